This is an optimization exercise on Yosys and OpenROAD, whose aim is small area, not a production implementation. At most, simulation tests tie the RTL to the original design; equivalence was not proved. Runs are listed by start time; runs that overlapped did not see each other's results, and the first one shown may already differ from the original design. The series may have gaps, and a smaller design here may also do less where the tests do not look. Function not checked in run 4: the RTL went through the layout flow alone. The flow treats the clock pin as an ideal source, which a real chip does not have.

File: design.v
module vm16_core (
    input  wire        clk,
    input  wire        rst,
    output reg         mem_valid,
    output reg         mem_we,
    output reg  [14:0] mem_addr,
    output reg  [15:0] mem_wdata,
    input  wire [15:0] mem_rdata,
    input  wire        mem_ready,
    output reg         out_valid,
    output wire [7:0]  out_byte,
    output reg         retire_valid,
    output wire [14:0] retire_pc,
    output reg         retire_we,
    output wire [2:0]  retire_rd,
    output reg  [15:0] retire_wdata,
    output wire        halted,
    output wire        faulted
);
    localparam OP_LUI   = 3'd0;
    localparam OP_AUIPC = 3'd1;
    localparam OP_JALR  = 3'd2;
    localparam OP_BEQ   = 3'd3;
    localparam OP_LW    = 3'd4;
    localparam OP_SW    = 3'd5;
    localparam OP_ADDI  = 3'd6;
    localparam OP_MATH  = 3'd7;
    localparam ALT_ADD  = 3'd0;
    localparam ALT_SUB  = 3'd1;
    localparam ALT_SLL  = 3'd2;
    localparam ALT_SRL  = 3'd3;
    localparam ALT_NAND = 3'd4;
    localparam ALT_AND  = 3'd5;
    localparam ALT_OR   = 3'd6;
    localparam ALT_LT   = 3'd7;
    localparam S_FETCH = 2'd0;
    localparam S_EXEC  = 2'd1;
    localparam S_MEM   = 2'd2;
    localparam S_FAULT = 2'd3;
    reg  [1:0]  state;
    reg  [14:0] pc;           
    reg  [15:0] ir;
    reg  [15:0] regs [1:7];   
    reg  [14:0] ea_q;         
    wire [2:0]  op   = ir[2:0];
    wire [2:0]  rd   = ir[5:3];
    wire [2:0]  r1   = ir[8:6];
    wire [2:0]  alt  = ir[11:9];
    wire [2:0]  r2   = ir[15:13];
    wire [15:0] imu  = {ir[15:6], 6'b0};             
    wire [15:0] im7  = {{9{ir[15]}}, ir[15:9]};      
    wire [15:0] x_rd = (rd == 3'd0) ? 16'd0 : regs[rd];
    wire [15:0] x_r1 = (r1 == 3'd0) ? 16'd0 : regs[r1];
    wire [15:0] x_r2 = (r2 == 3'd0) ? 16'd0 : regs[r2];
    wire [14:0] pc_inc = pc + 15'd1;                 
    wire [15:0] link   = {1'b0, pc_inc} + 16'd1;     
    wire [15:0] ea     = x_r1 + im7;                 
    reg [15:0] math_res;
    always @(*) begin
        case (alt)
            ALT_ADD:  math_res = x_r1 + x_r2;
            ALT_SUB:  math_res = x_r1 - x_r2;
            ALT_SLL:  math_res = (x_r2 > 16'd15) ? 16'd0 : (x_r1 << x_r2[3:0]);
            ALT_SRL:  math_res = (x_r2 > 16'd15) ? 16'd0 : (x_r1 >> x_r2[3:0]);
            ALT_NAND: math_res = ~(x_r1 & x_r2);
            ALT_AND:  math_res = x_r1 & x_r2;
            ALT_OR:   math_res = x_r1 | x_r2;
            default:  math_res = (x_r1 < x_r2) ? 16'd1 : 16'd0;
        endcase
    end
    reg [15:0] exec_res;
    reg        exec_we;
    reg [14:0] exec_npc;
    always @(*) begin
        exec_res = 16'd0;
        exec_we  = 1'b0;
        exec_npc = pc_inc;
        case (op)
            OP_LUI: begin
                exec_res = imu;
                exec_we  = 1'b1;
            end
            OP_AUIPC: begin
                exec_res = {1'b0, pc_inc} + imu;
                exec_we  = 1'b1;
            end
            OP_JALR: begin
                exec_res = link;
                exec_we  = 1'b1;
                if (rd != 3'd0 && rd == r1)
                    exec_npc = link[14:0] + im7[14:0];
                else
                    exec_npc = x_r1[14:0] + im7[14:0];
            end
            OP_BEQ: begin
                if (x_rd == x_r1)
                    exec_npc = pc_inc + im7[14:0];
            end
            OP_ADDI: begin
                exec_res = x_r1 + im7;
                exec_we  = 1'b1;
            end
            OP_MATH: begin
                exec_res = math_res;
                exec_we  = 1'b1;
            end
            default: ;
        endcase
    end
    wire is_mem = (op == OP_LW) || (op == OP_SW);
    assign retire_pc = pc;
    assign retire_rd = rd;
    assign halted    = (pc == 15'd0) && (state != S_FAULT);
    assign faulted   = (state == S_FAULT);
    wire port_store = (op == OP_SW) && (ea == 16'd1);
    assign out_byte = x_rd[7:0];
    always @(*) begin
        mem_valid    = 1'b0;
        mem_we       = 1'b0;
        mem_addr     = pc;
        mem_wdata    = x_rd;
        out_valid    = 1'b0;
        retire_valid = 1'b0;
        retire_we    = 1'b0;
        retire_wdata = exec_res;
        case (state)
            S_FETCH: mem_valid = (pc != 15'd0);
            S_EXEC: begin
                if (!is_mem) begin
                    retire_valid = 1'b1;
                    retire_we    = exec_we && (rd != 3'd0);
                end else if (port_store) begin
                    retire_valid = 1'b1;
                    out_valid    = (x_rd != 16'd0);
                end
            end
            S_MEM: begin
                mem_valid    = 1'b1;
                mem_we       = (op == OP_SW);
                mem_addr     = ea_q;
                retire_valid = mem_ready;
                retire_we    = (op == OP_LW) && (rd != 3'd0);
                retire_wdata = mem_rdata;
            end
            default: ;
        endcase
    end
    always @(posedge clk) begin
        if (rst) begin
            state <= S_FETCH;
            pc    <= 15'h0010;
        end else begin
            case (state)
                S_FETCH: begin
                    if (pc != 15'd0 && mem_ready) begin
                        ir    <= mem_rdata;
                        state <= S_EXEC;
                    end
                end
                S_EXEC: begin
                    if (is_mem) begin
                        if (ea[15]) begin
                            state <= S_FAULT;
                        end else if (port_store) begin
                            pc    <= pc_inc;
                            state <= S_FETCH;
                        end else begin
                            ea_q  <= ea[14:0];
                            state <= S_MEM;
                        end
                    end else begin
                        if (exec_we && rd != 3'd0)
                            regs[rd] <= exec_res;
                        pc    <= exec_npc;
                        state <= S_FETCH;
                    end
                end
                S_MEM: begin
                    if (mem_ready) begin
                        if (op == OP_LW && rd != 3'd0)
                            regs[rd] <= mem_rdata;
                        pc    <= pc_inc;
                        state <= S_FETCH;
                    end
                end
                default: ;  
            endcase
        end
    end
endmodule
File: run.sh
#!/bin/bash
# synth_recipe.tcl (not shown) runs the flow's synth.tcl, then flattens the netlist and writes it again
# the make line also repeats each setting of config.mk as NAME=value (left out here)
make -C /OpenROAD-flow-scripts/flow DESIGN_CONFIG=/design/flow/config.mk WORK_HOME=/design/flow/orfs CLKGATE_MAP_FILE= SYNTH_SCRIPT=/design/flow/synth_recipe.tcl finish
File: config.mk
export PLATFORM = sky130hd
export DESIGN_NAME = vm16_core
export DESIGN_NICKNAME = vm16_core
export VERILOG_FILES = /design/flow/design.v
export SDC_FILE = /design/flow/constraint.sdc
export NUM_CORES = 4
export LEC_CHECK = 0
export CAP_MARGIN = 20
export CORE_MARGIN = 2
export CORE_UTILIZATION = 40
export SLEW_MARGIN = 20
File: constraint.sdc
create_clock -name core_clock -period 10.0 [get_ports {clk}]
set_input_delay 2.0000 -clock core_clock [delete_from_list [all_inputs] [get_ports {clk}]]
set_output_delay 2.0000 -clock core_clock [all_outputs]
set_load 0.01 [all_outputs]
==> out/metrics.yaml, run 1 <==
hold_path:
  hp-class: "flop to flop"
logic_synthesis:
  async_flop_share_pct: 0
  synth_top_area_cell: "edfxtp_1"
  synth.top_cells.by_count: "nand2_1, nor2_1, edfxtp_1"
  synth_flop_cell: "edfxtp_1"
  syn-instance-count: 1901
  syn_area_um2: 17100
  synth_top_area_share_pct: 25.1
  synth_cell_types: 85
  ys_ff_latch: 169
  synth_edf_count: 143
  yosysSeqAreaShare_pct: 28.1
  synth.most_common_cell: "nand2_1"
  ys_top_cells_by_area: "edfxtp_1, ha_1, mux2i_1, mux4_2, nand2_1"
  syn_area_per_cell_um2: 9.01
  synth_nets: 2037
  yosysWarnings: 1
clock_network:
  cts_root_buffer: "clkbuf_16"
  insertion_delay_ns: 0.47
  cts_setup_buffers: 0
  htree_levels: 4
  hold_buffers: 0
  tritoncts: "built"
  numCtsBuffers: 17
  clock_sinks: 169
  clk_path_buf_depth: 2
  cts.clk_slew.worst_paths_ns: 0.08
  post_cts_resized: 0
finish:
  fin_cells: 2496
  layout-drive-gt1-share_pct: 11.2
  antennaDiodeCount: 0
  layout.nets: 2080
  area_growth_pct: 11.6
floorplan:
  die_height_um: 211
  die_area_um2: 44500
  ioPinCount: 99
  chipWidth_um: 211
  placeableCoreArea_um2: 42100
  num_rows: 75
  initial_core_util_pct: 40.7
sta:
  layout_setup_ws_ns: 1.63
  clock_skew_ns: 0.0155
  slew_headroom_pct: 28.6
  fin_crit_ns: 8.37
  max_freq_mhz: 119
  finalSetupTns_ns: 0
  final_hold_viol_count: 0
  setup_violations: 0
  rsz0062_at_grt: "false"
  slew_violations: 0
  worst_slew_pin_slew_ns: 1.06
  fin_crit_sh_pct: 83.7
worst_setup_path:
  critPathTopFamily: "simple AND/OR/NAND/NOR gates"
  worstPathArrival_ns: 6.37
  cp-start-kind: "flop"
  crit_path_max_incr_delay_ns: 0.64
  worst_ep_required_time_ns: 8.00
  slowest_stage: "a21oi_2"
  cp_num_buf_inv: 4
  critical_path_class: "flop to primary output"
  cp_common_cell: "inv_1"
  end_kind: "primary output"
  cp_max_fo: 11
  crit_chain: "o31ai_1 > buf_4 > inv_1 > a21oi_2 > inv_1 > ha_1 > o211ai_4 > a211oi_1 > a2111oi_2 > xnor2_1 > or4_1 > nor4_2 > nand4_2 > nor3_1 > clkdlybuf4s50_1"
routing:
  wirelength_um: 64500
  vias: 16000
  drt_iter0_drc: 1844
  routed_via_density: 6.41
  ant_nets: 0
  wire_per_inst_um: 25.9
  drc: 0
  firstDrtPassIters: 5
global_route:
  grt_first_pass_wirelength_um: 96500
  track_usage_pct: 28.9
  grt_pass1_vias: 15200
  antenna_found_initial: 0
  grt-ovfl-total: 0
  grt_max_degree: 49
placement:
  gp_congestion: 1.05
  dpl.cell_count: 2464
  port_buffers: 98
  dpl.hpwl_um: 48300
  post-place-ws_ns: 2.17
run_status:
  outcome: "complete, no violations"
flow_run:
  drv_cap: 0
-- worst paths after layout --
check	cells after the start	slack [ns]	endpoint	from
min	2	0.55	state[0]	state[0]
min reg2reg	2	0.55	state[0]	state[0]
max	15	1.63	out_valid	ir[7]
max reg2reg	16	3.44	pc[14]	ir[7]
-- cell families (layout without fill, tap and decap cells) --
family,after synthesis,count (layout),share of synthesized area [%]
simple gates,555,555,15.3
compound gates,498,498,19.8
buf+inv,234,290,6.16
mux,217,217,16.1
flops,169,169,28.1
fa+ha+maj,117,117,8.81
xor+xnor,111,111,5.67
-- worst reg2reg max path, cell delays in order, from the launching register on --
cell       delay, ns
edfxtp_1        0.52
o31ai_1         0.29
buf_4           0.23
inv_1           0.33
a21oi_2         0.64
inv_1           0.31
ha_1            0.47
o211ai_4        0.13
a211oi_1        0.42
a2111oi_2       0.08
xnor2_1         0.28
or4_1           0.59
nor4_2          0.26
nand4_2         0.33
a31oi_4         0.90
mux2_2          0.42
o31a_1          0.27
-- through the flow --
step	area, µm²	hold slack [ns]	util, %
final	19100	0.551	45.4
after global routing	19100	0.606	45.4
after CTS	19100	0.557	45.4
after detailed placement	18500	0.548	44.0
after global placement	18500	0.530	44.0
after floorplan	17100	0.504	-
-- cells in the final DEF, fill, tap and decap left out, types with 36 or more instances in the layout --
cell type and instances:
a21oi_1 108, buf_4 46, clkdlybuf4s50_1 98, edfxtp_1 143, ha_1 111, inv_1 108, mux2_2 42, mux2i_1 132
mux4_2 43, nand2_1 167, nor2_1 148, nor3_1 53, o21ai_0 86, o22ai_1 36, xnor2_1 65, xor2_1 46
-- sequential cells by signal (all words and copies together), names as in the netlist, named ones only --
| name | count |
|---|---|
| regs | 112 |
| pc | 15 |
| ea_q | 15 |
| state | 2 |
| ir | 16 |
-- cell type report --
cell class	count	area, µm²
Clock buffer	17	425
Multi-Input combinational cell	1498	11300
Sequential cell	169	4820
Inverter	114	430
Clock inverter	15	151
Tap cell	539	674
Fill cell	4031	23000
Timing Repair Buffer	144	1330
-- layer usage --
metal | global-route usage, % | share of wire [%]
met1 | 39.5 | 42
met2 | 45.0 | 45
met3 | 5.00 | 9.0
met4 | 12.5 | 4.3
met5 | 0 | 0
Power of run 1 is not shown: the default activity estimate is doubtful for this run.
==> run 2, diff against run 1 <==
==> design.v (replaced) <==
module vm16_core (
    input  wire        clk,
    input  wire        rst,
    output reg         mem_valid,
    output reg         mem_we,
    output wire [14:0] mem_addr,
    output wire [15:0] mem_wdata,
    input  wire [15:0] mem_rdata,
    input  wire        mem_ready,
    output reg         out_valid,
    output wire [7:0]  out_byte,
    output reg         retire_valid,
    output wire [14:0] retire_pc,
    output wire        retire_we,
    output wire [2:0]  retire_rd,
    output wire [15:0] retire_wdata,
    output wire        halted,
    output wire        faulted
);
    localparam S_BOOT  = 4'd0;
    localparam S_FW    = 4'd1;
    localparam S_R     = 4'd2;
    localparam S_MW    = 4'd3;
    localparam S_W     = 4'd4;
    localparam S_X     = 4'd5;
    localparam S_WR    = 4'd6;
    localparam S_Y     = 4'd7;
    localparam S_S1    = 4'd8;
    localparam S_PRE   = 4'd9;
    localparam S_ST    = 4'd10;
    localparam S_N     = 4'd11;
    localparam S_FAULT = 4'd12;
    reg  [2:0]  ph;           
    reg  [3:0]  st;
    reg         pend;         
    reg  [15:0] T;
    reg  [15:0] IR;
    reg  [14:0] P;
    reg  [2:0]  RS;           
    reg         wr;           
    reg         iri;          
    reg         c;            
    reg         f1;           
    reg  [2:0]  n;            
    reg         odd;          
    reg         sdir;         
    reg         wen;
    reg  [1:0]  wd;
    wire [1:0]  head [0:7];
    assign head[0] = 2'b00;
    genvar g;
    generate
        for (g = 1; g < 8; g = g + 1) begin : x
            reg [15:0] q;
            wire we = wen && (RS == g);
            always @(posedge clk)
                q <= {(we ? wd : q[1:0]), q[15:2]};
            assign head[g] = q[1:0];
        end
    endgenerate
    wire [2:0] op  = IR[2:0];
    wire [2:0] alt = IR[11:9];
    wire       last = (ph == 3'd7);
    wire       first = (ph == 3'd0);
    wire [1:0] A = head[IR[8:6]];
    wire [2:0] sb = (st == S_R && op == 3'd7) ? IR[15:13] : RS;
    wire [1:0] B = head[sb];
    reg [1:0] im7l, imul;
    always @(*) begin
        case (ph)
            3'd0:    im7l = IR[10:9];
            3'd1:    im7l = IR[12:11];
            3'd2:    im7l = IR[14:13];
            default: im7l = {2{IR[15]}};
        endcase
        case (ph)
            3'd3:    imul = IR[7:6];
            3'd4:    imul = IR[9:8];
            3'd5:    imul = IR[11:10];
            3'd6:    imul = IR[13:12];
            3'd7:    imul = IR[15:14];
            default: imul = 2'b00;
        endcase
    end
    wire [1:0] PL = last ? {1'b0, P[14]} : P[1:0];
    wire       pmax = &P;
    reg  [1:0] xa, xb;
    reg        cinit;
    wire       ci = first ? cinit : c;
    wire [2:0] s = {1'b0, xa} + {1'b0, xb} + {2'b00, ci};
    reg  [1:0] tin, pin, iin, res;
    reg        pen, ish, ild;
    reg  [3:0] nst;
    reg        npend;
    reg        c_n, f1_n;
    always @(*) begin
        xa = 2'b00; xb = 2'b00; cinit = 1'b0;
        wen = 1'b0; wd = s[1:0];
        tin = T[1:0];
        pen = 1'b0; pin = PL;
        ish = 1'b0; iin = 2'b00; ild = 1'b0;
        mem_valid = 1'b0; mem_we = 1'b0; out_valid = 1'b0;
        retire_valid = 1'b0;
        nst = st; npend = pend;
        c_n = s[2]; f1_n = f1;
        res = 2'b00;
        if (pend) begin
            if (last) npend = 1'b0;
        end else begin
            case (st)
                S_BOOT: begin
                    pen = 1'b1;
                    pin = {1'b0, ph == 3'd2};        
                    if (last) nst = S_FW;
                end
                S_FW: begin
                    mem_valid = (P != 15'd0);
                    if (mem_valid && mem_ready) begin
                        ild = 1'b1;
                        nst = S_R;
                        npend = !last;
                    end
                end
                S_R: begin
                    case (op)
                        3'd0: begin                  
                            xb = imul;
                            wen = 1'b1; tin = s[1:0];
                        end
                        3'd1: begin                  
                            xa = pmax ? 2'b00 : PL; xb = imul; cinit = !pmax;
                            pen = 1'b1;
                            wen = 1'b1; tin = s[1:0];
                        end
                        3'd2: begin                  
                            xa = pmax ? 2'b00 : PL; xb = {1'b0, first & !pmax};
                            cinit = 1'b1;
                            pen = 1'b1;
                            wen = 1'b1; tin = s[1:0];
                        end
                        3'd3: begin                  
                            f1_n = (first | f1) & (A == B);
                        end
                        3'd4, 3'd5: begin            
                            xa = A; xb = im7l;
                            pen = 1'b1; pin = s[1:0];
                            tin = PL;
                            f1_n = (first | f1) & (s[1:0] == {1'b0, first});
                        end
                        3'd6: begin                  
                            xa = A; xb = im7l;
                            wen = 1'b1; tin = s[1:0];
                        end
                        default: begin               
                            xa = A;
                            case (alt)
                                3'd0: begin
                                    xb = B;
                                    wen = 1'b1; tin = s[1:0];
                                end
                                3'd1: begin
                                    xb = ~B; cinit = 1'b1;
                                    wen = 1'b1; tin = s[1:0];
                                end
                                3'd2, 3'd3: begin    
                                    tin = A;
                                    f1_n = (ph[2] | ph[1]) & (f1 | B[0] | B[1]);
                                end
                                3'd4: begin
                                    wd = ~(A & B);
                                    wen = 1'b1; tin = wd;
                                end
                                3'd5: begin
                                    wd = A & B;
                                    wen = 1'b1; tin = wd;
                                end
                                3'd6: begin
                                    wd = A | B;
                                    wen = 1'b1; tin = wd;
                                end
                                default: begin       
                                    xb = ~B; cinit = 1'b1;
                                    wd = 2'b00;
                                    wen = 1'b1; tin = 2'b00;
                                end
                            endcase
                        end
                    endcase
                    if (last) begin
                        if (op == 3'd4 || op == 3'd5) begin
                            if (s[1])           nst = S_FAULT;
                            else if (op[0])     nst = S_X;
                            else                nst = S_MW;
                        end else if (op == 3'd7 && alt[2:1] == 2'b01)
                            nst = S_S1;
                        else
                            nst = S_N;
                    end
                end
                S_MW: begin
                    mem_valid = 1'b1;
                    if (mem_ready) begin
                        ild = 1'b1;
                        nst = S_W;
                        npend = !last;
                    end
                end
                S_W: begin                           
                    wd = IR[1:0];
                    wen = 1'b1; tin = IR[1:0];
                    ish = 1'b1;
                    pen = 1'b1; pin = T[1:0];
                    if (last) nst = S_N;
                end
                S_X: begin                           
                    ish = 1'b1; iin = B;
                    c_n = (!first & c) | B[0] | B[1];
                    if (last) nst = S_WR;
                end
                S_WR: begin
                    if (f1) begin
                        out_valid = c;
                        nst = S_Y;
                        npend = !last;
                    end else begin
                        mem_valid = 1'b1;
                        mem_we = 1'b1;
                        if (mem_ready) begin
                            nst = S_Y;
                            npend = !last;
                        end
                    end
                end
                S_Y: begin                           
                    pen = 1'b1; pin = T[1:0];
                    if (last) nst = S_N;
                end
                S_S1: begin                          
                    ish = 1'b1; iin = T[1:0];
                    c_n = 1'b0;
                    if (last) nst = sdir ? S_PRE : S_ST;
                end
                S_PRE: begin                         
                    ish = (ph < n);
                    if (last) nst = S_ST;
                end
                S_ST: begin
                    if (sdir) begin
                        ish = 1'b1;
                        res = odd ? IR[2:1] : IR[1:0];
                    end else if (ph < n) begin
                        c_n = 1'b0;
                    end else begin
                        ish = 1'b1;
                        res = odd ? {IR[0], c} : IR[1:0];
                        c_n = IR[1];
                    end
                    if (f1) res = 2'b00;
                    wd = res;
                    wen = 1'b1; tin = res;
                    if (last) nst = S_N;
                end
                S_N: begin
                    retire_valid = first;
                    if (iri && op == 3'd2) begin     
                        xa = A; xb = im7l;
                    end else begin
                        xa = PL; cinit = 1'b1;
                        if (iri && op == 3'd3 && f1) xb = im7l;
                    end
                    pen = 1'b1; pin = s[1:0];
                    if (first && iri && op == 3'd7 && alt == 3'd7) begin
                        wen = 1'b1; wd = {1'b0, ~c};
                    end
                    if (last) nst = S_FW;
                end
                default: ;                           
            endcase
        end
    end
    always @(posedge clk) begin
        ph <= rst ? 3'd0 : ph + 3'd1;
        if (rst) begin
            st   <= S_BOOT;
            pend <= 1'b0;
        end else begin
            st   <= nst;
            pend <= npend;
        end
        T <= {tin, T[15:2]};
        if (pen) begin
            if (last) P[14] <= pin[0];
            else      P[13:0] <= {pin, P[13:2]};
        end
        if (ild)      IR <= mem_rdata;
        else if (ish) IR <= {iin, IR[15:2]};
        c  <= c_n;
        f1 <= f1_n;
        if (ild && st == S_FW) begin
            RS  <= mem_rdata[5:3];
            wr  <= (mem_rdata[2:0] != 3'd3) && (mem_rdata[2:0] != 3'd5);
            iri <= 1'b1;
        end else if (ild || st == S_X || st == S_S1)
            iri <= 1'b0;
        if (st == S_R && !pend) begin
            if (first) begin
                odd  <= B[0];
                n[0] <= B[1];
                sdir <= alt[0];
            end
            if (ph == 3'd1) n[2:1] <= B;
        end
    end
    assign mem_addr     = P;
    assign retire_pc    = P;
    assign mem_wdata    = IR;
    assign out_byte     = IR[7:0];
    assign retire_rd    = RS;
    assign retire_we    = wr && (RS != 3'd0);
    assign retire_wdata = {T[15:1], T[0] | (iri && op == 3'd7 && alt == 3'd7 && !c)};
    assign halted       = (st == S_FW) && !pend && (P == 15'd0);
    assign faulted      = (st == S_FAULT);
endmodule
==> run 2 against run 1 <==
Compared with the run above:
- flip-flop and latch count rose by 10
- clock-buffer cell count is 1 higher
- routed wire length fell by 66%
- still clean on timing, DRC and antenna
- die area shrank 56%
- critical path type is now flop to flop
- sequential share of layout area rose by 20 points
==> out/metrics.yaml, run 2 <==
logic_synthesis:
  yosysWarnings: 1
  ys_ff_latch: 179
  syn_area_um2: 7410
  synthAdderAreaFrac_pct: 2.90
  async_flop_share_pct: 0
  syn_area_per_cell_um2: 10.8
  synth_top_area_share_pct: 37.3
  ys_top_cells_by_area: "dfxtp_1, edfxtp_1, mux2_2, buf_4, ha_1"
  syn-instance-count: 689
  synth-compound-area-share_pct: 14.9
  yosysSeqAreaShare_pct: 53.9
  synth.top_cells.by_count: "dfxtp_1, edfxtp_1, buf_4"
  synth_top_area_cell: "dfxtp_1"
  synth_edf_count: 41
  synthSimpleGateAreaFrac_pct: 14.6
  synthMuxAreaShare_pct: 5.84
  synth.most_common_cell: "dfxtp_1"
  synth-xor-area-share_pct: 0.236
  synth_nets: 724
  synth_comb_area_leader: "compound AO/OA/AOI/OAI gates"
  synth_cell_types: 83
  synth_flop_cell: "dfxtp_1"
clock_network:
  numCtsBuffers: 17
  tritoncts: "built"
  cts_root_buffer: "clkbuf_16"
  htree_levels: 4
  hold_buffers: 0
  clk_path_buf_depth: 2
  post_cts_resized: 0
  cts_setup_buffers: 0
  insertion_delay_ns: 0.44
  clock_sinks: 179
  cts.clk_slew.worst_paths_ns: 0.08
routing:
  routed_via_density: 5.73
  wirelength_um: 21700
  wire_per_inst_um: 22.2
  vias: 5589
  firstDrtPassIters: 25
  ant_nets: 0
  drc: 0
  drt_iter0_drc: 413
sta:
  clock_skew_ns: 0.0154
  fin_crit_sh_pct: 54.0
  worst_slew_pin_slew_ns: 1.05
  max_freq_mhz: 185
  fin_crit_ns: 5.40
  finalSetupTns_ns: 0
  rsz0062_at_grt: "false"
  slew_headroom_pct: 29.5
  slew_violations: 0
  setup_violations: 0
  final_hold_viol_count: 0
hold_path:
  hp-class: "flop to flop"
  min_from: "x[3].q[9]"
run_status:
  outcome: "complete, no violations"
global_route:
  grt_max_degree: 30
  grt_pass1_vias: 5456
  track_usage_pct: 22.2
  grt-ovfl-total: 0
  antenna_found_initial: 0
  grt_first_pass_wirelength_um: 32900
floorplan:
  num_rows: 49
  die_height_um: 140
  placeableCoreArea_um2: 18100
  ioPinCount: 99
  die_area_um2: 19600
  chipWidth_um: 140
  initial_core_util_pct: 41.0
finish:
  fillers: 1636
  antennaDiodeCount: 0
  layout-drive-gt1-share_pct: 10.9
  seq_area_um2: 3990
  largest_register_ff_count: 112
  top_regs: "x.q: 112 flops, IR: 16 flops, T: 16 flops"
  final_common_cell: "dfxtp_1"
  final_cell_mix: "dfxtp_1, clkdlybuf4s50_1, edfxtp_1, nand2_1, nor2_1"
  layout.nets: 768
  multiInputGateArea_um2: 2870
  largest-register: "x.q"
  area_growth_pct: 19.8
worst_setup_path:
  worst_ep_required_time_ns: 10.29
  cp_max_fo: 29
  critical_path_class: "flop to flop"
  cp-start-kind: "flop"
  worstPathArrival_ns: 5.69
  end_kind: "flop"
  cp-startpoint: "st[1]"
  timing.rr.start: "st[1]"
flow_run:
  drv_cap: 0
placement:
  port_buffers: 98
  dpl.hpwl_um: 15700
  gp_congestion: 0.938
==> run 2: cell type report <==
cell class / instances / share of cell area [%]
Multi-Input combinational cell: 407 / 32.4
Clock buffer: 18 / 4.95
Timing Repair Buffer: 102 / 11.4
Clock inverter: 14 / 1.97
Inverter: 26 / 1.11
Sequential cell: 179 / 45.0
Tap cell: 229 / 3.23
==> run 2: worst max-delay path, cell delays in order (launching register included) <==
cell and delay, ns:
dfxtp_1 0.96, nor4b_4 0.99, nand2_2 0.19, a311oi_1 0.34
o22a_1 0.27, clkinv_2 0.16, mux2i_1 0.17, a21boi_1 0.10
fa_1 0.38, inv_1 0.07, fa_1 0.58, a22o_1 0.30
a22oi_1 0.24, and3_1 0.22, a211o_1 0.15, a31oi_1 0.11
==> run 2: layer usage <==
| metal | GRT usage (%) | vias up | wire [µm] |
|---|---|---|---|
| li1 | - | 2554 | - |
| met1 | 26.8 | 2720 | 9130 |
| met2 | 37.5 | 256 | 10400 |
| met3 | 5.40 | 59 | 1230 |
| met4 | 10.8 | 0 | 882 |
| met5 | 0 | - | 0 |
==> run 2: stage by stage <==
step	utilization, %	setup slack, ns	std cells	hold slack (ns)	cell area, µm²
finish	49.1	4.60	975	0.327	8880
global route	49.1	4.28	975	0.326	8880
CTS	49.1	4.64	975	0.326	8880
detailed placement	45.7	4.68	943	0.312	8260
global placement	45.6	4.77	943	0.310	8250
floorplan	-	6.15	689	0.310	7410
==> run 2: logic make-up after synthesis <==
logic type | after synthesis
AND/OR/NAND/NOR | 196
AO/OA/AOI/OAI | 155
adder cells (fa/ha/maj) | 16
multiplexers | 38
buffers and inverters | 103
flip-flops | 179
XOR/XNOR | 2
==> run 2: worst paths after layout <==
kind / to / slack [ns] / cells after the start
hold reg to reg: x[3].q[7] / 0.33 / 0
hold / removal: x[3].q[7] / 0.33 / 0
setup / recovery: T[15] / 4.60 / 15
setup reg to reg: T[15] / 4.60 / 15
Power of run 2 is not shown: the default activity estimate is doubtful for this run.
==> run 3, diff against run 2 <==
--- a/config.mk
+++ b/config.mk
@@ -9,3 +9,4 @@
 export CORE_MARGIN = 2
-export CORE_UTILIZATION = 40
+export CORE_UTILIZATION = 60
+export CTS_BUF_LIST = sky130_fd_sc_hd__clkbuf_8
 export SLEW_MARGIN = 20
==> run 3 against run 2 <==
Compared with the run above:
- still clean on timing, DRC and antenna
- cell count is 8.5% lower
- synthesized cell count unchanged
- core utilization grew 22 points
- clock skew is 0.0013 ns lower
- worst hold slack gained 0.0041 ns
- global-route usage up 10 points
- cell area shrank 3.4%
- flip-flop and latch count unchanged
- die area decreased by 32%
- non-clock buffer count fell by 1
- clock-buffer cell count shrank 1
- fmax up 9.3%
- largest cell class unchanged
- highest routed layer unchanged
==> out/metrics.yaml, run 3 <==
run_status:
  outcome: "complete, no violations"
finish:
  top_regs: "x.q: 112 flops, IR: 16 flops, T: 16 flops"
  fin_cells: 892
  area_growth_pct: 15.8
  fillers: 836
  layout.nets: 767
  largest-register: "x.q"
  final_cell_mix: "dfxtp_1, clkdlybuf4s50_1, edfxtp_1, nand2_1, nor2_1"
  final_common_cell: "dfxtp_1"
  antennaDiodeCount: 0
  largest_register_ff_count: 112
  layout-drive-gt1-share_pct: 10.6
logic_synthesis:
  synth_nets: 724
  ys_top_cells_by_area: "dfxtp_1, edfxtp_1, mux2_2, buf_4, ha_1"
  async_flop_share_pct: 0
  syn_area_per_cell_um2: 10.8
  synth_flop_cell: "dfxtp_1"
  synth_edf_count: 41
  synth_top_area_share_pct: 37.3
  yosysSeqAreaShare_pct: 53.9
  synth.most_common_cell: "dfxtp_1"
  syn_area_um2: 7410
  synth.top_cells.by_count: "dfxtp_1, edfxtp_1, buf_4"
  syn-instance-count: 689
  yosysWarnings: 1
  ys_ff_latch: 179
  synth_top_area_cell: "dfxtp_1"
  synth_cell_types: 83
sta:
  fin_crit_ns: 4.94
  worst_slew_pin_slew_ns: 0.970
  final_hold_viol_count: 0
  rsz0062_at_grt: "false"
  layout_setup_ws_ns: 5.06
  setup_violations: 0
  fin_crit_sh_pct: 49.4
  max_freq_mhz: 202
  slew_violations: 0
  clock_skew_ns: 0.0141
  slew_headroom_pct: 35.4
  finalSetupTns_ns: 0
clock_network:
  cts_setup_buffers: 0
  clk_path_buf_depth: 2
  post_cts_resized: 0
  clock_sinks: 179
  insertion_delay_ns: 0.48
  htree_levels: 4
  cts.clk_slew.worst_paths_ns: 0.11
  cts_root_buffer: "clkbuf_8"
  numCtsBuffers: 17
  hold_buffers: 0
  tritoncts: "built"
worst_setup_path:
  cp-startpoint: "st[3]"
  crit_chain: "nor2b_1 > nand3_1 > nor3_1 > clkdlybuf4s50_1"
  critPathTopFamily: "simple AND/OR/NAND/NOR gates"
  critical_path_class: "flop to primary output"
  crit_path_end: "retire_valid"
  r2r_slack_ns: 5.28
  cp.depth: 4
  cp_max_fo: 21
  crit_path_max_incr_delay_ns: 0.83
  ff2ff_path_depth: 14
  cp-start-kind: "flop"
  worstPathArrival_ns: 2.94
  r2r_end: "x[5].q[15]"
  timing.rr.start: "st[1]"
  slowest_stage: "dfxtp_1"
  worst_ep_required_time_ns: 8.00
  cp_num_buf_inv: 1
  end_kind: "primary output"
placement:
  post-place-ws_ns: 5.43
  dpl.cell_count: 859
  gp_congestion: 0.990
  dpl.hpwl_um: 14400
  port_buffers: 98
floorplan:
  num_rows: 40
  die_height_um: 115
  ioPinCount: 99
  die_area_um2: 13300
  chipWidth_um: 115
  placeableCoreArea_um2: 12000
  initial_core_util_pct: 61.7
global_route:
  grt_pass1_vias: 5585
  grt-ovfl-total: 0
  track_usage_pct: 32.3
  grt_max_degree: 30
  antenna_found_initial: 0
  grt_first_pass_wirelength_um: 31900
routing:
  drt_iter0_drc: 627
  wirelength_um: 20600
  routed_via_density: 6.45
  vias: 5755
  wire_per_inst_um: 23.1
  ant_nets: 0
  firstDrtPassIters: 16
  drc: 0
hold_path:
  hp-class: "flop to flop"
flow_run:
  drv_cap: 0
run 3: per-layer routing:
metal / vias up / global-route usage [%] / share of wire [%]
li1: 2553 / - / -
met2: 349 / 54.6 / 50
met5: - / 0 / 0
met3: 75 / 8.17 / 7.9
met1: 2778 / 38.6 / 38
met4: 0 / 15.7 / 4.1
run 3: through the flow:
stage | instance area (µm²) | util (%) | hold WS (ns)
after CTS | 8560 | 71.3 | 0.330
after global routing | 8580 | 71.4 | 0.330
after detailed placement | 8140 | 67.7 | 0.312
final | 8580 | 71.4 | 0.331
after floorplan | 7410 | - | 0.310
after global placement | 8140 | 67.7 | 0.311
run 3: worst reg2reg max path, stage by stage (launching register included):
cell and delay [ns]:
dfxtp_1 0.91, nor4b_4 0.37, buf_4 0.29, nand2_2 0.13
a311oi_1 0.29, o22a_1 0.24, clkinv_2 0.14, mux2i_1 0.17
a21boi_1 0.10, fa_1 0.39, inv_1 0.08, fa_1 0.55
o21ai_0 0.17, nand3_1 0.36, mux2_2 0.42
run 3: worst min-delay path by stage:
stage	startpoint	end	slack (ns)	depth (start not counted)
2_1_floorplan	x[1].q[2]	x[1].q[0]	0.31	0
3_3_place_gp	x[5].q[9]	x[5].q[7]	0.31	0
3_5_place_dp	x[7].q[12]	x[7].q[10]	0.31	0
4_1_cts	x[2].q[15]	x[2].q[13]	0.33	0
5_1_grt	x[4].q[13]	x[4].q[11]	0.33	0
6_report	x[2].q[15]	x[2].q[13]	0.33	0
run 3: cells by family (layout without fill, tap and decap cells):
family	count (synthesis)	count (layout)	synth area share [%]
DFF	179	179	53.9
and+or+nand+nor	196	196	14.6
muxes	38	38	5.84
adders and majority gates	16	16	2.90
xor gates and xnor gates	2	2	0.236
AOI/OAI and AO/OA	155	155	14.9
buffers and inverters	103	159	7.55
run 3: final cells by class:
type | count | area [µm²] | share of cell area [%]
clock inverter | 15 | 194 | 2.26
timing repair buffer | 101 | 1000 | 11.7
multi-input combinational | 407 | 2870 | 33.5
clock buffer | 17 | 234 | 2.73
inverter | 26 | 98.8 | 1.15
tap | 147 | 184 | 2.14
sequential | 179 | 3990 | 46.6
Power of run 3 is not shown: the default activity estimate is doubtful for this run.
==> run 4, diff against run 3 <==
--- a/design.v
+++ b/design.v
@@ -32,2 +32,3 @@
     localparam S_FAULT = 4'd12;
+    localparam S_NP    = 4'd13;      
     reg  [2:0]  ph;           
@@ -39,4 +40,2 @@
     reg  [2:0]  RS;           
-    reg         wr;           
-    reg         iri;          
     reg         c;            
@@ -212,3 +211,3 @@
                     pen = 1'b1; pin = T[1:0];
-                    if (last) nst = S_N;
+                    if (last) nst = S_NP;
                 end
@@ -235,3 +234,3 @@
                     pen = 1'b1; pin = T[1:0];
-                    if (last) nst = S_N;
+                    if (last) nst = S_NP;
                 end
@@ -260,3 +259,3 @@
                     wen = 1'b1; tin = res;
-                    if (last) nst = S_N;
+                    if (last) nst = S_NP;
                 end
@@ -264,3 +263,3 @@
                     retire_valid = first;
-                    if (iri && op == 3'd2) begin     
+                    if (op == 3'd2) begin            
                         xa = A; xb = im7l;
@@ -268,6 +267,6 @@
                         xa = PL; cinit = 1'b1;
-                        if (iri && op == 3'd3 && f1) xb = im7l;
+                        if (op == 3'd3 && f1) xb = im7l;
                     end
                     pen = 1'b1; pin = s[1:0];
-                    if (first && iri && op == 3'd7 && alt == 3'd7) begin
+                    if (first && op == 3'd7 && alt == 3'd7) begin
                         wen = 1'b1; wd = {1'b0, ~c};
@@ -276,2 +275,8 @@
                 end
+                S_NP: begin
+                    retire_valid = first;
+                    xa = PL; cinit = 1'b1;
+                    pen = 1'b1; pin = s[1:0];
+                    if (last) nst = S_FW;
+                end
                 default: ;                           
@@ -298,8 +303,4 @@
         f1 <= f1_n;
-        if (ild && st == S_FW) begin
-            RS  <= mem_rdata[5:3];
-            wr  <= (mem_rdata[2:0] != 3'd3) && (mem_rdata[2:0] != 3'd5);
-            iri <= 1'b1;
-        end else if (ild || st == S_X || st == S_S1)
-            iri <= 1'b0;
+        if (ild && st == S_FW) RS <= mem_rdata[5:3];
+        else if (st == S_WR)   RS <= 3'd0;
         if (st == S_R && !pend) begin
@@ -318,4 +319,4 @@
     assign retire_rd    = RS;
-    assign retire_we    = wr && (RS != 3'd0);
-    assign retire_wdata = {T[15:1], T[0] | (iri && op == 3'd7 && alt == 3'd7 && !c)};
+    assign retire_we    = (RS != 3'd0) && !(st == S_N && op == 3'd3);
+    assign retire_wdata = {T[15:1], T[0] | (st == S_N && op == 3'd7 && alt == 3'd7 && !c)};
     assign halted       = (st == S_FW) && !pend && (P == 15'd0);
==> flow/run.sh (new file) <==
#!/bin/bash
# The standard layout (standard.sh) with three changes:
#  - synthesis maps the combinational logic with flow/abc_area.script
#    (flow/synth.tcl wraps synth_recipe.tcl; registers are unchanged);
#  - every port gets a buffer of the smallest buffer cell (buf_1);
#  - the clock tree is built from clkbuf_8 without dummy loads.
set -euo pipefail
export FLOW_WORK=$PWD
export FLOW_ABC_SCRIPT=$PWD/flow/abc_area.script
export BUFFER_PORTS_ARGS="-buffer_cell sky130_fd_sc_hd__buf_1"
export CTS_ARGS="-sink_clustering_enable -repair_clock_nets -buf_list sky130_fd_sc_hd__clkbuf_8 -dont_use_dummy_load"
sed "s#SYNTH_SCRIPT=[^ ]*#SYNTH_SCRIPT=$PWD/flow/synth.tcl#" standard.sh > flow_standard.sh
grep -q "SYNTH_SCRIPT=$PWD/flow/synth.tcl" flow_standard.sh
bash flow_standard.sh > flow.log 2>&1
==> flow/abc_area.script (new file) <==
strash
balance
rewrite
refactor
balance
rewrite
rewrite -z
balance
refactor -z
rewrite -z
balance
dch -f
map -a
strash
dch -f
map -a
topo
==> flow/synth.tcl (new file) <==
# The standard flow's synthesis script, with the ABC technology mapping of the
# combinational logic done by flow/abc_area.script instead of ORFS's script.
# Flip-flop mapping, register names, flattening and renaming are unchanged.
proc abc {args} {
  set i [lsearch $args -script]
  if {$i >= 0 && ![string match *retime* [lindex $args [expr {$i + 1}]]]} {
    set args [lreplace $args $i [expr {$i + 1}] -script $::env(FLOW_ABC_SCRIPT)]
  }
  yosys abc {*}$args
}
source $::env(FLOW_WORK)/synth_recipe.tcl
==> standard.sh (new file) <==
#!/bin/bash
# synth_recipe.tcl (not shown) runs the flow's synth.tcl, then flattens the netlist and writes it again
# the make line also repeats each setting of config.mk as NAME=value (left out here)
make -C /OpenROAD-flow-scripts/flow DESIGN_CONFIG=/design/flow/config.mk WORK_HOME=/design/flow/orfs CLKGATE_MAP_FILE= SYNTH_SCRIPT=/design/flow/synth_recipe.tcl "${@:-finish}"
--- a/config.mk
+++ b/config.mk
@@ -7,2 +7,3 @@
 export LEC_CHECK = 0
+export ABC_AREA = 1
 export CAP_MARGIN = 20
@@ -10,3 +11,2 @@
 export CORE_UTILIZATION = 60
-export CTS_BUF_LIST = sky130_fd_sc_hd__clkbuf_8
 export SLEW_MARGIN = 20
removed: run.sh
==> run 4 against run 3 <==
Compared with the run above:
- via count decreased by 6.6%
- global-route usage shrank 0.28 points
- still clean
- area after synthesis is 10% lower
- highest routed layer unchanged
==> out/metrics.yaml, run 4 <==
sta:
  fin_crit_sh_pct: 54.4
  fin_crit_ns: 5.44
  slew_headroom_pct: 48.2
  final_hold_viol_count: 0
  worst_slew_pin_slew_ns: 0.775
  max_freq_mhz: 184
  rsz0062_at_grt: "false"
  clock_skew_ns: 0.0288
  setup_violations: 0
  slew_violations: 0
  finalSetupTns_ns: 0
logic_synthesis:
  synth.top_cells.by_count: "dfxtp_1, nor2_1, clkinv_1"
  ys_ff_latch: 177
  async_flop_share_pct: 0
  synth-xor-area-share_pct: 0
  synth_comb_area_leader: "simple AND/OR/NAND/NOR gates"
  synth_top_area_cell: "dfxtp_1"
  synth_edf_count: 40
  yosysSeqAreaShare_pct: 59.4
  ys_top_cells_by_area: "dfxtp_1, edfxtp_1, nor2_1, clkinv_1, buf_4"
  synth_cell_types: 34
  synthAdderAreaFrac_pct: 3.24
  synth.most_common_cell: "dfxtp_1"
  yosysWarnings: 1
  synth_flop_cell: "dfxtp_1"
  synth-compound-area-share_pct: 13.2
  synthMuxAreaShare_pct: 0.151
  synthSimpleGateAreaFrac_pct: 14.9
  syn-instance-count: 691
  syn_area_um2: 6640
  synth_nets: 726
  synth_top_area_share_pct: 41.3
  syn_area_per_cell_um2: 9.61
clock_network:
  cts_root_buffer: "clkbuf_8"
  numCtsBuffers: 17
  insertion_delay_ns: 0.46
  hold_buffers: 0
  htree_levels: 4
  clk_path_buf_depth: 2
  clock_sinks: 177
  cts_setup_buffers: 0
  cts.clk_slew.worst_paths_ns: 0.08
  post_cts_resized: 0
  tritoncts: "built"
placement:
  port_buffers: 98
  gp_congestion: 0.984
  dpl.hpwl_um: 13500
routing:
  drt_iter0_drc: 699
  wire_per_inst_um: 20.1
  ant_nets: 0
  routed_via_density: 5.90
  drc: 0
  vias: 5373
  wirelength_um: 18300
  firstDrtPassIters: 5
global_route:
  grt_first_pass_wirelength_um: 27700
  track_usage_pct: 32.1
  grt-ovfl-total: 0
  grt_max_degree: 29
  antenna_found_initial: 0
  grt_pass1_vias: 5007
floorplan:
  die_height_um: 109
  ioPinCount: 99
  die_area_um2: 11900
  num_rows: 38
  initial_core_util_pct: 61.3
  placeableCoreArea_um2: 10800
  chipWidth_um: 109
worst_setup_path:
  cp-startpoint: "IR[2]"
  cp_max_fo: 8
  r2r_slack_ns: 4.56
  timing.rr.start: "IR[2]"
  cp-start-kind: "flop"
  end_kind: "flop"
  critical_path_class: "flop to flop"
  worst_ep_required_time_ns: 10.32
  worstPathArrival_ns: 5.76
run_status:
  outcome: "complete, no violations"
hold_path:
  min_from: "x[4].q[6]"
  hp-class: "flop to flop"
finish:
  fillers: 877
  layout.nets: 807
  top_regs: "x.q: 112 flops, IR: 16 flops, T: 16 flops"
  antennaDiodeCount: 0
  area_growth_pct: 7.95
  final_cell_mix: "dfxtp_1, buf_1, nor2_1, clkinv_1, nand2_1"
  largest-register: "x.q"
  largest_register_ff_count: 112
  layout-drive-gt1-share_pct: 3.64
  final_common_cell: "dfxtp_1"
flow_run:
  drv_cap: 0
[run 4: cell families (layout without fill, tap and decap cells)]
| kind of cell | count (synthesis) | after routing |
|---|---|---|
| AO/OA/AOI/OAI | 143 | 143 |
| adder cells (fa/ha/maj) | 16 | 16 |
| buffers and inverters | 123 | 202 |
| flip-flops | 177 | 177 |
| multiplexers | 1 | 1 |
| AND/OR/NAND/NOR | 231 | 231 |
[run 4: final timing paths]
kind,depth (start not counted),endpoint
setup / recovery,22,T[15]
hold / removal,0,x[4].q[4]
setup reg to reg,22,T[15]
hold reg to reg,0,x[4].q[4]
[run 4: routing by layer]
layer | global-route usage (%) | up-vias | routed length, µm
met4 | 12.7 | 0 | 439
met5 | 0 | - | 0
met2 | 49.6 | 315 | 8220
met3 | 7.41 | 46 | 1810
met1 | 43.8 | 2511 | 7780
li1 | - | 2501 | -
[run 4: layout make-up]
class | count | area, µm² | area share (%)
timing repair buffer | 100 | 383 | 5.34
inverter | 85 | 319 | 4.45
clock buffer | 17 | 234 | 3.26
multi-input combinational | 391 | 2120 | 29.5
tap | 140 | 175 | 2.44
sequential | 177 | 3940 | 55.0
[run 4: critical path, cell delays in order (launching register included)]
cell and delay, ns:
edfxtp_1 0.51, clkinv_1 0.24, nor3_1 0.30, clkinv_1 0.18, nor2_1 0.26, nand2_1 0.08, o21ai_0 0.23, or2_2 0.22
nor2_1 0.05, a22oi_1 0.17, nand2_1 0.07, nor2_1 0.36, clkinv_1 0.27, o21ai_0 0.21, o221a_2 0.19, o21ai_0 0.11
fa_1 0.43, clkinv_1 0.07, fa_1 0.45, clkinv_1 0.16, o21ai_0 0.11, o311ai_0 0.46, a31oi_1 0.14
[run 4: through the flow]
| stage | cell area (µm²) | hold slack, ns | setup slack (ns) | cells | util, % |
|---|---|---|---|---|---|
| 2_1_floorplan | 6640 | 0.310 | 5.61 | 691 | - |
| 3_3_place_gp | 6920 | 0.310 | 4.91 | 892 | 63.8 |
| 3_5_place_dp | 6930 | 0.312 | 4.72 | 893 | 63.9 |
| 4_1_cts | 7160 | 0.318 | 4.71 | 910 | 66.1 |
| 5_1_grt | 7170 | 0.325 | 4.14 | 910 | 66.2 |
| 6_report | 7170 | 0.318 | 4.56 | 910 | 66.2 |
Power of run 4 is not shown: the default activity estimate is doubtful for this run.
==> run 5, diff against run 4 <==
==> design.v (replaced) <==
module vm16_core (
    input  wire        clk,
    input  wire        rst,
    output wire        mem_valid,
    output wire        mem_we,
    output wire [14:0] mem_addr,
    output wire [15:0] mem_wdata,
    input  wire [15:0] mem_rdata,
    input  wire        mem_ready,
    output wire        out_valid,
    output wire [7:0]  out_byte,
    output wire        retire_valid,
    output wire [14:0] retire_pc,
    output wire        retire_we,
    output wire [2:0]  retire_rd,
    output wire [15:0] retire_wdata,
    output wire        halted,
    output wire        faulted
);
    localparam S_BOOT  = 4'd0;
    localparam S_FW    = 4'd1;
    localparam S_R     = 4'd2;
    localparam S_MW    = 4'd3;
    localparam S_W     = 4'd4;
    localparam S_X     = 4'd5;
    localparam S_WR    = 4'd6;
    localparam S_Y     = 4'd7;
    localparam S_S1    = 4'd8;
    localparam S_PRE   = 4'd9;
    localparam S_ST    = 4'd10;
    localparam S_N     = 4'd11;
    localparam S_FAULT = 4'd12;
    localparam S_NP    = 4'd13;
    reg  [2:0]  ph;           
    reg  [3:0]  st;
    reg         pend;         
    reg  [15:0] T;
    reg  [15:0] IR;
    reg  [14:0] P;
    reg  [2:0]  RS;           
    reg         c;            
    reg         f1;           
    reg  [2:0]  n;            
    reg         odd;          
    reg         sdir;         
    wire last  = (ph == 3'd7);
    wire first = (ph == 3'd0);
    wire act    = !pend;
    wire sBOOT  = act && st == S_BOOT;
    wire sFW    = act && st == S_FW;
    wire sR     = act && st == S_R;
    wire sMW    = act && st == S_MW;
    wire sW     = act && st == S_W;
    wire sX     = act && st == S_X;
    wire sWR    = act && st == S_WR;
    wire sY     = act && st == S_Y;
    wire sS1    = act && st == S_S1;
    wire sPRE   = act && st == S_PRE;
    wire sST    = act && st == S_ST;
    wire sN     = act && st == S_N;
    wire sNP    = act && st == S_NP;
    wire [2:0] op  = IR[2:0];
    wire [2:0] alt = IR[11:9];
    wire oLUI  = op == 3'd0;
    wire oAUI  = op == 3'd1;
    wire oJALR = op == 3'd2;
    wire oBEQ  = op == 3'd3;
    wire oMEM  = op[2:1] == 2'b10;            
    wire oADDI = op == 3'd6;
    wire oMATH = op == 3'd7;
    wire aSH   = alt[2:1] == 2'b01;           
    wire aLOG  = alt[2] && !(alt[1] && alt[0]);    
    wire aLT   = alt == 3'd7;
    wire        wen;
    wire [1:0]  wd;
    wire [1:0]  head [0:7];
    assign head[0] = 2'b00;
    genvar g;
    generate
        for (g = 1; g < 8; g = g + 1) begin : x
            reg [15:0] q;
            wire we = wen && (RS == g);
            always @(posedge clk)
                q <= {(we ? wd : q[1:0]), q[15:2]};
            assign head[g] = q[1:0];
        end
    endgenerate
    wire [1:0] A = head[IR[8:6]];
    wire [1:0] B = head[(st == S_R && oMATH) ? IR[15:13] : RS];
    reg [1:0] im7l, imul;
    always @(*) begin
        case (ph)
            3'd0:    im7l = IR[10:9];
            3'd1:    im7l = IR[12:11];
            3'd2:    im7l = IR[14:13];
            default: im7l = {2{IR[15]}};
        endcase
        case (ph)
            3'd3:    imul = IR[7:6];
            3'd4:    imul = IR[9:8];
            3'd5:    imul = IR[11:10];
            3'd6:    imul = IR[13:12];
            3'd7:    imul = IR[15:14];
            default: imul = 2'b00;
        endcase
    end
    wire [1:0] PL = last ? {1'b0, P[14]} : P[1:0];
    wire       pmax = &P;
    wire nJ   = sN && oJALR;                  
    wire useA = (sR && (oMEM || oADDI || oMATH)) || nJ;
    wire useP = (sR && (oAUI || oJALR) && !pmax) || (sN && !oJALR) || sNP;
    wire [1:0] xa = useA ? A : (useP ? PL : 2'b00);
    wire selI7 = (sR && (oMEM || oADDI)) || (sN && (oJALR || (oBEQ && f1)));
    wire [1:0] xb = (sR && oMATH) ? (B ^ {2{alt[0]}}) :
                    selI7 ? im7l :
                    (sR && oLUI) || (sR && oAUI) ? imul :
                    {1'b0, sR && oJALR && first && !pmax};
    wire cinit = (sR && ((oAUI && !pmax) || oJALR || (oMATH && alt[0]))) ||
                 (sN && !oJALR) || sNP;
    wire       ci = first ? cinit : c;
    wire       c1 = (xa[0] & xb[0]) | (ci & (xa[0] ^ xb[0]));
    wire [1:0] s  = {xa[1] ^ xb[1] ^ c1, xa[0] ^ xb[0] ^ ci};
    wire       co = (xa[1] & xb[1]) | (c1 & (xa[1] ^ xb[1]));
    wire phlt = ph < n;
    wire shold = !sdir && phlt;               
    wire [1:0] shr = f1 || shold ? 2'b00 :
                     !odd ? IR[1:0] :
                     sdir ? IR[2:1] : {IR[0], c};
    reg  [1:0] lg;
    always @(*) begin
        case (alt[1:0])
            2'd0:    lg = ~(A & B);
            2'd1:    lg = A & B;
            default: lg = A | B;
        endcase
    end
    wire nLT = sN && first && oMATH && aLT;   
    assign wd = sW ? IR[1:0] :
                sST ? shr :
                nLT ? {1'b0, ~c} :
                (oMATH && aLT) ? 2'b00 :
                (oMATH && aLOG) ? lg : s;
    assign wen = (sR && !oBEQ && !oMEM && !(oMATH && aSH)) || sW || sST || nLT;
    wire trot = pend || sMW || sX || sWR || sY;
    wire [1:0] tin = trot ? T[1:0] :
                     (sR && oMEM) ? PL :
                     (sR && oMATH && aSH) ? A : wd;
    wire pen = sBOOT || (sR && (oMEM || oAUI || oJALR)) || sW || sY || sN || sNP;
    wire [1:0] pin = (sW || sY) ? T[1:0] :
                     sBOOT ? {1'b0, ph == 3'd2} :                
                     (sR && !oMEM) ? PL : s;
    wire ish = sW || sX || sS1 || (sPRE && phlt) || (sST && !shold);
    wire [1:0] iin = sX ? B : (sS1 ? T[1:0] : 2'b00);
    wire pnz = P != 15'd0;
    assign mem_valid = (sFW && pnz) || sMW || (sWR && !f1);
    assign mem_we    = sWR;
    wire ild = ((sFW && pnz) || sMW) && mem_ready;
    wire wdone = sWR && (f1 || mem_ready);
    assign out_valid = sWR && f1 && c;
    wire c_n = sX  ? ((!first && c) || B[0] || B[1]) :
               sS1 ? 1'b0 :
               sST ? (shold ? 1'b0 : IR[1]) : co;
    wire f1_n = !sR ? f1 :
                oBEQ ? ((first || f1) && (A == B)) :
                oMEM ? ((first || f1) && (s == {1'b0, first})) :
                (ph[2] || ph[1]) && (f1 || B[0] || B[1]);
    reg [3:0] nst;
    always @(*) begin
        nst = st;
        if (act) begin
            case (st)
                S_BOOT:  if (last) nst = S_FW;
                S_FW:    if (ild) nst = S_R;
                S_R:     if (last) nst = oMEM ? (s[1] ? S_FAULT : (op[0] ? S_X : S_MW)) :
                                     (oMATH && aSH) ? S_S1 : S_N;
                S_MW:    if (ild) nst = S_W;
                S_W:     if (last) nst = S_NP;
                S_X:     if (last) nst = S_WR;
                S_WR:    if (wdone) nst = S_Y;
                S_Y:     if (last) nst = S_NP;
                S_S1:    if (last) nst = sdir ? S_PRE : S_ST;
                S_PRE:   if (last) nst = S_ST;
                S_ST:    if (last) nst = S_NP;
                S_N:     if (last) nst = S_FW;
                S_NP:    if (last) nst = S_FW;
                default: ;
            endcase
        end
    end
    always @(posedge clk) begin
        ph <= rst ? 3'd0 : ph + 3'd1;
        if (rst) begin
            st   <= S_BOOT;
            pend <= 1'b0;
        end else begin
            st   <= nst;
            pend <= pend ? !last : ((ild || wdone) && !last);
        end
        T <= {tin, T[15:2]};
        if (pen) begin
            if (last) P[14] <= pin[0];
            else      P[13:0] <= {pin, P[13:2]};
        end
        if (ild)      IR <= mem_rdata;
        else if (ish) IR <= {iin, IR[15:2]};
        c  <= c_n;
        f1 <= f1_n;
        if (sFW && ild) RS <= mem_rdata[5:3];
        else if (sWR)   RS <= 3'd0;
        if (sR) begin
            if (first) begin
                odd  <= B[0];
                n[0] <= B[1];
                sdir <= alt[0];
            end
            if (ph == 3'd1) n[2:1] <= B;
        end
    end
    assign mem_addr     = P;
    assign retire_pc    = P;
    assign mem_wdata    = IR;
    assign out_byte     = IR[7:0];
    assign retire_rd    = RS;
    assign retire_valid = (sN || sNP) && first;
    assign retire_we    = (RS != 3'd0) && !(sN && oBEQ);
    assign retire_wdata = {T[15:1], T[0] | (sN && oMATH && aLT && !c)};
    assign halted       = sFW && !pnz;
    assign faulted      = act && st == S_FAULT;
endmodule
==> run 5 against run 4 <==
Compared with the run above:
- clock skew up 0.030 ns
- first-iteration DRC count down 25%
- routed wire length down 6.5%
- global-route usage down 1.2 points
- critical path depth up 5
- worst setup slack worse by 0.51 ns
- cell count down 3.6%
- largest cell class unchanged
==> out/metrics.yaml, run 5 <==
logic_synthesis:
  synth_top_area_share_pct: 42.6
  synth.most_common_cell: "dfxtp_1"
  async_flop_share_pct: 0
  syn_area_per_cell_um2: 9.71
  syn-instance-count: 663
  yosysSeqAreaShare_pct: 61.2
  ys_top_cells_by_area: "dfxtp_1, edfxtp_1, nand2_1, nor2_1, buf_4"
  synth_edf_count: 40
  yosysWarnings: 1
  synth_cell_types: 29
  syn_area_um2: 6440
  synth_nets: 696
  synth.top_cells.by_count: "dfxtp_1, nand2_1, nor2_1"
  ys_ff_latch: 177
  synth_top_area_cell: "dfxtp_1"
  synth_flop_cell: "dfxtp_1"
floorplan:
  placeableCoreArea_um2: 10400
  die_area_um2: 11600
  initial_core_util_pct: 62.1
  ioPinCount: 99
  die_height_um: 108
  num_rows: 37
  chipWidth_um: 108
finish:
  final_common_cell: "dfxtp_1"
  area_growth_pct: 7.75
  top_regs: "x.q: 112 flops, IR: 16 flops, T: 16 flops"
  antennaDiodeCount: 0
  largest-register: "x.q"
  layout-drive-gt1-share_pct: 3.64
  final_cell_mix: "dfxtp_1, buf_1, nand2_1, nor2_1, clkinv_1"
  fin_cells: 877
  layout.nets: 776
  final_area_um2: 6940
  fillers: 822
  largest_register_ff_count: 112
clock_network:
  cts.clk_slew.worst_paths_ns: 0.12
  numCtsBuffers: 17
  htree_levels: 4
  hold_buffers: 0
  cts_root_buffer: "clkbuf_8"
  cts_setup_buffers: 0
  insertion_delay_ns: 0.46
  post_cts_resized: 0
  tritoncts: "built"
  clk_path_buf_depth: 2
  clock_sinks: 177
sta:
  fin_crit_sh_pct: 59.5
  max_freq_mhz: 168
  slew_headroom_pct: 22.6
  finalSetupTns_ns: 0
  clock_skew_ns: 0.0587
  rsz0062_at_grt: "false"
  slew_violations: 0
  final_hold_viol_count: 0
  fin_crit_ns: 5.95
  layout_setup_ws_ns: 4.05
  setup_violations: 0
  worst_slew_pin_slew_ns: 1.15
routing:
  firstDrtPassIters: 6
  drt_iter0_drc: 523
  wirelength_um: 17100
  routed_via_density: 5.81
  wire_per_inst_um: 19.5
  vias: 5092
  ant_nets: 0
  drc: 0
global_route:
  grtUsageMet3_pct: 7.14
  grt_max_degree: 30
  track_usage_pct: 30.9
  antenna_found_initial: 0
  grt_first_pass_wirelength_um: 26600
  grt_pass1_vias: 4920
  grt-ovfl-total: 0
  met1_usage_pct: 39.6
  use_met2_pct: 50.6
  busiest_layer: "met2"
worst_setup_path:
  crit_path_end: "T[15]"
  end_kind: "flop"
  worst_ep_required_time_ns: 10.34
  worstPathArrival_ns: 6.29
  timing.rr.start: "IR[1]"
  r2r_slack_ns: 4.05
  cp-start-kind: "flop"
  ff2ff_path_depth: 27
  critical_path_class: "flop to flop"
  r2r_end: "T[15]"
  cp_max_fo: 9
  cp-startpoint: "IR[1]"
placement:
  dpl.hpwl_um: 12500
  place_area_um2: 6700
  post-place-ws_ns: 4.30
  dpl.cell_count: 860
  gp_congestion: 0.973
  port_buffers: 98
hold_path:
  hp-class: "flop to flop"
  whs_path_depth: 0
run_status:
  outcome: "complete, no violations"
flow_run:
  drv_cap: 0
## run 5: changes by cell type after synthesis, sizes merged, moves of 6 or more
cell / change
a21oi: -15
nand4: -8
nor3: -9
o221ai: -6
clkinv: -9
nand2: +18
## run 5: final cells by class
class / count / area (µm²) / area share (%)
repair buffers: 99 / 375 / 5.41
flip-flops and latches: 177 / 3940 / 56.8
well taps: 136 / 170 / 2.45
clock buffers: 17 / 234 / 3.37
inverters: 76 / 285 / 4.11
multi-input cells: 372 / 1930 / 27.8
## run 5: cell families (layout without fill, tap and decap cells)
kind of cell | count (synthesis) | after routing | share of synthesized area (%)
flip-flops | 177 | 177 | 61.2
buffers and inverters | 114 | 192 | 8.86
AND/OR/NAND/NOR | 236 | 236 | 15.4
adder cells (fa/ha/maj) | 14 | 14 | 2.95
AO/OA/AOI/OAI | 122 | 122 | 11.5
## run 5: worst min-delay path by stage
stage	startpoint	to	slack [ns]
CTS	x[2].q[14]	x[2].q[12]	0.31
global placement	x[1].q[4]	x[1].q[2]	0.31
floorplan	x[1].q[2]	x[1].q[0]	0.31
finish	x[2].q[14]	x[2].q[12]	0.31
detailed placement	x[7].q[14]	x[7].q[12]	0.31
global route	x[6].q[10]	x[6].q[8]	0.32
## run 5: metal layers
metal  vias to the layer above  routed length (µm)
met2                       293                8310
met5                         -                   0
li1                       2384                   -
met3                        62                1420
met4                         0                 726
met1                      2353                6630
## run 5: per-stage QoR
stage	hold slack (ns)	util, %
4_1_cts	0.307	66.9
2_1_floorplan	0.310	-
3_3_place_gp	0.310	64.6
6_report	0.311	66.9
5_1_grt	0.319	66.9
3_5_place_dp	0.312	64.6
## run 5: worst max-delay path, cell delays in order, from the launching register on
cell	delay (ns)
edfxtp_1	0.57
clkinv_1	0.18
nor2_1	0.14
clkinv_1	0.11
nor2_1	0.17
clkinv_1	0.17
nor2_1	0.31
nand2_1	0.08
o21ai_0	0.19
clkinv_1	0.15
or2_2	0.32
nor2_1	0.19
a22oi_1	0.10
nand2_1	0.08
nor2_1	0.08
clkinv_1	0.13
nand2_1	0.06
a311o_2	0.33
fa_1	0.43
fa_1	0.58
clkinv_1	0.12
nor2_1	0.11
a21oi_1	0.05
o311ai_0	0.26
o21ai_0	0.47
a21oi_1	0.30
nor2_1	0.06
o22ai_1	0.11
Power of run 5 is not shown: the default activity estimate is doubtful for this run.
==> run 6, diff against run 5 <==
--- a/flow/run.sh
+++ b/flow/run.sh
@@ -10,3 +10,3 @@
 export BUFFER_PORTS_ARGS="-buffer_cell sky130_fd_sc_hd__buf_1"
-export CTS_ARGS="-sink_clustering_enable -repair_clock_nets -buf_list sky130_fd_sc_hd__clkbuf_8 -dont_use_dummy_load"
+export CTS_ARGS="-sink_clustering_enable -repair_clock_nets -buf_list sky130_fd_sc_hd__clkbuf_8 -sink_clustering_size 25 -sink_clustering_max_diameter 100 -dont_use_dummy_load"
 sed "s#SYNTH_SCRIPT=[^ ]*#SYNTH_SCRIPT=$PWD/flow/synth.tcl#" standard.sh > flow_standard.sh
==> run 6 against run 5 <==
Compared with the run above:
- via count unchanged
- cell area unchanged
- still clean on timing, DRC and antenna
- synthesized cell count unchanged
- first-iteration DRC count unchanged
- register-to-register slack about the same
- largest cell class unchanged
- critical path type unchanged
- critical path depth unchanged
- die area unchanged
==> out/metrics.yaml, run 6 <==
run_status:
  outcome: "complete, no violations"
worst_setup_path:
  cp-start-kind: "flop"
  critical_path_class: "flop to flop"
  cp-startpoint: "IR[1]"
  r2r_slack_ns: 4.05
  ff2ff_path_depth: 27
  crit_path_end: "T[15]"
  timing.rr.start: "IR[1]"
  cp_max_fo: 9
  r2r_end: "T[15]"
  worstPathArrival_ns: 6.29
  worst_ep_required_time_ns: 10.34
  end_kind: "flop"
global_route:
  grt_max_degree: 30
  grt-ovfl-total: 0
  grt_first_pass_wirelength_um: 26600
  track_usage_pct: 30.9
  grt_pass1_vias: 4920
  antenna_found_initial: 0
logic_synthesis:
  synth.top_cells.by_count: "dfxtp_1, nand2_1, nor2_1"
  synth_edf_count: 40
  ys_top_cells_by_area: "dfxtp_1, edfxtp_1, nand2_1, nor2_1, buf_4"
  synth.most_common_cell: "dfxtp_1"
  yosysSeqAreaShare_pct: 61.2
  synth_cell_types: 29
  synth_top_area_cell: "dfxtp_1"
  async_flop_share_pct: 0
  synth_nets: 696
  yosysWarnings: 1
  syn-instance-count: 663
  synth_flop_cell: "dfxtp_1"
  syn_area_um2: 6440
  syn_area_per_cell_um2: 9.71
  ys_ff_latch: 177
  synth_top_area_share_pct: 42.6
clock_network:
  cts_setup_buffers: 0
  clock_sinks: 177
  cts_root_buffer: "clkbuf_8"
  htree_levels: 4
  tritoncts: "built"
  hold_buffers: 0
  numCtsBuffers: 17
  insertion_delay_ns: 0.46
  post_cts_resized: 0
  clk_path_buf_depth: 2
  cts.clk_slew.worst_paths_ns: 0.12
sta:
  slew_headroom_pct: 22.6
  max_freq_mhz: 168
  final_hold_viol_count: 0
  fin_crit_ns: 5.95
  slew_violations: 0
  rsz0062_at_grt: "false"
  finalSetupTns_ns: 0
  clock_skew_ns: 0.0587
  fin_crit_sh_pct: 59.5
  worst_slew_pin_slew_ns: 1.15
  setup_violations: 0
placement:
  dpl.hpwl_um: 12500
  dpl.cell_count: 860
  port_buffers: 98
  gp_congestion: 0.973
floorplan:
  die_height_um: 108
  die_area_um2: 11600
  num_rows: 37
  placeableCoreArea_um2: 10400
  ioPinCount: 99
  chipWidth_um: 108
  initial_core_util_pct: 62.1
finish:
  layout-drive-gt1-share_pct: 3.64
  antennaDiodeCount: 0
  largest-register: "x.q"
  final_cell_mix: "dfxtp_1, buf_1, nand2_1, nor2_1, clkinv_1"
  final_common_cell: "dfxtp_1"
  area_growth_pct: 7.75
  fin_cells: 877
  largest_register_ff_count: 112
  top_regs: "x.q: 112 flops, IR: 16 flops, T: 16 flops"
  layout.nets: 776
hold_path:
  whs_path_depth: 0
  hp-class: "flop to flop"
routing:
  routed_via_density: 5.81
  firstDrtPassIters: 6
  wire_per_inst_um: 19.5
  vias: 5092
  wirelength_um: 17100
  drt_iter0_drc: 523
  ant_nets: 0
  drc: 0
flow_run:
  drv_cap: 0
## run 6: cell counts after synthesis
No cell type changed its count.
## run 6: cells by family after synthesis
kind of cell	Yosys count	share of synthesized area, %
compound gates	122	11.5
simple gates	236	15.4
flops	177	61.2
buf+inv	114	8.86
fa+ha+maj	14	2.95
## run 6: worst min path at each step
stage,start,endpoint,slack [ns]
global route,x[6].q[10],x[6].q[8],0.32
detailed placement,x[7].q[14],x[7].q[12],0.31
finish,x[2].q[14],x[2].q[12],0.31
global placement,x[1].q[4],x[1].q[2],0.31
CTS,x[2].q[14],x[2].q[12],0.31
floorplan,x[1].q[2],x[1].q[0],0.31
## run 6: worst max-delay path, stage by stage (launching register included)
cell,delay (ns)
edfxtp_1,0.57
clkinv_1,0.18
nor2_1,0.14
clkinv_1,0.11
nor2_1,0.17
clkinv_1,0.17
nor2_1,0.31
nand2_1,0.08
o21ai_0,0.19
clkinv_1,0.15
or2_2,0.32
nor2_1,0.19
a22oi_1,0.10
nand2_1,0.08
nor2_1,0.08
clkinv_1,0.13
nand2_1,0.06
a311o_2,0.33
fa_1,0.43
fa_1,0.58
clkinv_1,0.12
nor2_1,0.11
a21oi_1,0.05
o311ai_0,0.26
o21ai_0,0.47
a21oi_1,0.30
nor2_1,0.06
o22ai_1,0.11
## run 6: layer usage
layer  part of all wire [%]  track usage (%)  vias up
met5                      0                0        -
met4                    4.3             12.6        0
met3                    8.3             7.14       62
met2                     49             50.6      293
met1                     39             39.6     2353
li1                       -                -     2384
## run 6: area by class of cell
type                    count  area [µm²]
flip-flops and latches    177        3940
fillers                   822        3430
multi-input cells         372        1930
repair buffers             99         375
inverters                  76         285
clock buffers              17         234
well taps                 136         170
## run 6: through the flow
step / setup slack (ns) / utilization, % / hold WS (ns) / area, µm²
5_1_grt: 3.49 / 66.9 / 0.319 / 6940
3_3_place_gp: 4.66 / 64.6 / 0.310 / 6700
2_1_floorplan: 5.21 / - / 0.310 / 6440
3_5_place_dp: 4.30 / 64.6 / 0.312 / 6700
6_report: 4.05 / 66.9 / 0.311 / 6940
4_1_cts: 4.24 / 66.9 / 0.307 / 6940
Power of run 6 is not shown: the default activity estimate is doubtful for this run.
==> run 7, diff against run 6 <==
--- a/design.v
+++ b/design.v
@@ -123,3 +123,5 @@
     wire       co = (xa[1] & xb[1]) | (c1 & (xa[1] ^ xb[1]));
-    wire phlt = ph < n;
+    wire [7:0] ntab = {1'b0, &n, n[2] & n[1], n[2] & (n[1] | n[0]), n[2],
+                       n[2] | (n[1] & n[0]), n[2] | n[1], |n};
+    wire phlt = ntab[ph];
     wire shold = !sdir && phlt;               
--- a/flow/run.sh
+++ b/flow/run.sh
@@ -10,3 +10,3 @@
 export BUFFER_PORTS_ARGS="-buffer_cell sky130_fd_sc_hd__buf_1"
-export CTS_ARGS="-sink_clustering_enable -repair_clock_nets -buf_list sky130_fd_sc_hd__clkbuf_8 -sink_clustering_size 25 -sink_clustering_max_diameter 100 -dont_use_dummy_load"
+export CTS_ARGS="-sink_clustering_enable -repair_clock_nets -buf_list sky130_fd_sc_hd__clkbuf_8 -dont_use_dummy_load"
 sed "s#SYNTH_SCRIPT=[^ ]*#SYNTH_SCRIPT=$PWD/flow/synth.tcl#" standard.sh > flow_standard.sh
--- a/flow/abc_area.script
+++ b/flow/abc_area.script
@@ -16,2 +16,5 @@
 map -a
+strash
+dch -f
+map -a
 topo
==> run 7 against run 6 <==
Compared with the run above:
- via count down 3.5%
- flip-flop and latch count unchanged
- global-route usage down 1.7 points
- fmax down 1.5%
- routed wire length down 5.5%
- critical path depth down 2
- non-clock buffer count up 2
- register-to-register slack worse by 0.09 ns
- area after synthesis down 1.1%
- cell area down 0.83%
- core utilization down 0.26 points
- critical endpoint unchanged
- highest routed layer unchanged
==> out/metrics.yaml, run 7 <==
finish:
  largest-register: "x.q"
  largest_register_ff_count: 112
  fillers: 818
  area_growth_pct: 8.03
  multiInputGateArea_um2: 1880
  final_common_cell: "dfxtp_1"
  antennaDiodeCount: 0
  final_cell_mix: "dfxtp_1, buf_1, nor2_1, clkinv_1, nand2_1"
  layout-drive-gt1-share_pct: 3.49
  final_area_um2: 6880
  seq_area_um2: 3940
  top_regs: "x.q: 112 flops, IR: 16 flops, T: 16 flops"
  layout.nets: 750
worst_setup_path:
  cp_common_cell: "nor2_1"
  cp_num_buf_inv: 6
  critical_path_class: "flop to flop"
  slowest_stage: "a221oi_1"
  cp-start-kind: "flop"
  critPathTopFamily: "compound AO/OA/AOI/OAI gates"
  worst_ep_required_time_ns: 10.32
  end_kind: "flop"
  cp_max_fo: 9
  crit_path_max_incr_delay_ns: 0.58
  worstPathArrival_ns: 6.36
global_route:
  grt_first_pass_wirelength_um: 24900
  track_usage_pct: 29.2
  antenna_found_initial: 0
  grt-ovfl-total: 0
  grt_pass1_vias: 4627
  grt_max_degree: 24
logic_synthesis:
  syn_area_um2: 6370
  yosysWarnings: 1
  synth_cell_types: 31
  async_flop_share_pct: 0
  ys_top_cells_by_area: "dfxtp_1, edfxtp_1, nor2_1, buf_4, clkinv_1"
  synth_flop_cell: "dfxtp_1"
  synth_top_area_share_pct: 43.1
  syn-instance-count: 637
  synth.most_common_cell: "dfxtp_1"
  synth.top_cells.by_count: "dfxtp_1, nor2_1, clkinv_1, nand2_1, edfxtp_1"
  syn_area_per_cell_um2: 10.0
  synth_edf_count: 40
  yosysSeqAreaShare_pct: 61.9
  ys_ff_latch: 177
  synth_nets: 668
  synth_top_area_cell: "dfxtp_1"
sta:
  slew_violations: 0
  final_hold_viol_count: 0
  slew_headroom_pct: 38.0
  worst_slew_pin_slew_ns: 0.928
  setup_violations: 0
  fin_crit_ns: 6.04
  fin_crit_sh_pct: 60.4
  clock_skew_ns: 0.0326
  finalSetupTns_ns: 0
  rsz0062_at_grt: "false"
  max_freq_mhz: 165
clock_network:
  clock_sinks: 177
  numCtsBuffers: 17
  cts.clk_slew.worst_paths_ns: 0.08
  tritoncts: "built"
  hold_buffers: 0
  insertion_delay_ns: 0.45
  cts_setup_buffers: 0
  cts_root_buffer: "clkbuf_8"
  htree_levels: 4
  post_cts_resized: 0
  clk_path_buf_depth: 2
routing:
  vias: 4912
  wire_per_inst_um: 18.9
  drt_iter0_drc: 366
  wirelength_um: 16100
  drc: 0
  ant_nets: 0
  firstDrtPassIters: 8
  routed_via_density: 5.76
hold_path:
  hp-class: "flop to flop"
placement:
  dpl.hpwl_um: 12200
  gp_congestion: 0.986
  place_area_um2: 6640
  port_buffers: 98
floorplan:
  initial_core_util_pct: 61.7
  ioPinCount: 99
  die_area_um2: 11500
  placeableCoreArea_um2: 10300
  chipWidth_um: 107
  num_rows: 37
  die_height_um: 107
run_status:
  outcome: "complete, no violations"
flow_run:
  drv_cap: 0
==> run 7: cell types whose count changed in the layout (fill, tap and decap cells not counted), sizes merged, moves of 7 or more <==
cell / before / now
a21oi: 25 / 32
nand2: 91 / 71
o21ai: 46 / 31
nand4: 11 / 18
==> run 7: routing by layer <==
metal	part of all wire, %	global-route usage, %	vias up
met5	0	0	-
met1	41	38.3	2294
li1	-	-	2323
met4	3.8	14.2	0
met3	7.1	6.08	58
met2	48	46.2	237
==> run 7: final timing paths <==
path,endpoint,slack (ns),cells after the start,start
worst max-delay path,T[15],3.96,25,st[1]
worst min-delay path,x[3].q[6],0.31,0,x[3].q[8]
worst max register to register,T[15],3.96,25,st[1]
worst min register to register,x[3].q[6],0.31,0,x[3].q[8]
==> run 7: cells by family after synthesis <==
logic type / Yosys count / share of synthesized area [%]
AND/OR/NAND/NOR: 220 / 15.0
flip-flops: 177 / 61.9
AO/OA/AOI/OAI: 118 / 11.7
buffers and inverters: 109 / 8.66
adder cells (fa/ha/maj): 12 / 2.59
XOR/XNOR: 1 / 0.138
==> run 7: layout make-up <==
class	instances	area share, %
inverter	71	3.87
multi-input combinational	351	27.3
timing repair buffer	101	5.64
tap	136	2.47
clock buffer	17	3.40
sequential	177	57.3
==> run 7: per-stage QoR <==
step / utilization, % / instances / hold slack [ns] / setup WS [ns]
after floorplan: - / 637 / 0.310 / 5.14
after detailed placement: 64.3 / 835 / 0.312 / 3.90
after global routing: 66.7 / 853 / 0.315 / 3.33
final: 66.7 / 853 / 0.314 / 3.96
after global placement: 64.3 / 835 / 0.311 / 4.45
after CTS: 66.6 / 852 / 0.315 / 3.82
Power of run 7 is not shown: the default activity estimate is doubtful for this run.
==> run 8, diff against run 7 <==
--- a/flow/abc_area.script
+++ b/flow/abc_area.script
@@ -11,2 +11,5 @@
 balance
+&get -n
+&deepsyn -T 60
+&put
 dch -f
==> run 8 against run 7 <==
Compared with the run above:
- global-route usage up 1.5 points
- sequential share of layout area up 1.0 points
- via count down 0.49%
- register-to-register slack better by 0.77 ns
- cell count down 1.5%
- die area down 1.7%
- non-clock buffer count down 1
- worst hold slack worse by 0.0044 ns
- first-iteration DRC count up 32%
- clock-buffer cell count unchanged
- area after synthesis down 1.7%
==> out/metrics.yaml, run 8 <==
logic_synthesis:
  yosysWarnings: 1
  synth-compound-area-share_pct: 11.9
  yosysSeqAreaShare_pct: 63.0
  ys_ff_latch: 177
  syn-instance-count: 625
  syn_area_per_cell_um2: 10.0
  synth_top_area_share_pct: 43.8
  synth_comb_area_leader: "simple AND/OR/NAND/NOR gates"
  synth_flop_cell: "dfxtp_1"
  syn_area_um2: 6260
  synthSimpleGateAreaFrac_pct: 13.1
  synthAdderAreaFrac_pct: 2.64
  synth_top_area_cell: "dfxtp_1"
  synth.top_cells.by_count: "dfxtp_1, clkinv_1, nor2_1"
  ys_top_cells_by_area: "dfxtp_1, edfxtp_1, clkinv_1, buf_4, nor2_1"
  synth.most_common_cell: "dfxtp_1"
  synth_nets: 656
  synth-xor-area-share_pct: 0
  synth_cell_types: 32
  synthMuxAreaShare_pct: 0.160
  async_flop_share_pct: 0
  synth_edf_count: 40
routing:
  drt_iter0_drc: 483
  vias: 4888
  ant_nets: 0
  wire_per_inst_um: 20.0
  wirelength_um: 16800
  firstDrtPassIters: 5
  drc: 0
  routed_via_density: 5.82
finish:
  area_growth_pct: 8.02
  seq_area_um2: 3940
  largest_register_ff_count: 112
  final_common_cell: "dfxtp_1"
  antennaDiodeCount: 0
  layout.nets: 737
  final_area_um2: 6760
  final_cell_mix: "dfxtp_1, buf_1, clkinv_1, nor2_1, nand2_1"
  utilization_pct: 66.1
  multiInputGateArea_um2: 1730
  largest-register: "x.q"
  layout-drive-gt1-share_pct: 2.84
  fillers: 822
  top_regs: "x.q: 112 flops, IR: 16 flops, T: 16 flops"
clock_network:
  htree_levels: 4
  cts_setup_buffers: 0
  cts_root_buffer: "clkbuf_8"
  clk_path_buf_depth: 2
  post_cts_resized: 0
  tritoncts: "built"
  hold_buffers: 0
  cts.clk_slew.worst_paths_ns: 0.08
  insertion_delay_ns: 0.46
  clock_sinks: 177
  numCtsBuffers: 17
worst_setup_path:
  end_kind: "flop"
  crit_path_max_incr_delay_ns: 0.65
  cp_max_fo: 8
  cp-start-kind: "flop"
  worst_ep_required_time_ns: 10.38
  crit_chain: "clkinv_1 > nor2_1 > clkinv_1 > nor2_1 > clkinv_1 > nor2_1 > nand2_1 > o21ai_0 > nor2_1 > a21oi_1 > o21ai_0 > o21ai_0 > clkinv_1 > nand2_1 > nand3_1 > fa_1 > fa_1 > a22oi_1 > a21oi_1 > a21oi_1 > nand2_1 > clkinv_1 > a21oi_1"
  slowest_stage: "fa_1"
  worstPathArrival_ns: 5.65
  critical_path_class: "flop to flop"
  cp_common_cell: "clkinv_1"
floorplan:
  die_area_um2: 11300
  die_height_um: 106
  initial_core_util_pct: 61.2
  placeableCoreArea_um2: 10200
  ioPinCount: 99
  chipWidth_um: 106
  num_rows: 37
sta:
  fin_crit_sh_pct: 52.7
  rsz0062_at_grt: "false"
  setup_violations: 0
  final_hold_viol_count: 0
  slew_headroom_pct: 25.9
  max_freq_mhz: 190
  fin_crit_ns: 5.27
  finalSetupTns_ns: 0
  worst_slew_pin_slew_ns: 1.10
  clock_skew_ns: 0.0265
  slew_violations: 0
global_route:
  grt-ovfl-total: 0
  track_usage_pct: 30.7
  grt_first_pass_wirelength_um: 25300
  grt_max_degree: 28
  antenna_found_initial: 1
  grt_pass1_vias: 4577
placement:
  gp_congestion: 0.946
  port_buffers: 98
  dpl.hpwl_um: 12800
  place_area_um2: 6520
hold_path:
  hp-class: "flop to flop"
flow_run:
  drv_cap: 0
run_status:
  outcome: "complete, no violations"
[run 8: cell types whose count changed in the layout (fill, tap and decap cells not counted), moves of 4 or more]
cell / delta
o21ai_0: +12
a31oi_1: +5
nor2_1: -9
a211oi_1: -5
clkinv_1: +8
nand2_1: -5
nor4_1: -4
nand3_1: +9
nand4_1: -12
a22oi_1: -7
[run 8: area by class of cell]
class | count | area share [%]
Clock buffer | 17 | 3.46
Tap cell | 136 | 2.52
Inverter | 79 | 4.39
Sequential cell | 177 | 58.3
Multi-Input combinational cell | 331 | 25.6
Timing Repair Buffer | 100 | 5.66
[run 8: final timing paths]
path | startpoint | to | slack (ns) | depth (start not counted)
worst max-delay path | IR[1] | x[4].q[15] | 4.73 | 23
worst min-delay path | x[5].q[12] | x[5].q[10] | 0.31 | 0
worst max register to register | IR[1] | x[4].q[15] | 4.73 | 23
worst min register to register | x[5].q[12] | x[5].q[10] | 0.31 | 0
[run 8: routing by layer]
layer | wire (µm) | up-vias | global-route usage (%)
met5 | 0 | - | 0
met4 | 310 | 0 | 10.3
met3 | 1650 | 30 | 8.22
met2 | 7730 | 294 | 47.2
met1 | 7080 | 2325 | 42.5
li1 | - | 2239 | -
[run 8: logic make-up (layout without fill, tap and decap cells)]
family	count (synthesis)	in the layout
compound gates	124	124
fa+ha+maj	12	12
buf+inv	117	196
flops	177	177
mux	1	1
simple gates	194	194
[run 8: worst max-delay path, delay by kind of cell (launching register included)]
| kind | cells | cell delay, ns |
|---|---|---|
| AND/OR/NAND/NOR | 8 | 1.38 |
| buffers and inverters | 5 | 0.96 |
| AO/OA/AOI/OAI | 8 | 1.28 |
| adder cells (fa/ha/maj) | 2 | 1.08 |
| flip-flops | 1 | 0.51 |
[run 8: stage by stage]
step	setup WS [ns]	std cells	hold WS, ns
finish	4.73	840	0.309
global placement	5.09	822	0.310
global route	4.12	840	0.323
detailed placement	4.85	822	0.312
CTS	4.82	839	0.310
floorplan	5.75	625	0.310
Power of run 8 is not shown: the default activity estimate is doubtful for this run.
==> run 9, diff against run 8 <==
--- a/flow/run.sh
+++ b/flow/run.sh
@@ -5,3 +5,4 @@
 #  - every port gets a buffer of the smallest buffer cell (buf_1);
-#  - the clock tree is built from clkbuf_8 without dummy loads.
+#  - the clock tree is built from clkbuf_8 without dummy loads, and
+#    lightly loaded leaf buffers become clkbuf_4 (flow/cts_post.tcl).
 set -euo pipefail
@@ -10,2 +11,3 @@
 export BUFFER_PORTS_ARGS="-buffer_cell sky130_fd_sc_hd__buf_1"
+export POST_CTS_TCL=$PWD/flow/cts_post.tcl
 export CTS_ARGS="-sink_clustering_enable -repair_clock_nets -buf_list sky130_fd_sc_hd__clkbuf_8 -dont_use_dummy_load"
==> flow/cts_post.tcl (new file) <==
estimate_parasitics -placement
set small sky130_fd_sc_hd__clkbuf_4
set big   sky130_fd_sc_hd__clkbuf_8
set n 0
foreach inst [get_cells clkbuf_*] {
  if {[get_property $inst ref_name] != $big} { continue }
  set out [get_pins -of_objects $inst -filter "direction == output"]
  set sinks [get_pins -of_objects [get_nets -of_objects $out] -filter "direction == input"]
  set ffclk 1
  foreach p $sinks { if {![string match */CLK [get_full_name $p]]} { set ffclk 0 } }
  if {!$ffclk} { continue }
  replace_cell $inst $small
  estimate_parasitics -placement
  set worst 0
  foreach p $sinks { set s [get_property $p slew_max]; if {$s > $worst} { set worst $s } }
  if {$worst > 0.100} {
    replace_cell $inst $big
    estimate_parasitics -placement
  } else {
    incr n
  }
}
puts "cts_post: $n leaf clock buffers changed to clkbuf_4"
detailed_placement
check_placement -verbose
==> run 9 against run 8 <==
Compared with the run above:
- flip-flop and latch count is the same
- core utilization shrank 0.37 points
- register-to-register slack got worse by 0.03 ns
- die area stayed put
- synthesized cell count unchanged
- non-clock buffer count stayed put
- fmax fell by 0.56%
- worst hold slack better by 0.0045 ns
- area after synthesis is the same
- via count is 1.4% lower
- critical endpoint unchanged
==> out/metrics.yaml, run 9 <==
run_status:
  outcome: "complete, no violations"
finish:
  final_cell_mix: "dfxtp_1, buf_1, clkinv_1, nor2_1, nand2_1"
  fillers: 829
  largest_register_ff_count: 112
  final_common_cell: "dfxtp_1"
  largest-register: "x.q"
  seq_area_um2: 3940
  antennaDiodeCount: 0
  layout-drive-gt1-share_pct: 2.84
  area_growth_pct: 7.42
  layout.nets: 737
  multiInputGateArea_um2: 1730
  top_regs: "x.q: 112 flops, IR: 16 flops, T: 16 flops"
  fin_cells: 840
logic_synthesis:
  synth_cell_types: 32
  synth-xor-area-share_pct: 0
  synth.most_common_cell: "dfxtp_1"
  ys_top_cells_by_area: "dfxtp_1, edfxtp_1, clkinv_1, buf_4, nor2_1"
  synth-compound-area-share_pct: 11.9
  synth_edf_count: 40
  synthAdderAreaFrac_pct: 2.64
  syn-instance-count: 625
  synth.top_cells.by_count: "dfxtp_1, clkinv_1, nor2_1"
  synth_top_area_share_pct: 43.8
  syn_area_um2: 6260
  synth_top_area_cell: "dfxtp_1"
  yosysWarnings: 1
  ys_ff_latch: 177
  synthMuxAreaShare_pct: 0.160
  async_flop_share_pct: 0
  synth_flop_cell: "dfxtp_1"
  syn_area_per_cell_um2: 10.0
  synth_nets: 656
  synthSimpleGateAreaFrac_pct: 13.1
  yosysSeqAreaShare_pct: 63.0
  synth_comb_area_leader: "simple AND/OR/NAND/NOR gates"
global_route:
  grt_max_degree: 28
  grt-ovfl-total: 0
  grt_first_pass_wirelength_um: 25300
  antenna_found_initial: 1
  grt_pass1_vias: 4574
  track_usage_pct: 30.7
placement:
  gp_congestion: 0.946
  dpl.cell_count: 822
  port_buffers: 98
  dpl.hpwl_um: 12800
  post-place-ws_ns: 4.85
routing:
  routed_via_density: 5.74
  wirelength_um: 16800
  drt_iter0_drc: 496
  vias: 4819
  drc: 0
  ant_nets: 0
  firstDrtPassIters: 5
  wire_per_inst_um: 20.0
sta:
  finalSetupTns_ns: 0
  slew_violations: 0
  slew_headroom_pct: 28.0
  max_freq_mhz: 189
  layout_setup_ws_ns: 4.70
  rsz0062_at_grt: "false"
  worst_slew_pin_slew_ns: 1.07
  fin_crit_sh_pct: 53.0
  clock_skew_ns: 0.0327
  fin_crit_ns: 5.30
  final_hold_viol_count: 0
  setup_violations: 0
floorplan:
  die_area_um2: 11300
  initial_core_util_pct: 61.2
  num_rows: 37
  chipWidth_um: 106
  die_height_um: 106
  placeableCoreArea_um2: 10200
  ioPinCount: 99
worst_setup_path:
  end_kind: "flop"
  worst_ep_required_time_ns: 10.36
  cp-start-kind: "flop"
  cp_max_fo: 8
  critical_path_class: "flop to flop"
  r2r_slack_ns: 4.70
  ff2ff_path_depth: 23
  r2r_end: "x[4].q[15]"
  worstPathArrival_ns: 5.67
  timing.rr.start: "IR[1]"
  slowest_stage: "fa_1"
  cp_common_cell: "clkinv_1"
  crit_path_max_incr_delay_ns: 0.65
  crit_chain: "clkinv_1 > nor2_1 > clkinv_1 > nor2_1 > clkinv_1 > nor2_1 > nand2_1 > o21ai_0 > nor2_1 > a21oi_1 > o21ai_0 > o21ai_0 > clkinv_1 > nand2_1 > nand3_1 > fa_1 > fa_1 > a22oi_1 > a21oi_1 > a21oi_1 > nand2_1 > clkinv_1 > a21oi_1"
hold_path:
  whs_path_depth: 0
  holdPathEnd: "x[7].q[11]"
  min_from: "x[7].q[13]"
  hp-class: "flop to flop"
clock_network:
  cts.clk_slew.worst_paths_ns: 0.10
  clock_sinks: 177
  insertion_delay_ns: 0.46
  tritoncts: "built"
flow_run:
  drv_cap: 0
[run 9: cell counts after synthesis]
No cell type changed its count.
[run 9: cell type report]
cell class | instances | area share, %
Inverter | 79 | 4.41
Sequential cell | 177 | 58.7
Tap cell | 136 | 2.53
Clock buffer | 17 | 2.92
Timing Repair Buffer | 100 | 5.69
Multi-Input combinational cell | 331 | 25.8
[run 9: critical path, delay by kind of cell (launching register included)]
kind                       cells  cell delay (ns)
adders and majority gates      2             1.08
buffers and inverters          5             0.97
and+or+nand+nor                8             1.39
AOI/OAI and AO/OA              8             1.27
DFF                            1             0.51
[run 9: per-stage QoR]
step / hold slack [ns] / area (µm²) / util [%]
global route: 0.317 / 6720 / 65.7
finish: 0.314 / 6720 / 65.7
floorplan: 0.310 / 6260 / -
global placement: 0.310 / 6520 / 63.7
detailed placement: 0.312 / 6520 / 63.7
[run 9: layer usage]
metal	vias up	share of wire [%]	track usage, %
li1	2243	-	-
met1	2289	43	42.5
met2	260	46	47.2
met3	25	8.9	8.22
met4	2	1.8	10.3
met5	-	0.16	0
[run 9: how the worst max path moves through the flow]
stage	startpoint	end
after global routing	IR[1]	x[4].q[15]
final	IR[1]	x[4].q[15]
after floorplan	IR[1]	T[15]
after detailed placement	IR[1]	x[4].q[15]
after global placement	IR[1]	T[15]
[run 9: kinds of logic (layout without fill, tap and decap cells)]
| family | after synthesis | in the layout |
|---|---|---|
| AOI/OAI and AO/OA | 124 | 124 |
| buffers and inverters | 117 | 196 |
| DFF | 177 | 177 |
| and+or+nand+nor | 194 | 194 |
| adders and majority gates | 12 | 12 |
| muxes | 1 | 1 |
Power of run 9 is not shown: the default activity estimate is doubtful for this run.
==> run 10, diff against run 9 <==
--- a/design.v
+++ b/design.v
@@ -27,8 +27,10 @@
     localparam S_Y     = 4'd7;
-    localparam S_S1    = 4'd8;
-    localparam S_PRE   = 4'd9;
+    localparam S_S1    = 4'd8;       
+    localparam S_S1R   = 4'd9;
     localparam S_ST    = 4'd10;
-    localparam S_N     = 4'd11;
-    localparam S_FAULT = 4'd12;
-    localparam S_NP    = 4'd13;
+    localparam S_STR   = 4'd11;
+    localparam S_N     = 4'd12;
+    localparam S_FAULT = 4'd13;
+    localparam S_NP    = 4'd14;
+    localparam S_PRE   = 4'd15;
     reg  [2:0]  ph;           
@@ -44,3 +46,2 @@
     reg         odd;          
-    reg         sdir;         
     wire last  = (ph == 3'd7);
@@ -56,5 +57,6 @@
     wire sY     = act && st == S_Y;
-    wire sS1    = act && st == S_S1;
+    wire sS1    = act && st[3:1] == 3'b100;
     wire sPRE   = act && st == S_PRE;
-    wire sST    = act && st == S_ST;
+    wire sST    = act && st[3:1] == 3'b101;
+    wire sdir   = st[0];                  
     wire sN     = act && st == S_N;
@@ -176,3 +178,3 @@
                 S_R:     if (last) nst = oMEM ? (s[1] ? S_FAULT : (op[0] ? S_X : S_MW)) :
-                                     (oMATH && aSH) ? S_S1 : S_N;
+                                     (oMATH && aSH) ? (alt[0] ? S_S1R : S_S1) : S_N;
                 S_MW:    if (ild) nst = S_W;
@@ -182,5 +184,7 @@
                 S_Y:     if (last) nst = S_NP;
-                S_S1:    if (last) nst = sdir ? S_PRE : S_ST;
-                S_PRE:   if (last) nst = S_ST;
-                S_ST:    if (last) nst = S_NP;
+                S_S1:    if (last) nst = S_ST;
+                S_S1R:   if (last) nst = S_PRE;
+                S_PRE:   if (last) nst = S_STR;
+                S_ST,
+                S_STR:   if (last) nst = S_NP;
                 S_N:     if (last) nst = S_FW;
@@ -215,3 +219,2 @@
                 n[0] <= B[1];
-                sdir <= alt[0];
             end
==> run 10 against run 9 <==
Compared with the run above:
- sequential share of layout area shrank 0.24 points
- synthesized cell count shrank 0.48%
- first-iteration DRC count shrank 21%
- routed wire length shrank 2.8%
- via count shrank 0.64%
- clock skew is essentially flat
- core utilization grew 0.065 points
- worst setup slack lost 0.17 ns
- area after synthesis shrank 0.76%
- critical path depth shrank 1
- largest cell class unchanged
==> out/metrics.yaml, run 10 <==
finish:
  antennaDiodeCount: 0
  multiInputGateArea_um2: 1750
  layout.nets: 736
  largest-register: "x.q"
  area_growth_pct: 7.86
  top_regs: "x.q: 112 flops, IR: 16 flops, T: 16 flops"
  seq_area_um2: 3910
  layout-drive-gt1-share_pct: 3.27
  final_common_cell: "dfxtp_1"
  fillers: 804
  largest_register_ff_count: 112
  final_cell_mix: "dfxtp_1, buf_1, nor2_1, clkinv_1, nand2_1"
logic_synthesis:
  async_flop_share_pct: 0
  synth.top_cells.by_count: "dfxtp_1, nor2_1, clkinv_1"
  syn_area_um2: 6210
  synth_cell_types: 26
  syn_area_per_cell_um2: 9.99
  ys_top_cells_by_area: "dfxtp_1, edfxtp_1, buf_4, nor2_1, clkinv_1"
  synth.most_common_cell: "dfxtp_1"
  synth_nets: 653
  syn-instance-count: 622
  synth_edf_count: 39
  yosysSeqAreaShare_pct: 63.0
  yosysWarnings: 1
  ys_ff_latch: 176
  synth_top_area_share_pct: 44.1
  synth_top_area_cell: "dfxtp_1"
  synth_flop_cell: "dfxtp_1"
worst_setup_path:
  worstPathArrival_ns: 5.75
  worst_ep_required_time_ns: 10.28
  critical_path_class: "flop to flop"
  end_kind: "flop"
  cp-start-kind: "flop"
  cp_max_fo: 8
sta:
  slew_violations: 0
  rsz0062_at_grt: "false"
  finalSetupTns_ns: 0
  worst_slew_pin_slew_ns: 0.721
  fin_crit_ns: 5.47
  setup_violations: 0
  slew_headroom_pct: 51.4
  max_freq_mhz: 183
  fin_crit_sh_pct: 54.7
  final_hold_viol_count: 0
  clock_skew_ns: 0.0328
global_route:
  grt-ovfl-total: 0
  grt_pass1_vias: 4711
  track_usage_pct: 30.5
  grt_first_pass_wirelength_um: 25400
  grt_max_degree: 28
  antenna_found_initial: 0
routing:
  wire_per_inst_um: 19.4
  vias: 4788
  drc: 0
  drt_iter0_drc: 391
  routed_via_density: 5.71
  firstDrtPassIters: 5
  wirelength_um: 16300
  ant_nets: 0
floorplan:
  num_rows: 37
  initial_core_util_pct: 61.0
  ioPinCount: 99
  chipWidth_um: 106
  die_height_um: 106
  placeableCoreArea_um2: 10200
  die_area_um2: 11200
clock_network:
  insertion_delay_ns: 0.45
  tritoncts: "built"
  cts.clk_slew.worst_paths_ns: 0.11
  clock_sinks: 176
run_status:
  outcome: "complete, no violations"
placement:
  gp_congestion: 0.996
  dpl.hpwl_um: 12400
  port_buffers: 98
flow_run:
  drv_cap: 0
hold_path:
  hp-class: "flop to flop"
[run 10: cell count changes after synthesis, sizes merged, moves of 2 or more]
cell and delta:
clkinv -8, o21ai -6, a211oi +4, nand2 +4, nand3 +4, a31oi +3, nand4 +3, nor2 +3
o211ai -2, o22ai -2
[run 10: area by class of cell]
type	instances	area share, %
sequential	176	58.4
multi-input combinational	337	26.1
timing repair buffer	102	5.90
inverter	71	3.98
clock buffer	17	3.03
tap	136	2.54
[run 10: cells by family after synthesis]
group / count (synthesis) / synth area share (%)
and+or+nand+nor: 207 / 14.1
AOI/OAI and AO/OA: 117 / 11.2
adders and majority gates: 12 / 2.66
muxes: 1 / 0.161
buffers and inverters: 109 / 8.88
DFF: 176 / 63.0
[run 10: path summary, 6_finish.rpt]
check / from / endpoint / slack (ns) / cells after the start
setup / recovery: IR[1] / x[3].q[15] / 4.53 / 22
hold / removal: x[7].q[13] / x[7].q[11] / 0.31 / 0
setup reg to reg: IR[1] / x[3].q[15] / 4.53 / 22
hold reg to reg: x[7].q[13] / x[7].q[11] / 0.31 / 0
[run 10: critical path, cell delays in order (launching register included)]
cell and delay [ns]:
edfxtp_1 0.52, clkinv_1 0.30, nor2_1 0.22, clkinv_1 0.10, nor2_1 0.10, clkinv_1 0.13
nor2_1 0.45, o21ai_0 0.26, clkinv_1 0.14, nor2_1 0.09, nand2_1 0.08, nand3_1 0.07
o21ai_0 0.37, clkinv_1 0.32, nand2_1 0.13, nand4_1 0.11, fa_1 0.43, fa_1 0.55
nand2_1 0.09, o21ai_0 0.09, a221oi_1 0.39, buf_2 0.27, a21oi_1 0.10
[run 10: per-stage QoR]
stage	utilization [%]	area [µm²]	std cells	setup WS [ns]	hold slack [ns]
2_1_floorplan	-	6210	622	5.49	0.310
3_5_place_dp	63.7	6490	821	4.26	0.312
5_1_grt	65.8	6700	839	4.06	0.318
6_report	65.8	6700	839	4.53	0.310
3_3_place_gp	63.7	6490	821	4.67	0.311
[run 10: metal layers]
layer / global-route usage, % / routed length [µm] / vias up
li1: - / - / 2242
met1: 38.2 / 6590 / 2242
met2: 49.4 / 7910 / 251
met3: 7.61 / 1190 / 53
met4: 14.9 / 614 / 0
met5: 0 / 0 / -
Power of run 10 is not shown: the default activity estimate is doubtful for this run.

==> port drivers added, routing unchanged <==
The results above use ideal ports. As a check the final layouts listed here were re-extracted and re-timed, cells and wires unchanged.
Step 1, drivers: a clkbuf_16 drives clk and a buf_2 each remaining input, both assumed.
Step 2, shift: input delay + t, output delay - t, t = (earliest + latest rising clock arrival at the registers) / 2. This alone moves slack from input paths to output paths.
Three values: ideal ports, drivers, drivers and shift; two values: the first two.
run | shift t [ns] | setup slack, ns | slew at the worst register clock pin (ns) | worst data-port slew with drivers (ns) | pins driven straight from the clock port
run 1 | 0.521 | 1.632 / 1.574 / 2.095 | 0.08 / 0.08 | 0.04 | 1
run 2 | 0.471 | 4.601 / 4.601 / 4.601 | 0.08 / 0.08 | 0.04 | 1
run 3 | 0.507 | 5.060 / 5.023 / 5.281 | 0.11 / 0.11 | 0.05 | 1
run 4 | 0.483 | 4.559 / 4.559 / 4.559 | 0.09 / 0.09 | 0.03 | 1
run 5 | 0.469 | 4.048 / 4.048 / 4.048 | 0.12 / 0.12 | 0.04 | 1
run 6 | 0.469 | 4.048 / 4.048 / 4.048 | 0.12 / 0.12 | 0.04 | 1
run 7 | 0.470 | 3.956 / 3.956 / 3.956 | 0.09 / 0.09 | 0.03 | 1
run 8 | 0.487 | 4.728 / 4.728 / 4.728 | 0.09 / 0.09 | 0.04 | 1
run 9 | 0.478 | 4.699 / 4.699 / 4.699 | 0.10 / 0.10 | 0.04 | 1
run 10 | 0.466 | 4.528 / 4.528 / 4.528 | 0.11 / 0.11 | 0.03 | 1
After both steps every run listed still meets setup and hold.
